Source: an optimization exercise on an open RTL-to-GDS flow (aim: small area, a short achievable clock period and few clock cycles). Production flows keep margins and buffers that such runs may drop.
At most, simulation tests tie the RTL to the original design; equivalence was not proved.
The runs stand in the order in which they began. Some may have run side by side, so a run need not build on the results above it, and the first need not be the original design.
Not every run is shown, and edits may drop behaviour that the tests do not exercise.
Function not checked in runs 5 and 6: the RTL went through the layout flow alone.

<file path="constraint.sdc">
create_clock -name core_clock -period 11.0 [get_ports {clk}]
set_input_delay 2.2000 -clock core_clock [delete_from_list [all_inputs] [get_ports {clk}]]
set_output_delay 2.2000 -clock core_clock [all_outputs]
set_load 0.01 [all_outputs]
</file>
<file path="run.sh">
#!/bin/bash
# synth_recipe.tcl (not shown) runs the flow's synth.tcl, then flattens the netlist and writes it again
# the make line also repeats each setting of config.mk as NAME=value (left out here)
make -C /OpenROAD-flow-scripts/flow DESIGN_CONFIG=/design/flow/config.mk WORK_HOME=/design/flow/orfs CLKGATE_MAP_FILE= SYNTH_SCRIPT=/design/flow/synth_recipe.tcl finish
</file>
<file path="design.v">
module fpmc_alu (
    input  wire        clk,
    input  wire        rst,         
    input  wire        in_valid,
    output wire        in_ready,
    input  wire [2:0]  op,
    input  wire [4:0]  bits,
    input  wire [63:0] opa,
    input  wire [31:0] opb,
    output wire        out_valid,
    input  wire        out_ready,
    output wire [63:0] res,
    output wire [3:0]  code
);
    localparam [2:0] OP_QUANT_B   = 3'd0;
    localparam [2:0] OP_QUANT_C   = 3'd1;
    localparam [2:0] OP_DEQUANT_B = 3'd2;
    localparam [2:0] OP_DEQUANT_C = 3'd3;
    localparam [2:0] OP_LIMRANGE  = 3'd4;
    localparam [2:0] OP_EXTRACT   = 3'd5;
    localparam [2:0] OP_RAMP      = 3'd6;
    localparam [3:0] RC_OK          = 4'd0;
    localparam [3:0] RC_ILLEGAL_CMD = 4'd2;
    localparam [3:0] RC_BAD_OPERAND = 4'd7;
    localparam [31:0] LR_U230 = 32'h36F6F6F6;
    localparam [1:0] S_IDLE = 2'd0;
    localparam [1:0] S_CALC = 2'd1;
    localparam [1:0] S_DIV  = 2'd2;
    localparam [1:0] S_DONE = 2'd3;
    localparam DIV_W = 50;    
    reg [1:0]  state;
    reg [2:0]  op_q;
    reg [4:0]  bits_q;
    reg [63:0] opa_q;
    reg [63:0] res_q;
    reg [3:0]  code_q;
    reg [DIV_W-1:0] div_num;    
    reg [DIV_W-1:0] div_quo;    
    reg [33:0]      div_rem;    
    reg [33:0]      div_den;    
    reg [5:0]       div_cnt;
    assign in_ready  = (state == S_IDLE);
    assign out_valid = (state == S_DONE);
    assign res       = res_q;
    assign code      = code_q;
    wire        qb_s = opa_q[63];
    wire [62:0] qb_raw = opa_q[62:0];
    wire [33:0] qb_m = (qb_raw > 63'h3_FFFF_FFFF) ? 34'h3_FFFF_FFFF : qb_raw[33:0];
    reg  [2:0]  qb_e;
    reg  [4:0]  qb_sh;
    always @(*) begin
        if (qb_m < 34'h0_2000_0000) begin
            qb_e = 3'd3; qb_sh = 5'd17;
        end else if (qb_m < 34'h0_4000_0000) begin
            qb_e = 3'd2; qb_sh = 5'd18;
        end else if (qb_m < 34'h0_8000_0000) begin
            qb_e = 3'd1; qb_sh = 5'd19;
        end else if (qb_m < 34'h1_0000_0000) begin
            qb_e = 3'd0; qb_sh = 5'd20;
        end else if (qb_m < 34'h2_0000_0000) begin
            qb_e = 3'd7; qb_sh = 5'd21;
        end else begin
            qb_e = 3'd6; qb_sh = 5'd22;
        end
    end
    wire [33:0] qb_win  = qb_m >> qb_sh;           
    wire [12:0] qb_pre  = qb_win[11:0] + 13'd4;
    wire [11:0] qb_sat  = qb_pre[12] ? 12'hFFF : qb_pre[11:0];
    wire [11:0] qb_mant = qb_sat & 12'hFF8;
    wire [15:0] quant_b = {qb_s, qb_e, qb_mant};
    wire [63:0] qc_r  = {1'b0, opa_q[62:0]} + 64'h0000_0000_0008_0000;
    wire [63:0] qc_cl = (qc_r > 64'h0000_0007_FFFF_FFFF) ? 64'h0000_0007_FFFF_FFFF : qc_r;
    wire [2:0]  qc_int = qc_cl[34:32];
    wire [11:0] qc_fr  = qc_cl[31:20];
    wire [15:0] quant_c = {opa_q[63], qc_int, qc_fr};
    wire [15:0] dq_w = opa_q[15:0];
    wire [2:0]  dq_e = dq_w[14:12];
    wire [8:0]  dq_M = dq_w[11:3];
    reg  [62:0] dqb_mag;
    reg         dqb_bad;
    always @(*) begin
        dqb_bad = 1'b0;
        case (dq_e)
            3'd3:    dqb_mag = {54'd0, dq_M} << 20;
            3'd2:    dqb_mag = {54'd0, dq_M} << 21;
            3'd1:    dqb_mag = {54'd0, dq_M} << 22;
            3'd0:    dqb_mag = {54'd0, dq_M} << 23;
            3'd7:    dqb_mag = {54'd0, dq_M} << 24;
            3'd6:    dqb_mag = {54'd0, dq_M} << 25;
            default: begin dqb_mag = 63'd0; dqb_bad = 1'b1; end
        endcase
    end
    wire [63:0] dequant_b = {dq_w[15], dqb_mag};
    wire [63:0] dequant_c = {dq_w[15], 28'd0, dq_w[14:0], 20'd0};
    wire [31:0] lr_a = qb_m[33:2];                  
    wire [63:0] lr_prod = LR_U230 * lr_a;
    wire [63:0] limrange = {opa_q[63], 29'd0, lr_prod[61:28]};
    wire [15:0] ex_v = opa_q[15:0];
    wire [15:0] extract = ex_v >> (5'd16 - bits_q);
    wire bits_ok = (bits != 5'd0) && (bits <= 5'd16);
    wire [31:0]      rp_i   = opa[31:0];
    wire [31:0]      rp_n   = opb;
    wire [31:0]      rp_nm1 = rp_n - 32'd1;
    wire [DIV_W-1:0] rp_num = ({18'd0, rp_i} << (bits + 5'd1))
                            - ({18'd0, rp_i} << 1)
                            + {18'd0, rp_nm1};
    wire [33:0]      rp_den = {1'b0, rp_nm1, 1'b0};
    wire             rp_bad = (rp_n < 32'd2) || (rp_i >= rp_n);
    wire [34:0] div_trial = {div_rem, div_num[DIV_W-1]};
    wire        div_fits  = (div_trial >= {1'b0, div_den});
    wire [34:0] div_next  = div_fits ? (div_trial - {1'b0, div_den}) : div_trial;
    always @(posedge clk) begin
        if (rst) begin
            state   <= S_IDLE;
            res_q   <= 64'd0;
            code_q  <= RC_OK;
            div_cnt <= 6'd0;
        end else begin
            case (state)
                S_IDLE: begin
                    if (in_valid) begin
                        op_q   <= op;
                        bits_q <= bits;
                        opa_q  <= opa;
                        if (op == 3'd7 ||
                            ((op == OP_EXTRACT || op == OP_RAMP) && !bits_ok)) begin
                            res_q  <= 64'd0;
                            code_q <= RC_ILLEGAL_CMD;
                            state  <= S_DONE;
                        end else if (op == OP_RAMP) begin
                            if (rp_bad) begin
                                res_q  <= 64'd0;
                                code_q <= RC_BAD_OPERAND;
                                state  <= S_DONE;
                            end else begin
                                div_num <= rp_num;
                                div_den <= rp_den;
                                div_rem <= 34'd0;
                                div_quo <= {DIV_W{1'b0}};
                                div_cnt <= 6'd0;
                                state   <= S_DIV;
                            end
                        end else begin
                            state <= S_CALC;
                        end
                    end
                end
                S_CALC: begin
                    code_q <= RC_OK;
                    case (op_q)
                        OP_QUANT_B:   res_q <= {48'd0, quant_b};
                        OP_QUANT_C:   res_q <= {48'd0, quant_c};
                        OP_DEQUANT_B: begin
                            if (dqb_bad) begin
                                res_q  <= 64'd0;
                                code_q <= RC_BAD_OPERAND;
                            end else begin
                                res_q  <= dequant_b;
                            end
                        end
                        OP_DEQUANT_C: res_q <= dequant_c;
                        OP_LIMRANGE:  res_q <= limrange;
                        default:      res_q <= {48'd0, extract};
                    endcase
                    state <= S_DONE;
                end
                S_DIV: begin
                    div_rem <= div_next[33:0];
                    div_quo <= {div_quo[DIV_W-2:0], div_fits};
                    div_num <= {div_num[DIV_W-2:0], 1'b0};
                    div_cnt <= div_cnt + 6'd1;
                    if (div_cnt == DIV_W - 1) begin
                        res_q  <= {{(64-DIV_W){1'b0}}, div_quo[DIV_W-2:0], div_fits};
                        code_q <= RC_OK;
                        state  <= S_DONE;
                    end
                end
                S_DONE: begin
                    if (out_ready)
                        state <= S_IDLE;
                end
            endcase
        end
    end
endmodule
</file>
<file path="config.mk">
export PLATFORM = sky130hd
export DESIGN_NAME = fpmc_alu
export DESIGN_NICKNAME = fpmc_alu
export VERILOG_FILES = /design/flow/design.v
export SDC_FILE = /design/flow/constraint.sdc
export NUM_CORES = 4
export LEC_CHECK = 0
export CAP_MARGIN = 20
export CORE_MARGIN = 2
export CORE_UTILIZATION = 40
export PLACE_DENSITY = 0.6
export SLEW_MARGIN = 20
</file>
==> summary.txt, run 1 <==
antenna violations before repair 3; EDFF count, synth 237; post-synthesis mux area share 3.823%; Residual DRC 0; sum of routed wire length over all layers 135500 um; Syn Inst Count 4470; final net count 5689; DRT Pass-1 Iters 5; CTS sink count 298; Worst R2R End res_q[27]; Crit Path Class reg -> reg; TritonCTS clock tree built; Min-Delay Endpoint res_q[46]; CP max stage delay 0.68 ns; Fillers 10010; post-synth cell types 108; status finished clean; vias in the first global route 33990; share of layout cells above drive strength 1 5.575%; flop2flop setup slack 0.66 ns; Adder-Cell Fraction of Synth Area 38.08%; Total GRT Usage 25.36%; Max Cap Viol 0; top cell type by total area after synthesis fa_1; Worst Path Required 11.55 ns; CP endpoint kind flop; RSZ-0062 raised after global routing false; Slew Viols, Final 0; worst-skew pair later-pin latency 0.63 ns; dpl hpwl 114900 um; top post-synthesis cells by count 845 x inv_1, 527 x fa_1, 433 x ha_1, 360 x nand2_1, 245 x nor2_1; FF-to-FF Start opa_q[24]; grt total ovfl 0; Setup Buffers After CTS 0; Bufs on Longest Clock Path 3; Setup Skew 0.04611 ns; arrival time worst endpoint 10.89 ns; Buf/Inv on CP 5; Synth Flop Type edfxtp_1; slowest CP cell or4_4; critical path fanouts, max 12; critical path startpoint opa_q[24]; fin crit share 94.01%; DR vias/cell 5.479; most common cell in the netlist inv_1; post-route minimum period 10.34 ns; Post-DRT Antenna Nets 0; crit-path most repeated cell fa_1; Max Freq 96.70 MHz; post-layout util 44.93%; WHS Path Cells 2; area delta synth->final 11.15%; Root Driver clkbuf_16; Die Height 327.9 um; Yosys warnings 1; H-tree depth 1; combinational family with the most area after synthesis adder cells; post-synth top area share 25.15%; Clk pin slew, worst setup/hold paths 0.07 ns; Slew headroom 31.45%; pin count of the biggest net entering global routing 101; number of CTS-inserted buffers 31; final hold viol count 0; post-synthesis compound-gate area fraction 13.07%; Slew @ Worst Pin 1.027 ns; first-pass GRT wire length 206900 um; post-DR wirelength/cell 22.48 um; CP Launch Type flop; sequential element share of the synthesized area 19.87%; Top delay family on crit path adder cells; Syn Area/Cell 9.386 um^2; Post-Syn Area 41960 um^2; RePlAce Congestion 0.9859; Area contributors post-synth fa_1 25%, edfxtp_1 17%, ha_1 13%; core area 103800 um^2; Port Buffer Count 163; die width 327.9 um; num rows 118; vias post-DR 33030; number of cells on the worst reg-to-reg path 31; Initial Util 40.42%; share of synthesized registers carrying an async set or reset 0%; hold_sp res_q[46]; simple-gate share of the synthesized area 12.36%; initial drt markers 2863; Hold Crit Class reg -> reg; final-report setup violation count 0; Die ar. 107500 um^2; post-synthesis xor/xnor area fraction 3.716%; post-synthesis register bit count 298; I/O Pins 178
routing by layer:
layer  vias up  track usage, %  wire length, um
li1      15340               -                -
met1     16320           32.78            56010
met4         2           8.985             5639
met3       228           4.161             9211
met2      1143           42.87            64660
met5         -               0               12
state kept, by name, indices dropped and copies added, names as in the netlist:
name	flops
op_q	3
res_q	51
div_rem	34
div_quo	49
code_q	2
bits_q	5
div_den	32
state	2
opa_q	64
div_num	50
div_cnt	6
cell type report:
cell class                 count  area (um^2)  area share (%)
tap                         1380         1727           3.702
multi-input combinational   3193        30030           64.40
antenna                        2        5.005         0.01073
sequential                   298         8338           17.88
inverter                     848         3183           6.825
clock inverter                20        178.9          0.3837
clock buffer                  38        864.6           1.854
timing repair buffer         249         2308           4.950
tightest hold or removal path, cell delays in order (launching register included):
cell     delay (ns)
dfxtp_1        0.31
nand2_1        0.05
a21oi_1        0.05
kinds of logic (layout without fill, tap and decap cells):
group / after synthesis / in the layout
simple gates: 1074 / 1074
buf+inv: 992 / 1155
fa+ha+maj: 961 / 961
compound gates: 839 / 839
flops: 298 / 298
xor+xnor: 178 / 178
mux: 127 / 127
other cells: 1 / 16
layout by cell type, fill, tap and decap left out, types with 23 or more instances in the layout:
master,instances
nand4_1,58
o31ai_1,23
mux4_2,25
a31oi_1,26
edfxtp_1,237
ha_1,432
a21oi_1,228
nor2b_1,25
nand2b_1,32
dfxtp_1,61
a21o_1,90
mux2i_1,86
and2_1,62
nor2_1,236
and3_1,30
fa_1,527
o211ai_1,25
xnor2_1,108
clkbuf_16,33
nand3_1,71
a211oi_1,30
xor2_1,64
or3_1,25
inv_1,845
nor4_1,23
nand2_1,360
o21ai_0,186
buf_4,83
clkdlybuf4s50_1,162
o21a_1,29
nor3_1,59
through the flow:
stage / setup TNS (ns) / hold slack (ns) / setup WS, ns / cells / area [um^2]
6_report: 0 / 0.4531 / 0.6588 / 6028 / 46640
4_1_cts: 0 / 0.4534 / 0.01247 / 6026 / 46580
2_1_floorplan: 0 / 0.4658 / 1.134 / 4483 / 42010
3_5_place_dp: -0.01285 / 0.4451 / -0.01285 / 5968 / 45540
3_3_place_gp: 0 / 0.4407 / 0.1026 / 5966 / 45490
5_1_grt: 0 / 0.4752 / 0.06460 / 6026 / 46630
repair_timing:
action,in CTS,in global routing
hold buffers,0,0
endpoints found under the setup margin,0,24
resized for setup,0,12
worst max-delay path by stage:
stage | cells past startpoint | end | slack, ns
finish | 31 | res_q[27] | 0.66
global placement | 29 | res_q[24] | 0.10
floorplan | 33 | res_q[24] | 1.13
detailed placement | 34 | res_q[27] | -0.01
CTS | 34 | res_q[27] | 0.01
global route | 33 | res_q[27] | 0.06
Testbench counts, summed over its fixed seeds: cycles 141,796.
Power of run 1 is not shown: the default activity estimate is doubtful for this run.
==> run 2: changes to the inputs <==
==> design.v (replaced) <==
module fpmc_alu (
    input  wire        clk,
    input  wire        rst,         
    input  wire        in_valid,
    output wire        in_ready,
    input  wire [2:0]  op,
    input  wire [4:0]  bits,
    input  wire [63:0] opa,
    input  wire [31:0] opb,
    output wire        out_valid,
    input  wire        out_ready,
    output wire [63:0] res,
    output wire [3:0]  code
);
    localparam [2:0] OP_QUANT_B   = 3'd0;
    localparam [2:0] OP_QUANT_C   = 3'd1;
    localparam [2:0] OP_DEQUANT_B = 3'd2;
    localparam [2:0] OP_DEQUANT_C = 3'd3;
    localparam [2:0] OP_LIMRANGE  = 3'd4;
    localparam [2:0] OP_EXTRACT   = 3'd5;
    localparam [2:0] OP_RAMP      = 3'd6;
    localparam [33:0] LR_SAT = 34'h3_6F6F_6F5C;
    reg        s1v;           
    reg        rdy;           
    reg        m_one;         
    reg        m_step;        
    reg        m_c1;          
    reg        m_c2;          
    reg        m_l1;          
    reg        m_lh;          
    reg        m_l5;          
    reg [2:0]  op_q;
    reg [4:0]  bits_q;
    reg        sgn;           
    reg        ovf35;         
    reg [2:0]  hi3;           
    reg [31:0] I;             
    reg [40:0] R;             
    reg [35:0] N;             
    reg [15:0] Q;             
    reg [4:0]  cnt;
    reg        cs;            
    reg        ov;
    reg [34:0] res_q;
    reg        r63;
    reg        c_ill, c_bad;
    assign in_ready  = rdy;
    assign out_valid = ov;
    assign res  = {r63, 28'd0, res_q};
    assign code = {1'b0, c_bad, c_bad | c_ill, c_bad};
    wire m_lr = m_l1 | m_lh | m_l5;
    wire [41:0] ax = m_lr ? {9'd0, R[40:8]} :
                     m_c1 ? {1'b0, R}       : {R, 1'b1};
    wire [41:0] ay = m_l1 ? {7'd0, I, 3'd0} :
                     m_lh ? {2'd0, I, 8'd0} :
                     m_l5 ? {4'd0, I, 6'd0} : {41'd0, m_c2 & cs};
    wire [41:0] az = m_c1 ? {10'd0, I} : {6'd0, N};
    wire [41:0] sum  = ax + ay + ~az + 42'd1;
    wire        fits = ~sum[41];
    wire [15:0] q_up  = Q + 16'd1;
    wire [15:0] q_dn  = Q - 16'd1;
    wire [15:0] q_fin = !fits ? Q : (cs ? q_dn : q_up);
    wire bits_ok = (bits_q != 5'd0) && (bits_q <= 5'd16);
    wire rp_bad  = (N[31:1] == 31'd0) || (I >= N[31:0]);
    wire [34:0] a35   = {hi3, I};
    wire        ovf34 = ovf35 | hi3[2];
    wire [33:0] qb_m  = ovf34 ? 34'h3_FFFF_FFFF : a35[33:0];
    reg  [2:0]  qb_e;
    reg  [11:0] qb_win;
    always @(*) begin
        if (qb_m[33:29] == 5'd0) begin
            qb_e = 3'd3; qb_win = qb_m[28:17];
        end else if (qb_m[33:30] == 4'd0) begin
            qb_e = 3'd2; qb_win = qb_m[29:18];
        end else if (qb_m[33:31] == 3'd0) begin
            qb_e = 3'd1; qb_win = qb_m[30:19];
        end else if (qb_m[33:32] == 2'd0) begin
            qb_e = 3'd0; qb_win = qb_m[31:20];
        end else if (qb_m[33] == 1'b0) begin
            qb_e = 3'd7; qb_win = qb_m[32:21];
        end else begin
            qb_e = 3'd6; qb_win = qb_m[33:22];
        end
    end
    wire [9:0]  qb_inc  = {1'b0, qb_win[11:3]} + {9'd0, qb_win[2]};
    wire [8:0]  qb_mant = qb_inc[9] ? 9'h1FF : qb_inc[8:0];
    wire [15:0] quant_b = {sgn, qb_e, qb_mant, 3'd0};
    wire [15:0] qc_inc  = {1'b0, a35[34:20]} + {15'd0, a35[19]};
    wire [14:0] qc_v    = (ovf35 | qc_inc[15]) ? 15'h7FFF : qc_inc[14:0];
    wire [15:0] quant_c = {sgn, qc_v};
    wire [15:0] dq_w = I[15:0];
    reg  [33:0] dqb_mag;
    reg         dqb_bad;
    always @(*) begin
        dqb_bad = 1'b0;
        case (dq_w[14:12])
            3'd3:    dqb_mag = {5'd0, dq_w[11:3], 20'd0};
            3'd2:    dqb_mag = {4'd0, dq_w[11:3], 21'd0};
            3'd1:    dqb_mag = {3'd0, dq_w[11:3], 22'd0};
            3'd0:    dqb_mag = {2'd0, dq_w[11:3], 23'd0};
            3'd7:    dqb_mag = {1'd0, dq_w[11:3], 24'd0};
            3'd6:    dqb_mag = {dq_w[11:3], 25'd0};
            default: begin dqb_mag = 34'd0; dqb_bad = 1'b1; end
        endcase
    end
    wire [15:0] extract = dq_w >> (5'd16 - bits_q);
    reg [34:0] nres;
    reg        n63, nill, nbad;
    always @(*) begin
        nres = 35'd0; n63 = 1'b0; nill = 1'b0; nbad = 1'b0;
        if (m_c2) begin
            if (!bits_ok)      nill = 1'b1;
            else if (rp_bad)   nbad = 1'b1;
            else               nres = {19'd0, q_fin};
        end else if (m_l5) begin
            nres = ovf34 ? {1'b0, LR_SAT} : {1'b0, sum[37:4]};
            n63  = sgn;
        end else begin
            case (op_q)
                OP_QUANT_B:   nres = {19'd0, quant_b};
                OP_QUANT_C:   nres = {19'd0, quant_c};
                OP_DEQUANT_B: begin
                    if (dqb_bad) nbad = 1'b1;
                    else begin nres = {1'b0, dqb_mag}; n63 = dq_w[15]; end
                end
                OP_DEQUANT_C: begin nres = {dq_w[14:0], 20'd0}; n63 = dq_w[15]; end
                OP_EXTRACT: begin
                    if (!bits_ok) nill = 1'b1;
                    else          nres = {19'd0, extract};
                end
                default: nill = 1'b1;
            endcase
        end
    end
    wire s1_last = m_one | m_c2 | m_l5;
    wire accept  = in_valid && rdy;
    wire s1_done = s1v && s1_last && (!ov || out_ready);
    wire a_ramp = (op == OP_RAMP);
    wire a_lr   = (op == OP_LIMRANGE);
    wire s1v_n  = accept | (s1v & ~s1_done);
    wire ov_n   = s1_done | (ov & ~out_ready);
    wire last_n = accept ? ~(a_ramp | a_lr) :
                  (m_one | m_c2 | m_l5 | m_c1 | (m_lh & cnt[1]));
    always @(posedge clk) begin
        if (rst) begin
            s1v <= 1'b0;
            ov  <= 1'b0;
            rdy <= 1'b0;
        end else begin
            s1v <= s1v_n;
            ov  <= ov_n;
            rdy <= ~s1v_n | (last_n & ~ov_n);
        end
        if (s1_done) begin
            res_q <= nres;
            r63   <= n63;
            c_ill <= nill;
            c_bad <= nbad;
        end
        if (rdy) begin
            m_one  <= ~(a_ramp | a_lr);
            m_step <= a_ramp;
            m_c1   <= 1'b0;
            m_c2   <= 1'b0;
            m_l1   <= a_lr;
            m_lh   <= 1'b0;
            m_l5   <= 1'b0;
            op_q   <= op;
            bits_q <= bits;
            sgn    <= opa[63];
            ovf35  <= (opa[62:35] != 28'd0);
            hi3    <= opa[34:32];
            I      <= a_lr ? opa[33:2] : opa[31:0];
            R      <= a_lr ? {opa[33:2], 9'd0} : {9'd0, opa[31:0]};
            N      <= a_ramp ? {4'd0, opb} : 36'd0;
            Q      <= 16'd0;
            cnt    <= a_lr ? 5'd0 : bits;
        end else begin
            if (m_step) begin
                R   <= fits ? sum[40:0] : {R[39:0], 1'b0};
                Q   <= {Q[14:0], fits};
                cnt <= cnt - 5'd1;
                if (cnt == 5'd1) begin
                    m_step <= 1'b0;
                    m_c1   <= 1'b1;
                end
            end
            if (m_c1) begin
                cs   <= sum[41];
                R    <= sum[41] ? ~sum[40:0] : sum[40:0];
                m_c1 <= 1'b0;
                m_c2 <= 1'b1;
            end
            if (m_l1) begin
                N    <= sum[35:0];
                R    <= 41'd0;
                m_l1 <= 1'b0;
                m_lh <= 1'b1;
            end
            if (m_lh) begin
                R   <= sum[40:0];
                cnt <= cnt + 5'd1;
                if (cnt[1]) begin
                    m_lh <= 1'b0;
                    m_l5 <= 1'b1;
                end
            end
        end
    end
endmodule
--- a/config.mk
+++ b/config.mk
@@ -9,4 +9,5 @@
 export CORE_MARGIN = 2
-export CORE_UTILIZATION = 40
+export CORE_UTILIZATION = 50
 export PLACE_DENSITY = 0.6
+export SETUP_SLACK_MARGIN = 5
 export SLEW_MARGIN = 20
==> run 2 against run 1 <==
Net effect:
- area after synthesis is 56% lower
- utilization is 12 points higher
- clock skew is 0.034 ns lower
- final area is 56% lower
- global-route usage is 12 points higher
- hold slack better by 0.056 ns
- setup slack better by 4.6 ns
- count of clock-buffer cells in the layout is 20 lower
- non-clock buffer count is 73 lower
- via count is 45% lower
- register-to-register slack better by 4.6 ns
- cell count is 53% lower
- critical endpoint is now R[11]
==> summary.txt, run 2 <==
RePlAce Congestion 0.9973 (+1.2%); Residual DRC 0 (unchanged); crit-path most repeated cell a21oi_1; Clk pin slew, worst setup/hold paths 0.08 ns (about the same); post-synth cell types 84 (-22%); Syn Area/Cell 8.060 um^2 (-14%); RSZ-0062 raised after global routing true; initial drt markers 2490 (-13%); number of CTS-inserted buffers 17 (-45%); post-DR wirelength/cell 25.72 um (+14%); Yosys warnings 1 (unchanged); FF-to-FF Start m_l1; most common cell in the netlist a21oi_1; final net count 2568 (-55%); EDFF count, synth 167 (-30%); post-synthesis xor/xnor area fraction 3.576% (-0.14 points); CTS sink count 192 (-36%); simple-gate share of the synthesized area 19.00% (+6.6 points); Setup Skew 0.01242 ns (-0.03369 ns); slowest CP cell or3b_4; Crit Path Class reg -> reg; hold_sp s1v; post-route minimum period 5.742 ns (-4.599 ns); Bufs on Longest Clock Path 2 (-1); Adder-Cell Fraction of Synth Area 10.83% (-27 points); Cell Count, Final, Fillers Out 2805 (-53%); H-tree depth 4 (+3); Die Height 195.7 um (-40%); antenna violations before repair 3 (unchanged); num rows 70 (-41%); Area contributors post-synth edfxtp_1 27%, a21oi_1 7.6%, ha_1 7.0%; DP Cell Count 2767 (-54%); share of layout cells above drive strength 1 5.310% (-0.26 points); area delta synth->final 12.53%; DRT Pass-1 Iters 6 (+1); final hold viol count 0 (unchanged); Slew Viols, Final 0 (unchanged); status finished clean; vias in the first global route 16950 (-50%); Max Freq 174.1 MHz (+80%); Worst Path Required 11.29 ns (-0.26 ns); sequential element share of the synthesized area 30.03% (+10 points); most common cell after layout, fill and taps aside a21oi_1; critical path fanouts, max 70 (+58); Slew headroom 20.35% (-11 points); Initial Util 50.42% (+10 points); Die ar. 38290 um^2 (-64%); core area 36430 um^2 (-65%); dpl hpwl 54320 um (-53%); critical path startpoint m_l1; Root Driver clkbuf_16; CP Cell Sequence clkbuf_8 -> or3_2 -> buf_6 -> nor2_1 -> a21oi_1 -> fa_1 -> inv_1 -> ha_1 -> a21oi_1 -> nand2_1 -> o211ai_1 -> a21oi_1 -> o21ai_1 -> a21oi_1 -> or3b_4 -> inv_16 -> mux2_2 -> o221ai_1; CP Launch Type flop; combinational family with the most area after synthesis compound AO/OA/AOI/OAI gates; Hold Crit Class reg -> reg; post-synth top area share 27.30% (+2.2 points); CP max stage delay 0.58 ns (-0.10 ns); top post-synthesis cells by count 279 x a21oi_1, 278 x nand2_1, 215 x nor2_1, 175 x o21ai_0, 167 x edfxtp_1; grt total ovfl 0 (unchanged); Total GRT Usage 37.25% (+12 points); sum of routed wire length over all layers 72150 um (-47%); post-synthesis register bit count 192 (-36%); TritonCTS clock tree built; Top reg by flops R; worst-skew pair later-pin latency 0.48 ns (-0.15 ns); DR vias/cell 6.435 (+17%); Max Cap Viol 0 (unchanged); fin crit share 52.20% (-42 points); arrival time worst endpoint 6.03 ns (-4.86 ns); post-synthesis mux area share 5.333% (+1.5 points); top flop regs R: 41 flops, N: 36 flops, res_q: 35 flops; Post-DRT Antenna Nets 0 (unchanged); post-synthesis compound-gate area fraction 23.62% (+11 points); Syn Inst Count 2279 (-49%); Synth Flop Type edfxtp_1; die width 195.7 um (-40%); max reg flops 41 (-36%); setup_tns 0 ns (unchanged); I/O Pins 178 (unchanged); Slew @ Worst Pin 1.186 ns (+0.1589 ns); Post-Syn Area 18370 um^2 (-56%); first-pass GRT wire length 106200 um (-49%); Port Buffer Count 148 (-9.2%); top cell type by total area after synthesis edfxtp_1; pin count of the biggest net entering global routing 98 (-3.0%); vias post-DR 18050 (-45%); final-report setup violation count 0 (unchanged); most frequent cells in the layout 279 x a21oi_1, 278 x nand2_1, 213 x nor2_1; CP endpoint kind flop; share of synthesized registers carrying an async set or reset 0% (unchanged)
==> run 2: worst paths after layout <==
check,slack [ns],cells after the start,to
hold / removal,0.51,2,s1v
setup / recovery,5.26,18,R[11]
hold reg to reg,0.51,2,s1v
setup reg to reg,5.26,18,R[11]
==> run 2: cell families (layout without fill, tap and decap cells) <==
family	count (synthesis)	in the layout
muxes	84	84
adders and majority gates	138	138
and+or+nand+nor	755	756
other	1	31
DFF	192	192
buffers and inverters	321	348
AOI/OAI and AO/OA	713	713
xor gates and xnor gates	75	75
==> run 2: critical path: cells and delay by family (launching register included) <==
kind,cells,cell delay [ns]
AO/OA/AOI/OAI,7,1.50
AND/OR/NAND/NOR,4,1.39
adder cells (fa/ha/maj),2,0.88
buffers and inverters,4,0.87
multiplexers,1,0.38
flip-flops,1,0.32
==> run 2: timing repair <==
| item | CTS | global route |
|---|---|---|
| setup endpoints to repair | 54 | 66 |
| cloned | 0 | 1 |
| hold buffers | 0 | 0 |
| setup buffers | 0 | 2 |
| gates resized for setup | 3 | 13 |
| hold endpoints to repair | 0 | 0 |
==> run 2: per-stage QoR <==
stage	utilization [%]	cell area, um^2	setup slack [ns]	hold WS, ns
3_3_place_gp	54.57	19880	4.494	0.4800
2_1_floorplan	-	18470	5.891	0.4254
6_report	56.73	20670	5.258	0.5089
5_1_grt	56.72	20660	4.978	0.5258
3_5_place_dp	54.64	19910	4.612	0.4910
4_1_cts	56.34	20530	5.015	0.5046
==> run 2: cell type report <==
class | instances | area [um^2]
Fill cell | 3418 | 15770
Multi-Input combinational cell | 1795 | 11640
Sequential cell | 192 | 5529
Timing Repair Buffer | 176 | 1767
Tap cell | 468 | 585.6
Inverter | 140 | 541.8
Clock buffer | 18 | 429.2
Clock inverter | 14 | 175.2
Antenna cell | 2 | 5.005
==> run 2: layer usage <==
metal | share of wire, % | global-route usage (%) | vias up
met2 | 44 | 57.26 | 1076
met3 | 11 | 8.888 | 220
met5 | 0.13 | 0 | -
met1 | 39 | 48.98 | 8535
li1 | - | - | 8214
met4 | 5.8 | 19.42 | 4
Testbench counts for the RTL of run 2, summed over its fixed seeds: cycles 41,929.
Power of run 2 is not shown: the default activity estimate is doubtful for this run.
==> run 3: changes to the inputs <==
--- a/config.mk
+++ b/config.mk
@@ -9,5 +9,4 @@
 export CORE_MARGIN = 2
-export CORE_UTILIZATION = 50
+export CORE_UTILIZATION = 40
 export PLACE_DENSITY = 0.6
-export SETUP_SLACK_MARGIN = 5
 export SLEW_MARGIN = 20
==> run 3 against run 2 <==
Net effect:
- still clean on timing, DRC and antenna
- routed wire length fell by 0.73%
- non-clock buffer count fell by 5
- first-iteration DRC count fell by 10%
- final area fell by 0.16%
- global-route usage fell by 7.5 points
- hold slack got worse by 0.035 ns
- setup slack got worse by 0.99 ns
- critical endpoint is now R[26]
- largest cell class unchanged
- highest routed layer is now met4
==> summary.txt, run 3 <==
top flop regs R: 41 flops, N: 36 flops, res_q: 35 flops; max reg flops 41 (unchanged); DRT Pass-1 Iters 8 (+2); share of layout cells above drive strength 1 4.852% (-0.46 points); EDFF count, synth 167 (unchanged); Syn Area/Cell 8.060 um^2 (unchanged); Setup Skew 0.01719 ns (+0.004770 ns); worst-skew pair later-pin latency 0.48 ns (about the same); CP Cell Sequence buf_4 -> o21ai_0 -> fa_1 -> inv_1 -> ha_1 -> a21oi_1 -> nor3b_1 -> a21oi_1 -> o21ai_1 -> nand3_1 -> or3b_4 -> clkinv_4 -> nand2_2 -> a211oi_1 -> a211o_1; Worst R2R End R[26]; post-DR wirelength/cell 24.45 um (-4.9%); fin crit share 61.19% (+9.0 points); Slew headroom 23.87% (+3.5 points); RePlAce Congestion 1.003 (+0.61%); num rows 78 (+11%); pin count of the biggest net entering global routing 114 (+16%); first-pass GRT wire length 105100 um (-1.0%); DR vias/cell 6.113 (-5.0%); die width 218.3 um (+12%); Max Freq 148.6 MHz (-15%); top cell type by total area after synthesis edfxtp_1; final worst slack 4.269 ns (-0.9887 ns); sum of routed wire length over all layers 71620 um (-0.73%); CP Launch Type flop; Clk pin slew, worst setup/hold paths 0.08 ns (about the same); arrival time worst endpoint 6.96 ns (+0.93 ns); Setup Buffers After CTS 0 (unchanged); most common cell in the netlist a21oi_1; Die Height 218.3 um (+12%); Die ar. 47650 um^2 (+24%); Initial Util 40.48% (-9.9 points); number of CTS-inserted buffers 17 (unchanged); Yosys warnings 1 (unchanged); Port Buffer Count 148 (unchanged); final hold viol count 0 (unchanged); post-route minimum period 6.731 ns (+0.9887 ns); core area 45380 um^2 (+25%); Antenna Cells 0 (-2); Slew @ Worst Pin 1.136 ns (-0.05055 ns); Top reg by flops R; FF-to-FF Start m_c1; Post-DRT Antenna Nets 0 (unchanged); Buf/Inv on CP 3 (-1); initial drt markers 2241 (-10%); Area contributors post-synth edfxtp_1 27%, a21oi_1 7.6%, ha_1 7.0%; final-report setup violation count 0 (unchanged); top post-synthesis cells by count 279 x a21oi_1, 278 x nand2_1, 215 x nor2_1, 175 x o21ai_0, 167 x edfxtp_1; slowest CP cell dfxtp_4; TritonCTS clock tree built; Worst Path Required 11.23 ns (-0.06 ns); Top delay family on crit path compound AO/OA/AOI/OAI gates; crit path to R[26]; Max Cap Viol 0 (unchanged); antenna violations before repair 0 (-3); Post-Syn Area 18370 um^2 (unchanged); post-synthesis register bit count 192 (unchanged); CP max stage delay 1.06 ns (+0.48 ns); area delta synth->final 12.35%; Bufs on Longest Clock Path 2 (unchanged); vias post-DR 17900 (-0.80%); Hold Crit Class reg -> reg; Residual DRC 0 (unchanged); grt total ovfl 0 (unchanged); final net count 2562 (-0.23%); post-synth cell types 84 (unchanged); H-tree depth 4 (unchanged); setup_tns 0 ns (unchanged); flop2flop setup slack 4.27 ns (-0.99 ns); CTS Hold Bufs 0 (unchanged); dpl hpwl 55350 um (+1.9%); critical path startpoint m_c1; status finished clean; sequential element share of the synthesized area 30.03% (unchanged); critical path fanouts, max 113 (+61%); number of cells on the worst reg-to-reg path 15 (-3); Syn Inst Count 2279 (unchanged); Post-Place Setup Slack 4.514 ns (-0.09872 ns); Slew Viols, Final 0 (unchanged); vias in the first global route 16630 (-1.9%); CP endpoint kind flop; Total GRT Usage 29.73% (-7.5 points); most common cell after layout, fill and taps aside a21oi_1; I/O Pins 178 (unchanged); most frequent cells in the layout 279 x a21oi_1, 278 x nand2_1, 213 x nor2_1; Crit Path Class reg -> reg; Root Driver clkbuf_16; CTS resizes 0 (-3); share of synthesized registers carrying an async set or reset 0% (unchanged); crit-path most repeated cell a21oi_1; Worst path depth 15 (-3); Synth Flop Type edfxtp_1; CTS sink count 192 (unchanged); RSZ-0062 raised after global routing false; post-synth top area share 27.30% (unchanged)
==> run 3: layout make-up <==
class / count / area, um^2
Sequential cell: 192 / 5525
Inverter: 140 / 530.5
Clock buffer: 18 / 429.2
Timing Repair Buffer: 171 / 1667
Multi-Input combinational cell: 1794 / 11600
Fill cell: 4521 / 24740
Tap cell: 600 / 750.7
Clock inverter: 14 / 131.4
==> run 3: worst min path at each step <==
| stage | startpoint | to | slack, ns | cells after the start |
|---|---|---|---|---|
| after global placement | s1v | rdy | 0.46 | 1 |
| after detailed placement | s1v | rdy | 0.46 | 1 |
| after global routing | s1v | rdy | 0.52 | 1 |
| after CTS | s1v | rdy | 0.48 | 1 |
| after floorplan | s1v | rdy | 0.43 | 1 |
| final | s1v | rdy | 0.47 | 1 |
==> run 3: cells by family after synthesis <==
logic type	synth area share [%]
and+or+nand+nor	19.00
AOI/OAI and AO/OA	23.62
buffers and inverters	7.588
DFF	30.03
adders and majority gates	10.83
muxes	5.333
xor gates and xnor gates	3.576
other	0.02041
==> run 3: worst register-to-register path, delay by kind of cell (launching register included) <==
family / cells / cell delay [ns]
and+or+nand+nor: 4 / 1.52
adders and majority gates: 2 / 0.95
buffers and inverters: 3 / 1.39
DFF: 1 / 1.06
AOI/OAI and AO/OA: 6 / 1.58
==> run 3: metal layers <==
metal	GRT usage, %	vias to the layer above	wire [um]
li1	-	8205	-
met1	39.11	8530	28630
met2	46.79	1026	32480
met3	6.277	143	7228
met4	13.58	0	3283
met5	0	-	0
==> run 3: metrics by stage <==
stage / cell area, um^2 / std cells / util (%) / hold WS [ns]
4_1_cts: 20620 / 2928 / 45.43 / 0.4779
6_report: 20640 / 2929 / 45.48 / 0.4738
3_5_place_dp: 20060 / 2896 / 44.20 / 0.4567
2_1_floorplan: 18470 / 2307 / - / 0.4254
3_3_place_gp: 20040 / 2896 / 44.15 / 0.4561
5_1_grt: 20640 / 2929 / 45.48 / 0.5224
Power of run 3 is not shown: the default activity estimate is doubtful for this run.
==> run 4: changes to the inputs <==
==> flow/run.sh (new file) <==
#!/bin/bash
# Standard ORFS layout, with timing repair aimed at a setup slack margin of 6.5 ns
# (the clock period and constraints stay the design's).
set -euo pipefail
bash standard.sh SETUP_SLACK_MARGIN=6.5 TNS_END_PERCENT=100 finish > flow_make.log 2>&1
==> standard.sh (new file) <==
#!/bin/bash
# synth_recipe.tcl (not shown) runs the flow's synth.tcl, then flattens the netlist and writes it again
# the make line also repeats each setting of config.mk as NAME=value (left out here)
make -C /OpenROAD-flow-scripts/flow DESIGN_CONFIG=/design/flow/config.mk WORK_HOME=/design/flow/orfs CLKGATE_MAP_FILE= SYNTH_SCRIPT=/design/flow/synth_recipe.tcl "${@:-finish}"
--- a/config.mk
+++ b/config.mk
@@ -9,3 +9,3 @@
 export CORE_MARGIN = 2
-export CORE_UTILIZATION = 40
+export CORE_UTILIZATION = 50
 export PLACE_DENSITY = 0.6
removed: run.sh
==> run 4 against run 3 <==
Net effect:
- setup slack better by 1.8 ns
- synthesized cell count unchanged
- highest routed layer unchanged
- critical path depth up 5
- sequential share of layout area down 3.3 points
- first-iteration DRC count up 13%
- final area up 14%
- routed wire length up 14%
==> summary.txt, run 4 <==
status finished clean; most common cell after layout, fill and taps aside nand2_1; Residual DRC 0 (unchanged); top cell type by total area after synthesis edfxtp_1; Hold Crit Class reg -> reg; post-DR wirelength/cell 27.88 um (+14%); Fillers 3037 (-33%); grt total ovfl 0 (unchanged); Synth Flop Type edfxtp_1; Root Driver clkbuf_16; final-report setup violation count 0 (unchanged); Max Freq 202.3 MHz (+36%); Port Buffer Count 148 (unchanged); most frequent cells in the layout 272 x nand2_1, 235 x a21oi_1, 194 x nor2_1; Worst Path Required 11.23 ns (about the same); post-route minimum period 4.942 ns (-1.789 ns); share of layout cells above drive strength 1 17.65% (+13 points); number of CTS-inserted buffers 17 (unchanged); Slew headroom 13.34% (-11 points); H-tree depth 4 (unchanged); vias in the first global route 18340 (+10%); Crit Path Class reg -> reg; fin crit share 44.93% (-16 points); first-pass GRT wire length 116900 um (+11%); CP max stage delay 0.55 ns (-0.51 ns); antenna violations before repair 1 (+1); sum of routed wire length over all layers 81320 um (+14%); slowest CP cell fa_1; setup_tns 0 ns (unchanged); Yosys warnings 1 (unchanged); Syn Inst Count 2279 (unchanged); post-synth cell types 84 (unchanged); Slew Viols, Final 0 (unchanged); vias post-DR 19550 (+9.2%); Placed Area 20020 um^2 (-0.18%); Max Cap Viol 0 (unchanged); CTS Hold Bufs 0 (unchanged); critical path fanouts, max 6 (-95%); CP endpoint kind flop; num rows 70 (-10%); Post-DRT Antenna Nets 0 (unchanged); I/O Pins 178 (unchanged); top flop regs R: 41 flops, N: 36 flops, res_q: 35 flops; dpl hpwl 54750 um (-1.1%); Syn Area/Cell 8.060 um^2 (unchanged); share of synthesized registers carrying an async set or reset 0% (unchanged); post-synthesis register bit count 192 (unchanged); initial drt markers 2535 (+13%); DR vias/cell 6.700 (+9.6%); most common cell in the netlist a21oi_1; Buf/Inv on CP 5 (+2); crit-path most repeated cell buf_12; RSZ-0062 raised after global routing true; DRT Pass-1 Iters 7 (-1); final net count 2680 (+4.6%); Slew @ Worst Pin 1.297 ns (+0.1615 ns); CP Launch Type flop; post-synth top area share 27.30% (unchanged); max reg flops 41 (unchanged); pin count of the biggest net entering global routing 57 (-50%); cell area after layout 23590 um^2 (+14%); die width 195.7 um (-10%); area delta synth->final 28.43%; Area contributors post-synth edfxtp_1 27%, a21oi_1 7.6%, ha_1 7.0%; Top reg by flops R; worst-skew pair later-pin latency 0.48 ns (about the same); Bufs on Longest Clock Path 2 (unchanged); Die Height 195.7 um (-10%); Initial Util 50.42% (+9.9 points); Setup Skew 0.01807 ns (+0.0008826 ns); CP Cell Sequence buf_12 -> or3_4 -> buf_12 -> buf_16 -> nor2_2 -> a21oi_1 -> fa_1 -> inv_2 -> ha_4 -> nand4_1 -> a21oi_2 -> or3b_4 -> nor3_4 -> o21ai_2 -> nand3_1 -> or3b_4 -> buf_12 -> ha_4 -> a211oi_4 -> a221o_1; RePlAce Congestion 0.9752 (-2.8%); TritonCTS clock tree built; sequential element share of the synthesized area 30.03% (unchanged); Top delay family on crit path simple AND/OR/NAND/NOR gates; core area 36430 um^2 (-20%); CTS sink count 192 (unchanged); arrival time worst endpoint 5.17 ns (-1.79 ns); final hold viol count 0 (unchanged); Clk pin slew, worst setup/hold paths 0.08 ns (about the same); EDFF count, synth 167 (unchanged); Total GRT Usage 41.24% (+12 points); Die ar. 38290 um^2 (-20%); top post-synthesis cells by count 279 x a21oi_1, 278 x nand2_1, 215 x nor2_1, 175 x o21ai_0, 167 x edfxtp_1; Post-Syn Area 18370 um^2 (unchanged)
==> run 4: worst register-to-register path, cell delays in order (launching register included) <==
cell and delay [ns]:
dfxtp_4 0.36, buf_12 0.13, or3_4 0.44, buf_12 0.18, buf_16 0.16, nor2_2 0.10
a21oi_1 0.06, fa_1 0.55, inv_2 0.06, ha_4 0.27, nand4_1 0.14, a21oi_2 0.15
or3b_4 0.42, nor3_4 0.18, o21ai_2 0.10, nand3_1 0.08, or3b_4 0.50, buf_12 0.18
ha_4 0.27, a211oi_4 0.06, a221o_1 0.29
==> run 4: per-layer routing <==
layer  vias to the layer above  wire [um]  GRT usage (%)
met5                         -          0              0
met4                         0       6197          23.82
met3                       374      10260          11.67
met2                      1480      34930          62.86
met1                      9231      29930          52.63
li1                       8460          -              -
==> run 4: stage by stage <==
stage | util, % | setup slack (ns) | hold slack [ns] | cells
finish | 64.75 | 6.058 | 0.4782 | 2917
global placement | 54.89 | 4.666 | 0.4540 | 2763
floorplan | - | 6.515 | 0.4254 | 2307
global route | 64.74 | 5.983 | 0.4976 | 2915
detailed placement | 54.95 | 4.445 | 0.4550 | 2763
CTS | 62.42 | 6.257 | 0.4774 | 2897
==> run 4: cell families (layout without fill, tap and decap cells) <==
logic type                 Yosys count  count (layout)  share of synthesized area, %
and+or+nand+nor                    755             755                         19.00
AOI/OAI and AO/OA                  713             713                         23.62
buffers and inverters              321             461                         7.588
DFF                                192             192                         30.03
adders and majority gates          138             138                         10.83
muxes                               84              84                         5.333
xor gates and xnor gates            75              75                         3.576
other                                1              31                       0.02041
==> run 4: what timing repair did <==
action	4_1_cts	5_1_grt
gates cloned	15	1
setup endpoints to repair	109	94
setup buffers	87	17
resized for setup	226	129
pin swaps	49	48
==> run 4: worst paths after layout <==
kind | startpoint | end | slack, ns | cells after the start
max | m_l1 | R[0] | 6.06 | 20
min | s1v | rdy | 0.48 | 1
max reg2reg | m_l1 | R[0] | 6.06 | 20
min reg2reg | s1v | rdy | 0.48 | 1
==> run 4: cell type report <==
class                   instances  area, um^2  share of cell area, %
well taps                     468       585.6                  2.482
repair inverters                6       125.1                 0.5304
clock inverters                14       168.9                 0.7160
repair buffers                283        3020                  12.80
flip-flops and latches        192        5535                  23.46
multi-input cells            1794       13170                  55.81
inverters                     140       555.5                  2.355
clock buffers                  18       429.2                  1.819
diodes                          2       5.005                0.02121
Power of run 4 is not shown: the default activity estimate is doubtful for this run.
==> run 5: changes to the inputs <==
--- a/design.v
+++ b/design.v
@@ -31,2 +31,3 @@
     reg        m_l5;          
+    reg        m_lr;          
     reg [2:0]  op_q;
@@ -50,10 +51,17 @@
     assign code = {1'b0, c_bad, c_bad | c_ill, c_bad};
-    wire m_lr = m_l1 | m_lh | m_l5;
-    wire [41:0] ax = m_lr ? {9'd0, R[40:8]} :
-                     m_c1 ? {1'b0, R}       : {R, 1'b1};
+    wire        rs = R[40];
+    wire        ng = (m_step | m_c1) & rs;    
+    wire [41:0] ax = m_lr ? {9'd0, R[40:8]}             :
+                     m_c1 ? {rs, R}                     :
+                     m_c2 ? {R ^ {41{cs}}, 1'b1}        : {R, ~rs};
     wire [41:0] ay = m_l1 ? {7'd0, I, 3'd0} :
                      m_lh ? {2'd0, I, 8'd0} :
-                     m_l5 ? {4'd0, I, 6'd0} : {41'd0, m_c2 & cs};
-    wire [41:0] az = m_c1 ? {10'd0, I} : {6'd0, N};
-    wire [41:0] sum  = ax + ay + ~az + 42'd1;
+                     m_l5 ? {4'd0, I, 6'd0} :
+                     ng   ? {6'd0, N}       : {41'd0, m_c2 & cs};
+    wire [41:0] az = m_c1 ? {10'd0, I} :
+                     ng   ? 42'd0       : {6'd0, N};
+    wire [41:0] cz   = ~az;
+    wire [41:0] c_s  = ax ^ ay ^ cz;
+    wire [41:0] c_c  = (ax & ay) | (ax & cz) | (ay & cz);
+    wire [41:0] sum  = c_s + {c_c[40:0], ~ng};
     wire        fits = ~sum[41];
@@ -105,3 +113,4 @@
     end
-    wire [15:0] extract = dq_w >> (5'd16 - bits_q);
+    wire [31:0] ex_sh   = {16'd0, dq_w} << bits_q[4:0];
+    wire [15:0] extract = ex_sh[31:16];
     reg [34:0] nres;
@@ -153,3 +162,3 @@
         end
-        if (s1_done) begin
+        if (!ov || out_ready) begin
             res_q <= nres;
@@ -167,2 +176,3 @@
             m_l5   <= 1'b0;
+            m_lr   <= a_lr;
             op_q   <= op;
@@ -179,3 +189,3 @@
             if (m_step) begin
-                R   <= fits ? sum[40:0] : {R[39:0], 1'b0};
+                R   <= sum[40:0];
                 Q   <= {Q[14:0], fits};
@@ -189,3 +199,3 @@
                 cs   <= sum[41];
-                R    <= sum[41] ? ~sum[40:0] : sum[40:0];
+                R    <= sum[40:0];
                 m_c1 <= 1'b0;
==> flow/run.sh (replaced) <==
#!/bin/bash
# Standard ORFS layout, with timing repair aimed at a setup slack margin of 7.0 ns
# (the clock period and constraints stay the design's).
set -euo pipefail
bash standard.sh SETUP_SLACK_MARGIN=7.0 TNS_END_PERCENT=100 finish > flow_make.log 2>&1
==> run 5 against run 4 <==
Net effect:
- still clean
- global-route usage decreased by 2.4 points
- setup slack got worse by 0.026 ns
- synthesized cell count decreased by 2.6%
- register-to-register slack got worse by 0.03 ns
- critical path type unchanged
==> summary.txt, run 5 <==
top post-synthesis cells by count 332 x nand2_1, 206 x a21oi_1, 178 x nor2_1, 168 x edfxtp_1, 163 x o21ai_0; Syn Inst Count 2220 (-2.6%); post-synthesis register bit count 193 (+0.52%); TritonCTS clock tree built; Cell Count, Final, Fillers Out 2850 (-2.3%); max reg flops 41 (unchanged); Min Hold Slack 0.4984 ns (+0.02029 ns); initial drt markers 2683 (+5.8%); Die ar. 37410 um^2 (-2.3%); CP Launch Type flop; Area contributors post-synth edfxtp_1 28%, nand2_1 6.9%, ha_1 6.8%; Total GRT Usage 38.88% (-2.4 points); top cell type by total area after synthesis edfxtp_1; Slew Viols, Final 0 (unchanged); Max Freq 201.3 MHz (-0.53%); CP max stage delay 0.51 ns (-0.04 ns); Max Cap Viol 0 (unchanged); Hold Crit Class reg -> reg; CP Cell Sequence o21a_4 -> buf_12 -> clkinvlp_4 -> buf_12 -> buf_12 -> o31a_1 -> a21oi_2 -> fa_1 -> ha_4 -> a21oi_1 -> o211ai_1 -> a21boi_0 -> o31a_1 -> nor4b_4 -> buf_6 -> buf_6 -> o41ai_4 -> a211oi_4 -> buf_6 -> buf_16 -> mux2i_1 -> o221ai_1; core area 35480 um^2 (-2.6%); antenna violations before repair 1 (unchanged); Yosys warnings 1 (unchanged); Residual DRC 0 (unchanged); DP Cell Count 2697 (-2.4%); CTS Hold Bufs 0 (unchanged); post-synthesis compound-gate area fraction 22.89% (-0.73 points); Slew headroom 28.13% (+15 points); Port Buffer Count 148 (unchanged); top flop regs R: 41 flops, N: 36 flops, res_q: 35 flops; die width 193.4 um (-1.1%); most frequent cells in the layout 325 x nand2_1, 169 x nor2_1, 168 x edfxtp_1; CP endpoint kind flop; final-report setup violation count 0 (unchanged); combinational family with the most area after synthesis compound AO/OA/AOI/OAI gates; setup_tns 0 ns (unchanged); DRT Pass-1 Iters 6 (-1); first-pass GRT wire length 110400 um (-5.6%); Syn Area/Cell 8.081 um^2 (+0.26%); Crit Path Class reg -> reg; Root Driver clkbuf_16; RSZ-0062 raised after global routing true; cell area after layout 23290 um^2 (-1.3%); critical path fanouts, max 8 (+2); share of synthesized registers carrying an async set or reset 0% (unchanged); Die Height 193.4 um (-1.1%); simple-gate share of the synthesized area 18.19% (-0.81 points); post-synthesis xor/xnor area fraction 5.712% (+2.1 points); post-DR wirelength/cell 26.54 um (-4.8%); Post-Syn Area 17940 um^2 (-2.3%); Adder-Cell Fraction of Synth Area 11.08% (+0.25 points); pin count of the biggest net entering global routing 90 (+58%); post-synth top area share 28.12% (+0.82 points); dpl hpwl 52540 um (-4.0%); Initial Util 50.56% (+0.14 points); post-synthesis mux area share 4.164% (-1.2 points); slowest CP cell fa_1; WHS Path Cells 1 (unchanged); post-synth cell types 76 (-9.5%); RePlAce Congestion 1.057 (+8.4%); num rows 69 (-1.4%); worst-skew pair later-pin latency 0.48 ns (about the same); I/O Pins 178 (unchanged); vias in the first global route 17520 (-4.5%); number of cells on the worst reg-to-reg path 22 (+10%); arrival time worst endpoint 5.15 ns (-0.02 ns); post-route minimum period 4.968 ns (+0.02631 ns); grt total ovfl 0 (unchanged); final net count 2621 (-2.2%); EDFF count, synth 168 (+0.60%); status finished clean; Top reg by flops R; CTS sink count 193 (+0.52%); H-tree depth 4 (unchanged); Setup Skew 0.02077 ns (+0.002698 ns); final hold viol count 0 (unchanged); sequential element share of the synthesized area 30.91% (+0.89 points); share of layout cells above drive strength 1 18.79% (+1.1 points); number of CTS-inserted buffers 17 (unchanged); most common cell after layout, fill and taps aside nand2_1; fin crit share 45.17% (+0.24 points); most common cell in the netlist nand2_1; area delta synth->final 29.84%; Clk pin slew, worst setup/hold paths 0.08 ns (about the same); Antenna Cells 0 (-2); Post-DRT Antenna Nets 0 (unchanged); Placed Area 19690 um^2 (-1.7%); vias post-DR 18750 (-4.1%); Slew @ Worst Pin 1.078 ns (-0.2191 ns); Worst Path Required 11.19 ns (-0.04 ns); sum of routed wire length over all layers 75630 um (-7.0%); Synth Flop Type edfxtp_1; Bufs on Longest Clock Path 2 (unchanged); DR vias/cell 6.580 (-1.8%)
==> run 5: cell count changes after synthesis, moves of 27 or more <==
cell     previous run  this run
a22oi_1            40        13
nor2b_1            60        25
o22ai_1             9        39
xor2_1             31        70
nor2_1            215       178
nand2_1           278       332
inv_1             137       104
a21oi_1           279       206
==> run 5: repair_timing <==
item,4_1_cts,5_1_grt
endpoints found under the hold margin,0,0
setup buffers,81,31
resized for setup,248,136
pin swaps,39,67
endpoints found under the setup margin,144,105
gates cloned,10,0
==> run 5: cell families after synthesis <==
group                      after synthesis
AOI/OAI and AO/OA                      663
xor gates and xnor gates               117
adders and majority gates              136
buffers and inverters                  300
DFF                                    193
muxes                                   72
other                                    1
and+or+nand+nor                        738
==> run 5: final timing paths <==
kind                            slack [ns]  endpoint   from
worst max-delay path                  6.03  res_q[7]  R[40]
worst min-delay path                  0.50       rdy    s1v
worst max register to register        6.03  res_q[7]  R[40]
worst min register to register        0.50       rdy    s1v
==> run 5: area by class of cell <==
| class | count | area [um^2] |
|---|---|---|
| clock buffers | 18 | 429.2 |
| clock inverters | 13 | 118.9 |
| fillers | 2932 | 12190 |
| inverters | 109 | 422.9 |
| multi-input cells | 1755 | 12970 |
| flip-flops and latches | 193 | 5563 |
| well taps | 461 | 576.8 |
| repair buffers | 301 | 3208 |
==> run 5: critical path, delay by kind of cell, from the launching register on <==
family          cells  cell delay [ns]
compound gates     10             1.89
flops               1             0.40
simple gates        1             0.23
fa+ha+maj           2             0.81
mux                 1             0.23
buf+inv             8             1.08
==> run 5: layer usage <==
layer | GRT usage (%) | up-vias | share of wire, %
met2 | 55.99 | 1369 | 42
met5 | 0 | - | 0.012
met4 | 18.83 | 2 | 5.3
met1 | 54.11 | 8907 | 40
li1 | - | 8229 | -
met3 | 10.25 | 246 | 13
==> run 5: metrics by stage <==
step | setup slack (ns) | utilization, %
floorplan | 6.619 | -
global placement | 4.575 | 55.47
detailed placement | 4.549 | 55.49
CTS | 6.185 | 63.46
global route | 5.948 | 65.65
finish | 6.032 | 65.65
Power of run 5 is not shown: the default activity estimate is doubtful for this run.
==> run 6: changes to the inputs <==
--- a/design.v
+++ b/design.v
@@ -43,2 +43,3 @@
     reg        cs;            
+    reg        ng_q;          
     reg        ov;
@@ -52,6 +53,6 @@
     wire        rs = R[40];
-    wire        ng = (m_step | m_c1) & rs;    
+    wire        ng = ng_q;                    
     wire [41:0] ax = m_lr ? {9'd0, R[40:8]}             :
                      m_c1 ? {rs, R}                     :
-                     m_c2 ? {R ^ {41{cs}}, 1'b1}        : {R, ~rs};
+                     m_c2 ? {R ^ {41{cs}}, 1'b1}        : {R, ~ng};
     wire [41:0] ay = m_l1 ? {7'd0, I, 3'd0} :
@@ -187,3 +188,5 @@
             cnt    <= a_lr ? 5'd0 : bits;
-        end else begin
+            ng_q   <= 1'b0;
+        end else begin
+            ng_q <= m_step & sum[41];
             if (m_step) begin
==> flow/run.sh (replaced) <==
#!/bin/bash
# Standard ORFS layout (standard.sh) with two changes:
# - the port buffers that placement inserts are sky130_fd_sc_hd__buf_1 (the
#   resizer upsizes them where timing needs it);
# - timing repair aims at a setup slack margin of 5 ns.
# The clock period and constraints stay the design's. make's output is in
# flow_make.log; each ORFS step logs to orfs/logs.
set -euo pipefail
bash standard.sh "BUFFER_PORTS_ARGS=-buffer_cell sky130_fd_sc_hd__buf_1" \
    SETUP_SLACK_MARGIN=5 finish > flow_make.log 2>&1
==> run 6 against run 5 <==
Net effect:
- still clean
- fmax fell by 14%
- non-clock buffer count fell by 128
- final area fell by 18%
- utilization fell by 12 points
- largest cell class unchanged
==> summary.txt, run 6 <==
status finished clean; final hold viol count 0 (unchanged); area occupied by multi-input gates 11120 um^2 (-14%); arrival time worst endpoint 5.98 ns (+0.83 ns); Die ar. 37060 um^2 (-0.94%); Sequential Area 5574 um^2 (+0.20%); Area contributors post-synth edfxtp_1 28%, ha_1 6.9%, nand2_1 6.0%; sum of routed wire length over all layers 67820 um (-10%); Port Buffer Count 148 (unchanged); FF-to-FF Start m_lh; die width 192.5 um (-0.47%); Initial Util 50.32% (-0.24 points); CP Cell Sequence or2_4 -> nor3_1 -> nand2_1 -> o21ai_0 -> fa_1 -> ha_1 -> o21ai_0 -> o21ai_0 -> a211oi_1 -> a211o_1 -> o21ai_1 -> nand2_1 -> o211a_1 -> a311oi_4 -> buf_4 -> mux2i_1 -> o221ai_1; Worst R2R End res_q[3]; CTS sink count 194 (+0.52%); top cell type by total area after synthesis edfxtp_1; most frequent cells in the layout 284 x nand2_1, 198 x nor2_1, 174 x a21oi_1; Post-Syn Area 17770 um^2 (-0.96%); Residual DRC 0 (unchanged); critical path fanouts, max 34 (+26); hold_sp s1v; CP endpoint kind flop; number of cells on the worst reg-to-reg path 17 (-23%); DRT Pass-1 Iters 6 (unchanged); Fillers 3441 (+17%); pin count of the biggest net entering global routing 97 (+7.8%); TritonCTS clock tree built; Crit Path Class reg -> reg; WHS Path Cells 1 (unchanged); Bufs on Longest Clock Path 2 (unchanged); I/O Pins 178 (unchanged); area delta synth->final 7.084%; top post-synthesis cells by count 286 x nand2_1, 201 x nor2_1, 174 x a21oi_1, 168 x edfxtp_1, 161 x o21ai_0; Worst Path Required 11.19 ns (about the same); Setup Skew 0.01157 ns (-0.009198 ns); initial drt markers 1939 (-28%); post-DR wirelength/cell 25.50 um (-3.9%); setup_tns 0 ns (unchanged); final net count 2430 (-7.3%); flop2flop setup slack 5.21 ns (-0.82 ns); vias in the first global route 15990 (-8.8%); most common cell in the netlist nand2_1; H-tree depth 4 (unchanged); fin crit share 52.64% (+7.5 points); Max Freq 172.7 MHz (-14%); final-report setup violation count 0 (unchanged); max reg flops 41 (unchanged); antenna violations before repair 0 (-1); share of layout cells above drive strength 1 4.502% (-14 points); CTS Hold Bufs 0 (unchanged); Antenna Cells 0 (unchanged); EDFF count, synth 168 (unchanged); DR vias/cell 6.444 (-2.1%); top flop regs R: 41 flops, N: 36 flops, res_q: 35 flops; post-synth top area share 28.39% (+0.27 points); worst-skew pair later-pin latency 0.47 ns (about the same); Syn Inst Count 2147 (-3.3%); Clk pin slew, worst setup/hold paths 0.09 ns (about the same); num rows 69 (unchanged); Die Height 192.5 um (-0.47%); vias post-DR 17140 (-8.6%); number of CTS-inserted buffers 17 (unchanged); Min-Delay Endpoint rdy; CP Launch Type flop; Top reg by flops R; Total GRT Usage 36.81% (-2.1 points); Post-DRT Antenna Nets 0 (unchanged); Hold Crit Class reg -> reg; Synth Flop Type edfxtp_1; Max Cap Viol 0 (unchanged); dpl hpwl 51550 um (-1.9%); DP Cell Count 2627 (-2.6%); slowest CP cell dfxtp_1; most common cell after layout, fill and taps aside nand2_1; Syn Area/Cell 8.275 um^2 (+2.4%); Yosys warnings 1 (unchanged); first-pass GRT wire length 100200 um (-9.3%); post-route minimum period 5.791 ns (+0.8223 ns); Slew @ Worst Pin 1.136 ns (+0.05838 ns); post-synth cell types 88 (+16%); Root Driver clkbuf_16; RePlAce Congestion 0.9475 (-10%); crit-path most repeated cell o21ai_0; sequential element share of the synthesized area 31.32% (+0.41 points); Cell Count, Final, Fillers Out 2660 (-6.7%); grt total ovfl 0 (unchanged); post-synthesis register bit count 194 (+0.52%); Slew Viols, Final 0 (unchanged); Slew headroom 23.54% (-4.6 points); RSZ-0062 raised after global routing false; CP max stage delay 0.75 ns (+0.24 ns); core area 35310 um^2 (-0.49%); share of synthesized registers carrying an async set or reset 0% (unchanged)
## run 6: kinds of logic after synthesis
group	synth area share (%)
DFF	31.32
adders and majority gates	11.18
other	0.02111
xor gates and xnor gates	5.423
buffers and inverters	6.951
AOI/OAI and AO/OA	23.10
and+or+nand+nor	17.63
muxes	4.366
## run 6: critical path: cells and delay by family, from the launching register on
family                     cells  cell delay (ns)
adders and majority gates      2             0.87
and+or+nand+nor                4             0.93
muxes                          1             0.28
buffers and inverters          1             0.37
DFF                            1             0.75
AOI/OAI and AO/OA              9             2.21
## run 6: cell type report
type                            count  area share, %
Multi-Input combinational cell   1695          58.44
Inverter                          105          2.072
Timing Repair Buffer              173          3.959
Tap cell                          461          3.032
Clock inverter                     15         0.9667
Clock buffer                       17          2.236
Sequential cell                   194          29.30
## run 6: repair_timing
item,in CTS,in global routing
setup endpoints to repair,2,20
gates resized for setup,1,6
setup buffers,0,1
gates cloned,0,0
## run 6: layer usage
metal	up-vias	part of all wire (%)	GRT usage, %	wire [um]
li1	7810	-	-	-
met4	0	5.8	20.58	3934
met5	-	0	0	0
met3	202	9.3	7.692	6318
met2	1014	44	56.03	29830
met1	8115	41	48.71	27740
## run 6: worst max-delay path by stage
stage	startpoint	endpoint	slack, ns	depth (start not counted)
CTS	m_l1	res_q[1]	5.03	17
detailed placement	cs	res_q[3]	5.00	19
global route	m_lh	res_q[1]	5.02	17
floorplan	cs	res_q[15]	6.01	22
global placement	cs	res_q[15]	5.07	19
finish	m_lh	res_q[3]	5.21	17
## run 6: through the flow
stage	hold slack (ns)	utilization [%]	setup WS (ns)	area (um^2)
global placement	0.4369	52.05	5.075	18380
global route	0.4880	53.88	5.015	19030
CTS	0.4586	53.81	5.035	19000
finish	0.4599	53.88	5.209	19030
detailed placement	0.4411	52.07	5.001	18390
floorplan	0.4162	-	6.014	17870
Power of run 6 is not shown: the default activity estimate is doubtful for this run.
==> run 7: changes to the inputs <==
--- a/design.v
+++ b/design.v
@@ -33,3 +33,4 @@
     reg [2:0]  op_q;
-    reg [4:0]  bits_q;
+    reg [4:0]  bits_q;        
+    reg        bok;           
     reg        sgn;           
@@ -41,3 +42,2 @@
     reg [15:0] Q;             
-    reg [4:0]  cnt;
     reg        cs;            
@@ -68,6 +68,11 @@
     wire        fits = ~sum[41];
-    wire [15:0] q_up  = Q + 16'd1;
-    wire [15:0] q_dn  = Q - 16'd1;
-    wire [15:0] q_fin = !fits ? Q : (cs ? q_dn : q_up);
-    wire bits_ok = (bits_q != 5'd0) && (bits_q <= 5'd16);
+    reg  [15:0] q_cy;
+    integer     k;
+    always @(*) begin
+        q_cy[0] = 1'b1;
+        for (k = 1; k < 16; k = k + 1)
+            q_cy[k] = q_cy[k-1] & (Q[k-1] ^ cs);
+    end
+    wire [15:0] q_fin = fits ? (Q ^ q_cy) : Q;
+    wire bits_ok = bok;
     wire rp_bad  = (N[31:1] == 31'd0) || (I >= N[31:0]);
@@ -152,3 +157,3 @@
     wire last_n = accept ? ~(a_ramp | a_lr) :
-                  (m_one | m_c2 | m_l5 | m_c1 | (m_lh & cnt[1]));
+                  (m_one | m_c2 | m_l5 | m_c1 | (m_lh & bits_q[1]));
     always @(posedge clk) begin
@@ -179,3 +184,4 @@
             op_q   <= op;
-            bits_q <= bits;
+            bits_q <= a_lr ? 5'd0 : bits;
+            bok    <= (bits != 5'd0) && (bits <= 5'd16);
             sgn    <= opa[63];
@@ -187,3 +193,2 @@
             Q      <= 16'd0;
-            cnt    <= a_lr ? 5'd0 : bits;
             ng_q   <= 1'b0;
@@ -194,4 +199,4 @@
                 Q   <= {Q[14:0], fits};
-                cnt <= cnt - 5'd1;
-                if (cnt == 5'd1) begin
+                bits_q <= bits_q - 5'd1;
+                if (bits_q == 5'd1) begin
                     m_step <= 1'b0;
@@ -214,4 +219,4 @@
                 R   <= sum[40:0];
-                cnt <= cnt + 5'd1;
-                if (cnt[1]) begin
+                bits_q <= bits_q + 5'd1;
+                if (bits_q[1]) begin
                     m_lh <= 1'b0;
==> run 7 against run 6 <==
Net effect:
- still clean
- final area is 1.6% lower
- setup slack better by 0.069 ns
- area after synthesis is 1.1% lower
- utilization is 0.30 points higher
- largest cell class unchanged
==> summary.txt, run 7 <==
Setup Skew 0.02096 ns (+0.009383 ns); grt total ovfl 0 (unchanged); Slew @ Worst Pin 1.202 ns (+0.06541 ns); Port Buffer Count 148 (unchanged); number of CTS-inserted buffers 17 (unchanged); fin crit share 52.02% (-0.63 points); Clk pin slew, worst setup/hold paths 0.08 ns (about the same); status finished clean; Post-DRT Antenna Nets 0 (unchanged); Crit Path Class reg -> reg; DR WL met2 29870 um (+0.15%); initial drt markers 2221 (+15%); metal3 WL 6439 um (+1.9%); vias post-DR 16930 (-1.2%); Yosys warnings 1 (unchanged); Total GRT Usage 37.15% (+0.34 points); post-DR wirelength/cell 25.71 um (+0.82%); most common cell after layout, fill and taps aside nand2_1; post-route minimum period 5.722 ns (-0.06900 ns); Top reg by flops R; top post-synthesis cells by count 297 x nand2_1, 202 x a21oi_1, 186 x o21ai_0, 164 x edfxtp_1, 161 x nor2_1; WL met1 28960 um (+4.4%); Die Height 191.5 um (-0.52%); CP endpoint kind flop; H-tree depth 4 (unchanged); RSZ-0062 raised after global routing false; top cell type by total area after synthesis edfxtp_1; post-synth cell types 84 (-4.5%); Hold Crit Class reg -> reg; dpl hpwl 50710 um (-1.6%); CP Cell Sequence nand2_2 -> buf_8 -> xnor2_1 -> nor2_1 -> a21oi_1 -> o21ai_0 -> fa_1 -> inv_1 -> fa_1 -> nor2b_1 -> o21a_1 -> o21ai_0 -> o311a_1 -> a21oi_1 -> a41o_1 -> nand3_1 -> o21ai_0 -> xnor2_1 -> o21ai_0; Post-Syn Area 17580 um^2 (-1.1%); EDFF count, synth 164 (-2.4%); post-synthesis register bit count 190 (-2.1%); Slew headroom 19.60% (-3.9 points); Syn Inst Count 2139 (-0.37%); num rows 68 (-1.4%); Bufs on Longest Clock Path 2 (unchanged); share of synthesized registers carrying an async set or reset 0% (unchanged); post-synth top area share 28.01% (-0.38 points); Worst Path Required 11.20 ns (about the same); Die ar. 36670 um^2 (-1.0%); final net count 2404 (-1.1%); RePlAce Congestion 1.002 (+5.7%); Area contributors post-synth edfxtp_1 28%, nand2_1 6.3%, ha_1 6.0%; area delta synth->final 6.470%; top flop regs R: 41 flops, N: 36 flops, res_q: 35 flops; Slew Viols, Final 0 (unchanged); Syn Area/Cell 8.218 um^2 (-0.69%); CP max stage delay 0.63 ns (-0.12 ns); Root Driver clkbuf_16; top routing layer used met4; Max Freq 174.8 MHz (+1.2%); crit-path most repeated cell o21ai_0; Synth Flop Type edfxtp_1; Residual DRC 0 (unchanged); Max Cap Viol 0 (unchanged); DR vias/cell 6.403 (-0.63%); CTS sink count 190 (-2.1%); CTS Hold Bufs 0 (unchanged); first-pass GRT wire length 99720 um (-0.45%); worst-skew pair later-pin latency 0.48 ns (about the same); share of layout cells above drive strength 1 5.210% (+0.71 points); slowest CP cell fa_1; setup_tns 0 ns (unchanged); final-report setup violation count 0 (unchanged); TritonCTS clock tree built; arrival time worst endpoint 5.92 ns (-0.06 ns); critical path fanouts, max 41 (+21%); Initial Util 50.89% (+0.57 points); I/O Pins 178 (unchanged); sum of routed wire length over all layers 67970 um (+0.22%); final hold viol count 0 (unchanged); sequential element share of the synthesized area 30.98% (-0.35 points); DRT Pass-1 Iters 7 (+1); CP Launch Type flop; most frequent cells in the layout 294 x nand2_1, 202 x a21oi_1, 185 x o21ai_0; die width 191.5 um (-0.52%); antenna violations before repair 0 (unchanged); pin count of the biggest net entering global routing 126 (+30%); vias in the first global route 15440 (-3.4%); max reg flops 41 (unchanged); core area 34540 um^2 (-2.2%); most common cell in the netlist nand2_1
==> run 7: logic make-up (layout without fill, tap and decap cells) <==
family                     count (synthesis)  count (layout)  synth area share, %
adders and majority gates                121             121                10.19
and+or+nand+nor                          690             690                18.02
muxes                                     59              59                3.658
buffers and inverters                    287             308                7.680
xor gates and xnor gates                 118             118                5.879
AOI/OAI and AO/OA                        673             673                23.57
other                                      1              30              0.02133
DFF                                      190             190                30.98
==> run 7: final cells by class <==
class	instances	area, um^2
Multi-Input combinational cell	1690	10930
Tap cell	455	569.3
Fill cell	3339	15830
Clock inverter	14	146.4
Inverter	95	360.3
Antenna cell	1	2.502
Clock buffer	18	429.2
Timing Repair Buffer	181	827.0
Sequential cell	190	5455
==> run 7: final timing paths <==
check / slack [ns] / end / depth (start not counted) / start
worst max-delay path: 5.28 / N[28] / 19 / cs
worst min-delay path: 0.49 / rdy / 1 / s1v
worst max register to register: 5.28 / N[28] / 19 / cs
worst min register to register: 0.49 / rdy / 1 / s1v
==> run 7: worst max-delay path: cells and delay by family (launching register included) <==
kind / cells / cell delay, ns
simple gates: 4 / 0.58
flops: 1 / 0.58
compound gates: 9 / 2.17
xor+xnor: 2 / 0.53
buf+inv: 2 / 0.47
fa+ha+maj: 2 / 1.09
==> run 7: repair_timing <==
action | CTS | global route
resized for setup | 3 | 5
endpoints found under the setup margin | 10 | 32
endpoints found under the hold margin | 0 | 0
pin swaps | 0 | 1
setup buffers | 0 | 8
==> run 7: through the flow <==
stage	hold slack (ns)	cells	util (%)	worst slack (ns)	cell area, um^2
final	0.4883	2644	54.18	5.278	18720
after global routing	0.5247	2643	54.18	5.011	18710
after CTS	0.4807	2635	53.95	5.046	18640
after detailed placement	0.4696	2603	52.25	4.841	18050
after global placement	0.4363	2603	52.25	4.908	18050
after floorplan	0.4254	2167	-	6.033	17680
==> run 7: metal layers <==
metal,vias to the layer above,GRT usage (%)
met2,956,56.61
li1,7707,-
met1,8128,52.76
met5,-,0
met4,0,14.17
met3,139,6.040
Testbench counts for the RTL of run 7, summed over its fixed seeds: cycles 41,929.
Power of run 7 is not shown: the default activity estimate is doubtful for this run.
==> run 8: changes to the inputs <==
--- a/design.v
+++ b/design.v
@@ -53,12 +53,14 @@
     wire        rs = R[40];
+    wire [31:0] la = {hi3[1:0], I[31:2]};
     wire        ng = ng_q;                    
-    wire [41:0] ax = m_lr ? {9'd0, R[40:8]}             :
+    wire [41:0] ax = m_l1 ? {9'd0, la, 1'b0}            :
+                     m_lr ? {9'd0, R[40:8]}             :
                      m_c1 ? {rs, R}                     :
                      m_c2 ? {R ^ {41{cs}}, 1'b1}        : {R, ~ng};
-    wire [41:0] ay = m_l1 ? {7'd0, I, 3'd0} :
-                     m_lh ? {2'd0, I, 8'd0} :
-                     m_l5 ? {4'd0, I, 6'd0} :
+    wire [41:0] ay = m_l1 ? {7'd0, la, 3'd0} :
+                     m_lh ? {2'd0, la, 8'd0} :
+                     m_l5 ? {4'd0, la, 6'd0} :
                      ng   ? {6'd0, N}       : {41'd0, m_c2 & cs};
-    wire [41:0] az = m_c1 ? {10'd0, I} :
-                     ng   ? 42'd0       : {6'd0, N};
+    wire [41:0] az = m_c1        ? {10'd0, I} :
+                     (ng | m_l1) ? 42'd0      : {6'd0, N};
     wire [41:0] cz   = ~az;
@@ -157,3 +159,3 @@
     wire last_n = accept ? ~(a_ramp | a_lr) :
-                  (m_one | m_c2 | m_l5 | m_c1 | (m_lh & bits_q[1]));
+                  (m_one | m_c2 | m_l5 | m_c1 | (m_lh & Q[1]));
     always @(posedge clk) begin
@@ -184,3 +186,3 @@
             op_q   <= op;
-            bits_q <= a_lr ? 5'd0 : bits;
+            bits_q <= bits;
             bok    <= (bits != 5'd0) && (bits <= 5'd16);
@@ -189,5 +191,5 @@
             hi3    <= opa[34:32];
-            I      <= a_lr ? opa[33:2] : opa[31:0];
-            R      <= a_lr ? {opa[33:2], 9'd0} : {9'd0, opa[31:0]};
-            N      <= a_ramp ? {4'd0, opb} : 36'd0;
+            I      <= opa[31:0];
+            R      <= {9'd0, opa[31:0]};
+            N      <= {4'd0, opb};
             Q      <= 16'd0;
@@ -219,4 +221,4 @@
                 R   <= sum[40:0];
-                bits_q <= bits_q + 5'd1;
-                if (bits_q[1]) begin
+                Q   <= {Q[14:0], 1'b1};
+                if (Q[1]) begin
                     m_lh <= 1'b0;
--- a/flow/run.sh
+++ b/flow/run.sh
@@ -4,3 +4,3 @@
 #   resizer upsizes them where timing needs it);
-# - timing repair aims at a setup slack margin of 5 ns.
+# - timing repair aims at a setup slack margin of 6 ns.
 # The clock period and constraints stay the design's. make's output is in
@@ -9,2 +9,2 @@
 bash standard.sh "BUFFER_PORTS_ARGS=-buffer_cell sky130_fd_sc_hd__buf_1" \
-    SETUP_SLACK_MARGIN=5 finish > flow_make.log 2>&1
+    SETUP_SLACK_MARGIN=6 finish > flow_make.log 2>&1
--- a/config.mk
+++ b/config.mk
@@ -7,2 +7,3 @@
 export LEC_CHECK = 0
+export ABC_AREA = 1
 export CAP_MARGIN = 20
==> run 8 against run 7 <==
Net effect:
- still clean
- count of clock-buffer cells in the layout up 1
- die area grew 2.5%
- critical path depth grew 3
- register-to-register slack gained 0.74 ns
- utilization increased by 1.3 points
- final area increased by 5.4%
- global-route usage increased by 5.1 points
- critical path type unchanged
- critical endpoint is now res_q[22]
==> summary.txt, run 8 <==
status finished clean; vias post-DR 20380 (+20%); sum of routed wire length over all layers 82070 um (+21%); FF-to-FF Start m_c1; vias in the first global route 19140 (+24%); I/O Pins 178 (unchanged); gr busiest metal met2; post-layout util 55.45% (+1.3 points); H-tree depth 4 (unchanged); Hold Crit Class reg -> reg; Area contributors post-synth edfxtp_1 25%, nand2_1 14%, o21ai_0 6.7%; RSZ-0062 raised after global routing true; grt met1 use 49.72% (-3.0 points); grt total ovfl 0 (unchanged); most common cell after layout, fill and taps aside nand2_1; post-synth top area share 25.16% (-2.9 points); core area 35570 um^2 (+3.0%); CTS Hold Bufs 0 (unchanged); Slew Viols, Final 0 (unchanged); setup_tns 0 ns (unchanged); Port Buffer Count 148 (unchanged); crit path to res_q[22]; Syn Area/Cell 7.006 um^2 (-15%); most common cell in the netlist nand2_1; Post-Syn Area 18020 um^2 (+2.5%); post-route minimum period 4.984 ns (-0.7379 ns); critical path startpoint m_c1; dpl hpwl 62010 um (+22%); Root Driver clkbuf_16; Bufs on Longest Clock Path 2 (unchanged); top post-synthesis cells by count 673 x nand2_1, 252 x inv_1, 243 x o21ai_0, 202 x nor2_1, 164 x a21oi_1; Synth Flop Type edfxtp_1; DR vias/cell 6.498 (+1.5%); final-report setup violation count 0 (unchanged); most frequent cells in the layout 672 x nand2_1, 249 x inv_1, 236 x o21ai_0; first-pass GRT wire length 117900 um (+18%); top cell type by total area after synthesis edfxtp_1; CP endpoint kind flop; number of CTS-inserted buffers 17 (unchanged); share of synthesized registers carrying an async set or reset 0% (unchanged); die width 193.8 um (+1.2%); Slew @ Worst Pin 0.9411 ns (-0.2608 ns); Total GRT Usage 42.25% (+5.1 points); share of layout cells above drive strength 1 6.135% (+0.93 points); arrival time worst endpoint 5.21 ns (-0.71 ns); post-DR wirelength/cell 26.16 um (+1.8%); Die ar. 37570 um^2 (+2.5%); antenna violations before repair 4 (+4); area delta synth->final 9.457%; Post-DRT Antenna Nets 0 (unchanged); num rows 69 (+1.5%); met2 Use GR 69.19% (+13 points); pin count of the biggest net entering global routing 69 (-45%); DRT Pass-1 Iters 8 (+1); Worst R2R End res_q[22]; final net count 2888 (+20%); flop2flop setup slack 6.02 ns (+0.74 ns); Top reg by flops R; post-synthesis register bit count 190 (unchanged); WHS Path Cells 2 (+1); Syn Inst Count 2572 (+20%); Die Height 193.8 um (+1.2%); TritonCTS clock tree built; EDFF count, synth 151 (-7.9%); CP Launch Type flop; top flop regs R: 41 flops, N: 36 flops, res_q: 35 flops; Slew headroom 37.03% (+17 points); number of cells on the worst reg-to-reg path 22 (+3); Setup Skew 0.01487 ns (-0.006083 ns); Residual DRC 0 (unchanged); Worst Path Required 11.23 ns (+0.03 ns); met3 Usage GRT 10.18% (+4.1 points); initial drt markers 2896 (+30%); Initial Util 50.66% (-0.23 points); final hold viol count 0 (unchanged); Clk pin slew, worst setup/hold paths 0.08 ns (about the same); post-synth cell types 61 (-27%); Max Cap Viol 0 (unchanged); max reg flops 41 (unchanged); Crit Path Class reg -> reg; critical path fanouts, max 66 (+61%); RePlAce Congestion 1.091 (+8.9%); Max Freq 200.7 MHz (+15%); Yosys warnings 1 (unchanged); sequential element share of the synthesized area 29.50% (-1.5 points); fin crit share 45.31% (-6.7 points); worst-skew pair later-pin latency 0.49 ns (about the same); CTS sink count 190 (unchanged)
-- run 8: cell count changes in the layout (fill, tap and decap cells not counted), sizes merged, moves of 42 or more --
cell	delta
nand2	+383
mux2i	-42
o21ai	+78
inv	+165
nand3	+97
nor2	+56
xor2	-47
-- run 8: critical path: stages, from the launching register on --
cell       delay, ns
dfxtp_2         0.35
buf_12          0.25
clkinv_16       0.24
nand2_1         0.13
o21ai_0         0.07
o21ai_0         0.12
o21ai_0         0.19
fa_1            0.59
inv_1           0.06
fa_1            0.40
inv_1           0.16
nand3_1         0.09
nand2_1         0.20
nand3_1         0.10
nand2_1         0.16
nand2_1         0.08
nand2_1         0.24
nand2_1         0.10
nand2_1         0.17
a31oi_2         0.23
xnor2_2         0.22
o21ai_1         0.30
nand2_1         0.10
-- run 8: cell families (layout without fill, tap and decap cells) --
| logic type | count (synthesis) | in the layout | share of synthesized area [%] |
|---|---|---|---|
| adders and majority gates | 120 | 120 | 9.874 |
| AOI/OAI and AO/OA | 671 | 671 | 22.25 |
| other | 1 | 32 | 0.02081 |
| buffers and inverters | 419 | 491 | 9.728 |
| and+or+nand+nor | 1121 | 1122 | 26.09 |
| muxes | 2 | 2 | 0.1111 |
| DFF | 190 | 190 | 29.50 |
| xor gates and xnor gates | 48 | 48 | 2.437 |
-- run 8: timing repair --
action / 4_1_cts / 5_1_grt
resized for setup: 26 / 45
cloned: 0 / 1
pin swaps: 0 / 2
setup buffers: 6 / 6
setup endpoints to repair: 89 / 57
hold endpoints to repair: 0 / 0
-- run 8: how the worst min path moves through the flow --
stage	start	endpoint	slack (ns)
global route	N[34]	N[34]	0.51
global placement	Q[15]	Q[15]	0.47
detailed placement	Q[15]	Q[15]	0.48
finish	Q[15]	Q[15]	0.49
CTS	Q[15]	Q[15]	0.49
floorplan	Q[15]	Q[15]	0.44
-- run 8: per-stage QoR --
step | area, um^2 | instances | hold slack, ns | setup WS, ns
final | 19720 | 3137 | 0.4925 | 6.016
after detailed placement | 18760 | 3089 | 0.4771 | 5.114
after global placement | 18760 | 3089 | 0.4663 | 5.048
after CTS | 19460 | 3127 | 0.4910 | 6.002
after floorplan | 18120 | 2600 | 0.4449 | 7.061
after global routing | 19720 | 3135 | 0.5131 | 5.900
-- run 8: per-layer routing --
layer  wire length (um)  share of wire, %  vias up
met2              37080                45     1552
met4               6464               7.9        2
met1              29150                36     9445
met3               9349                11      395
met5                 23             0.028        -
li1                   -                 -     8990
-- run 8: layout make-up --
class,count,area [um^2]
Sequential cell,190,5324
Inverter,269,1079
Clock inverter,13,123.9
Multi-Input combinational cell,1992,11250
Timing Repair Buffer,190,925.9
Tap cell,461,576.8
Clock buffer,19,432.9
Antenna cell,3,7.507
Fill cell,3386,15850
Testbench counts for the RTL of run 8, summed over its fixed seeds: cycles 41,929.
Power of run 8 is not shown: the default activity estimate is doubtful for this run.
==> run 9: changes to the inputs <==
--- a/flow/run.sh
+++ b/flow/run.sh
@@ -4,3 +4,3 @@
 #   resizer upsizes them where timing needs it);
-# - timing repair aims at a setup slack margin of 6 ns.
+# - timing repair aims at a setup slack margin of 6.5 ns.
 # The clock period and constraints stay the design's. make's output is in
@@ -9,2 +9,2 @@
 bash standard.sh "BUFFER_PORTS_ARGS=-buffer_cell sky130_fd_sc_hd__buf_1" \
-    SETUP_SLACK_MARGIN=6 finish > flow_make.log 2>&1
+    SETUP_SLACK_MARGIN=6.5 finish > flow_make.log 2>&1
--- a/config.mk
+++ b/config.mk
@@ -7,3 +7,2 @@
 export LEC_CHECK = 0
-export ABC_AREA = 1
 export CAP_MARGIN = 20
==> run 9 against run 8 <==
Net effect:
- routed wire length decreased by 14%
- fmax increased by 3.5%
- global-route usage decreased by 3.3 points
- first-iteration DRC count decreased by 21%
- cell count decreased by 15%
- utilization increased by 5.7 points
- register-to-register slack improved by 0.17 ns
- die area decreased by 5.0%
- final area increased by 4.3%
- area after synthesis decreased by 5.1%
- sequential share of layout area decreased by 1.1 points
- critical endpoint is now res_q[7]
==> summary.txt, run 9 <==
CP max stage delay 0.52 ns (-0.07 ns); Buf/Inv on CP 4 (unchanged); Die ar. 35680 um^2 (-5.0%); core area 33620 um^2 (-5.5%); CP endpoint kind flop; Worst Path Required 11.20 ns (-0.03 ns); CP Cell Sequence buf_4 -> or2_4 -> buf_4 -> a221oi_1 -> a221oi_1 -> fa_1 -> ha_4 -> nand4_1 -> nor2_2 -> nand4_1 -> a311oi_4 -> o21ai_1 -> nand2_2 -> buf_12 -> mux2_4 -> buf_4 -> nor3_4 -> xnor2_1 -> o22ai_1; arrival time worst endpoint 5.02 ns (-0.19 ns); Yosys warnings 1 (unchanged); final net count 2438 (-16%); Top delay family on crit path simple AND/OR/NAND/NOR gates; most common cell in the netlist a21oi_1; dpl hpwl 47960 um (-23%); Top reg by flops R; critical path fanouts, max 7 (-89%); post-DR wirelength/cell 26.55 um (+1.5%); Slew headroom 26.15% (-11 points); Residual DRC 0 (unchanged); max reg flops 41 (unchanged); final hold viol count 0 (unchanged); DRT Pass-1 Iters 9 (+1); Clk pin slew, worst setup/hold paths 0.08 ns (about the same); Initial Util 50.85% (+0.19 points); Root Driver clkbuf_16; post-synth cell types 86 (+41%); share of layout cells above drive strength 1 16.55% (+10 points); initial drt markers 2290 (-21%); post-synthesis register bit count 190 (unchanged); top post-synthesis cells by count 225 x a21oi_1, 223 x nand2_1, 170 x o21ai_0, 169 x nor2_1, 151 x edfxtp_1; final-report setup violation count 0 (unchanged); die width 188.9 um (-2.6%); Min Hold Slack 0.4673 ns (-0.02522 ns); first-pass GRT wire length 103400 um (-12%); Crit Path Class reg -> reg; Antenna Cells 0 (-3); Max Freq 207.6 MHz (+3.5%); Synth Flop Type edfxtp_1; sequential element share of the synthesized area 31.10% (+1.6 points); Total GRT Usage 38.97% (-3.3 points); vias post-DR 17500 (-14%); top cell type by total area after synthesis edfxtp_1; vias in the first global route 16300 (-15%); crit-path most repeated cell buf_4; gr busiest metal met2; antenna violations before repair 0 (-4); Port Buffer Count 148 (unchanged); Post-DRT Antenna Nets 0 (unchanged); grt met1 use 52.37% (+2.7 points); top flop regs R: 41 flops, N: 36 flops, res_q: 35 flops; Bufs on Longest Clock Path 2 (unchanged); worst-skew pair later-pin latency 0.48 ns (about the same); Slew Viols, Final 0 (unchanged); I/O Pins 178 (unchanged); post-route minimum period 4.817 ns (-0.1664 ns); CTS Hold Bufs 0 (unchanged); Setup Skew 0.01653 ns (+0.001656 ns); Hold Crit Class reg -> reg; Slew @ Worst Pin 1.105 ns (+0.1640 ns); RSZ-0062 raised after global routing true; CTS sink count 190 (unchanged); grt total ovfl 0 (unchanged); TritonCTS clock tree built; EDFF count, synth 151 (unchanged); sum of routed wire length over all layers 70930 um (-14%); Cell Count, Final, Fillers Out 2671 (-15%); pin count of the biggest net entering global routing 87 (+26%); fin crit share 43.79% (-1.5 points); RePlAce Congestion 0.9661 (-11%); Fillers 2971 (-12%); CP Launch Type flop; met2 Use GR 59.36% (-9.8 points); DR vias/cell 6.553 (+0.85%); post-synth top area share 26.53% (+1.4 points); Syn Area/Cell 8.194 um^2 (+17%); H-tree depth 4 (unchanged); Syn Inst Count 2086 (-19%); most common cell after layout, fill and taps aside nand2_1; Max Cap Viol 0 (unchanged); slowest CP cell fa_1; Die Height 188.9 um (-2.6%); Area contributors post-synth edfxtp_1 27%, a21oi_1 6.6%, ha_1 6.1%; status finished clean; number of CTS-inserted buffers 17 (unchanged); Post-Syn Area 17090 um^2 (-5.1%); area delta synth->final 20.35%; met3 Usage GRT 9.286% (-0.89 points); DP Cell Count 2545 (-18%); num rows 67 (-2.9%); setup_tns 0 ns (unchanged); most frequent cells in the layout 216 x nand2_1, 202 x a21oi_1, 159 x nor2_1; share of synthesized registers carrying an async set or reset 0% (unchanged)
## run 9: metrics by stage
step	area (um^2)	util (%)	setup slack [ns]
3_3_place_gp	17720	52.71	4.962
4_1_cts	19530	58.08	6.327
6_report	20570	61.19	6.183
3_5_place_dp	17720	52.71	4.907
2_1_floorplan	17280	-	6.517
5_1_grt	20570	61.19	6.013
## run 9: routing by layer
layer / wire length (um) / vias up
met1: 28200 / 8299
met3: 7939 / 258
met4: 3976 / 0
met2: 30810 / 1156
met5: 0 / -
li1: - / 7790
## run 9: kinds of logic after synthesis
group | Yosys count | synth area share (%)
AOI/OAI and AO/OA | 698 | 25.80
and+or+nand+nor | 616 | 16.65
buffers and inverters | 301 | 7.401
DFF | 190 | 31.10
adders and majority gates | 120 | 10.41
xor gates and xnor gates | 120 | 6.149
muxes | 40 | 2.474
other | 1 | 0.02194
## run 9: final cells by class
type                    instances  area, um^2  share of cell area [%]
flip-flops and latches        190        5335                   25.94
repair inverters                1       7.507                 0.03649
inverters                     112       432.9                   2.104
clock inverters                10       97.59                  0.4744
well taps                     448       560.5                   2.725
repair buffers                257        1669                   8.114
clock buffers                  22       485.5                   2.360
multi-input cells            1631       11980                   58.25
## run 9: repair_timing
| action | 4_1_cts | 5_1_grt |
|---|---|---|
| pin swaps | 41 | 87 |
| setup endpoints to repair | 106 | 70 |
| gates resized for setup | 129 | 158 |
| setup buffers | 46 | 38 |
| cloned | 9 | 1 |
## run 9: path summary, 6_finish.rpt
kind | from | end | slack, ns | cells after the start
setup / recovery | m_l1 | res_q[7] | 6.18 | 19
hold / removal | s1v | rdy | 0.47 | 1
hold reg to reg | s1v | rdy | 0.47 | 1
setup reg to reg | m_l1 | res_q[7] | 6.18 | 19
Power of run 9 is not shown: the default activity estimate is doubtful for this run.
==> run 10: changes to the inputs <==
--- a/flow/run.sh
+++ b/flow/run.sh
@@ -4,3 +4,3 @@
 #   resizer upsizes them where timing needs it);
-# - timing repair aims at a setup slack margin of 6.5 ns.
+# - timing repair aims at a setup slack margin of 6 ns.
 # The clock period and constraints stay the design's. make's output is in
@@ -9,2 +9,2 @@
 bash standard.sh "BUFFER_PORTS_ARGS=-buffer_cell sky130_fd_sc_hd__buf_1" \
-    SETUP_SLACK_MARGIN=6.5 finish > flow_make.log 2>&1
+    SETUP_SLACK_MARGIN=6 finish > flow_make.log 2>&1
==> run 10 against run 9 <==
Net effect:
- still clean
- die area stayed put
- first-iteration DRC count is 4.5% lower
- area after synthesis stayed put
- routed wire length is 2.6% lower
- non-clock buffer count is 54 lower
- utilization is 3.9 points lower
- cell count is 2.2% lower
- critical endpoint is now res_q[23]
==> summary.txt, run 10 <==
status finished clean; Syn Inst Count 2086 (unchanged); Crit Path Class reg -> reg; grt total ovfl 0 (unchanged); arrival time worst endpoint 5.14 ns (+0.12 ns); post-synth cell types 86 (unchanged); Slew headroom 21.48% (-4.7 points); Bufs on Longest Clock Path 2 (unchanged); flop2flop setup slack 6.11 ns (-0.07 ns); most common cell after layout, fill and taps aside nand2_1; dpl hpwl 48570 um (+1.3%); antenna violations before repair 4 (+4); sum of routed wire length over all layers 69110 um (-2.6%); final hold viol count 0 (unchanged); TritonCTS clock tree built; RePlAce Congestion 1.011 (+4.6%); critical path startpoint cs; Die Height 188.9 um (unchanged); FF-to-FF Start cs; Worst R2R End res_q[23]; vias in the first global route 15860 (-2.7%); I/O Pins 178 (unchanged); fin crit share 44.44% (+0.65 points); most frequent cells in the layout 221 x nand2_1, 220 x a21oi_1, 164 x nor2_1; Initial Util 50.85% (unchanged); Placed Area 17710 um^2 (about the same); number of CTS-inserted buffers 17 (unchanged); post-synthesis register bit count 190 (unchanged); die width 188.9 um (unchanged); DRT Pass-1 Iters 6 (-3); setup_tns 0 ns (unchanged); num rows 67 (unchanged); share of layout cells above drive strength 1 10.08% (-6.5 points); Post-Syn Area 17090 um^2 (unchanged); CP endpoint kind flop; sequential element share of the synthesized area 31.10% (unchanged); Setup Skew 0.01525 ns (-0.001278 ns); Clk pin slew, worst setup/hold paths 0.08 ns (about the same); top cell type by total area after synthesis edfxtp_1; Port Buffer Count 148 (unchanged); Worst Path Required 11.25 ns (+0.05 ns); Slew Viols, Final 0 (unchanged); Yosys warnings 1 (unchanged); Top reg by flops R; top post-synthesis cells by count 225 x a21oi_1, 223 x nand2_1, 170 x o21ai_0, 169 x nor2_1, 151 x edfxtp_1; CTS sink count 190 (unchanged); Syn Area/Cell 8.194 um^2 (unchanged); critical path fanouts, max 5 (-2); area delta synth->final 12.75%; final net count 2377 (-2.5%); Fillers 3154 (+6.2%); Sequential Area 5330 um^2 (about the same); CP Launch Type flop; Die ar. 35680 um^2 (unchanged); final worst slack 6.111 ns (-0.07140 ns); H-tree depth 4 (unchanged); Root Driver clkbuf_16; RSZ-0062 raised after global routing true; post-DR wirelength/cell 26.47 um (-0.32%); max reg flops 41 (unchanged); Total GRT Usage 37.97% (-0.99 points); EDFF count, synth 151 (unchanged); post-synth top area share 26.53% (unchanged); vias post-DR 17070 (-2.5%); top flop regs R: 41 flops, N: 36 flops, res_q: 35 flops; crit path to res_q[23]; core area 33620 um^2 (unchanged); Hold Crit Class reg -> reg; initial drt markers 2187 (-4.5%); Post-DRT Antenna Nets 0 (unchanged); Max Cap Viol 0 (unchanged); pin count of the biggest net entering global routing 89 (+2.3%); most common cell in the netlist a21oi_1; first-pass GRT wire length 100900 um (-2.4%); Area contributors post-synth edfxtp_1 27%, a21oi_1 6.6%, ha_1 6.1%; post-layout util 57.33% (-3.9 points); number of cells on the worst reg-to-reg path 19 (unchanged); Residual DRC 0 (unchanged); area occupied by multi-input gates 11190 um^2 (-6.6%); share of synthesized registers carrying an async set or reset 0% (unchanged); cell area after layout 19270 um^2 (-6.3%); final-report setup violation count 0 (unchanged); Synth Flop Type edfxtp_1; Post-Place Setup Slack 4.966 ns (+0.05853 ns); Slew @ Worst Pin 1.167 ns (+0.06195 ns); worst-skew pair later-pin latency 0.48 ns (about the same); post-route minimum period 4.889 ns (+0.07140 ns); Max Freq 204.6 MHz (-1.5%); CTS Hold Bufs 0 (unchanged); DR vias/cell 6.539 (-0.21%)
run 10: changes by cell type in the layout (fill, tap and decap cells not counted), sizes merged:
cell,before,now
buf,256,200
nand2,229,223
clkinv,4,8
clkbuf,22,19
inv,113,115
clkinvlp,5,4
diode,0,1
or2,9,8
run 10: how the worst min path moves through the flow:
| stage | start | end | slack [ns] | cells past startpoint |
|---|---|---|---|---|
| CTS | s1v | rdy | 0.46 | 1 |
| global placement | s1v | rdy | 0.44 | 1 |
| global route | s1v | rdy | 0.49 | 1 |
| detailed placement | s1v | rdy | 0.45 | 1 |
| finish | s1v | rdy | 0.46 | 1 |
| floorplan | s1v | rdy | 0.43 | 1 |
run 10: cell families (layout without fill, tap and decap cells):
family	Yosys count	in the layout	share of synthesized area, %
compound gates	698	698	25.80
xor+xnor	120	120	6.149
fa+ha+maj	120	120	10.41
buf+inv	301	348	7.401
flops	190	190	31.10
mux	40	41	2.474
other cells	1	30	0.02194
simple gates	616	616	16.65
run 10: worst max-delay path, cell delays in order, from the launching register on:
cell	delay [ns]
edfxtp_1	0.43
nand2_4	0.20
clkbuf_16	0.20
xor2_1	0.15
nor2_1	0.05
a21oi_1	0.13
nor2_1	0.06
a211oi_1	0.31
a21oi_1	0.11
fa_1	0.49
ha_1	0.36
nand2_1	0.14
a211o_1	0.34
a311oi_2	0.30
or2_1	0.19
nor2_4	0.06
o21bai_1	0.13
a21oi_1	0.09
xnor2_1	0.62
o2bb2ai_1	0.29
run 10: what timing repair did:
action / CTS / global route
pin swaps: 6 / 23
setup buffers: 11 / 11
cloned: 3 / 4
endpoints found under the setup margin: 99 / 71
resized for setup: 30 / 86
run 10: metal layers:
metal | global-route usage [%] | up-vias | wire length, um
met5 | 0 | - | 26
met4 | 15.93 | 4 | 3173
met3 | 11.10 | 199 | 8186
met2 | 56.72 | 1097 | 29530
met1 | 51.42 | 8142 | 28190
li1 | - | 7632 | -
run 10: cell type report:
type	instances	area share (%)
inverters	112	2.201
flip-flops and latches	190	27.66
clock inverters	15	0.9154
well taps	448	2.909
clock buffers	17	2.207
diodes	1	0.01298
multi-input cells	1624	58.05
repair buffers	203	6.025
repair inverters	1	0.02597
run 10: per-stage QoR:
step / hold slack, ns / cells
2_1_floorplan: 0.4254 / 2114
6_report: 0.4595 / 2611
3_5_place_dp: 0.4490 / 2549
3_3_place_gp: 0.4442 / 2549
5_1_grt: 0.4856 / 2610
4_1_cts: 0.4624 / 2595
Power of run 10 is not shown: the default activity estimate is doubtful for this run.
==> run 11: changes to the inputs <==
--- a/design.v
+++ b/design.v
@@ -24,2 +24,4 @@
     reg        rdy;           
+    reg        rdy_t;         
+    reg        rdy_o, rdy_to;  
     reg        m_one;         
@@ -48,3 +50,4 @@
     reg        c_ill, c_bad;
-    assign in_ready  = rdy;
+    wire   rdy_c     = rdy | (rdy_t & out_ready);
+    assign in_ready  = rdy_o | (rdy_to & out_ready);
     assign out_valid = ov;
@@ -152,3 +155,3 @@
     wire s1_last = m_one | m_c2 | m_l5;
-    wire accept  = in_valid && rdy;
+    wire accept  = in_valid && rdy_c;
     wire s1_done = s1v && s1_last && (!ov || out_ready);
@@ -165,2 +168,5 @@
             rdy <= 1'b0;
+            rdy_t <= 1'b0;
+            rdy_o <= 1'b0;
+            rdy_to <= 1'b0;
         end else begin
@@ -169,2 +175,5 @@
             rdy <= ~s1v_n | (last_n & ~ov_n);
+            rdy_t <= s1v_n & last_n & ov_n;
+            rdy_o <= ~s1v_n | (last_n & ~ov_n);
+            rdy_to <= s1v_n & last_n & ov_n;
         end
@@ -176,3 +185,3 @@
         end
-        if (rdy) begin
+        if (rdy_c) begin
             m_one  <= ~(a_ramp | a_lr);
==> run 11 against run 10 <==
Net effect:
- still clean on timing, DRC and antenna
- setup slack got worse by 0.090 ns
- register-to-register slack got worse by 0.08 ns
- hold slack improved by 0.022 ns
- first-iteration DRC count increased by 33%
- clock skew about the same
- critical endpoint is now in_ready
- largest cell class unchanged
==> summary.txt, run 11 <==
share of synthesized registers carrying an async set or reset 0% (unchanged); share of layout cells above drive strength 1 13.61% (+3.5 points); top flop regs R: 41 flops, N: 36 flops, res_q: 35 flops; DP Cell Count 2562 (+0.51%); Slew @ Worst Pin 1.070 ns (-0.09720 ns); FF-to-FF Start cs; pin count of the biggest net entering global routing 86 (-3.4%); RePlAce Congestion 0.9832 (-2.7%); post-route minimum period 4.979 ns (+0.08992 ns); arrival time worst endpoint 2.78 ns (-2.36 ns); Hold Crit Class reg -> reg; Residual DRC 0 (unchanged); most frequent cells in the layout 261 x nand2_1, 213 x a21oi_1, 158 x nor2_1; area delta synth->final 17.88%; grt total ovfl 0 (unchanged); vias post-DR 17570 (+2.9%); WHS Path Cells 2 (+1); CP endpoint kind output port; die width 189.7 um (+0.43%); antenna violations before repair 0 (-4); sequential element share of the synthesized area 30.94% (-0.15 points); first-pass GRT wire length 102500 um (+1.6%); CP Cell Sequence buf_6 -> a21oi_4 -> buf_12 -> inv_16 -> buf_6; CTS sink count 191 (+0.53%); initial drt markers 2901 (+33%); vias in the first global route 15970 (+0.66%); Clk pin slew, worst setup/hold paths 0.08 ns (about the same); post-synth top area share 26.30% (-0.23 points); fin crit share 45.26% (+0.82 points); worst-skew pair later-pin latency 0.47 ns (about the same); Antenna Cells 0 (-1); Buf/Inv on CP 4 (+3); Port Buffer Count 148 (unchanged); critical path fanouts, max 3 (-2); Post-DRT Antenna Nets 0 (unchanged); slowest CP cell a21oi_4; RSZ-0062 raised after global routing true; num rows 68 (+1.5%); Slew Viols, Final 0 (unchanged); Worst R2R End res_q[14]; max reg flops 41 (unchanged); area occupied by multi-input gates 11720 um^2 (+4.8%); post-synth cell types 91 (+5.8%); DR vias/cell 6.606 (+1.0%); Die Height 189.7 um (+0.43%); setup_tns 0 ns (unchanged); Yosys warnings 1 (unchanged); number of CTS-inserted buffers 17 (unchanged); Worst Path Required 8.80 ns (-2.45 ns); Total GRT Usage 38.32% (+0.35 points); Bufs on Longest Clock Path 2 (unchanged); I/O Pins 178 (unchanged); Worst path depth 5 (-14); Syn Area/Cell 8.230 um^2 (+0.45%); top cell type by total area after synthesis edfxtp_1; most common cell in the netlist nand2_1; CP max stage delay 0.17 ns (-0.45 ns); Min-Delay Endpoint Q[15]; Sequential Area 5346 um^2 (+0.31%); core area 34290 um^2 (+2.0%); sum of routed wire length over all layers 71840 um (+3.9%); final worst slack 6.021 ns (-0.08992 ns); number of cells on the worst reg-to-reg path 20 (+1); Crit Path Class in -> out; TritonCTS clock tree built; final-report setup violation count 0 (unchanged); Initial Util 50.29% (-0.56 points); Max Cap Viol 0 (unchanged); dpl hpwl 49440 um (+1.8%); Setup Skew 0.01511 ns (-0.0001452 ns); Top reg by flops R; Syn Inst Count 2095 (+0.43%); CP Launch Type primary input; Slew headroom 28.50% (+7.0 points); top post-synthesis cells by count 263 x nand2_1, 228 x a21oi_1, 164 x nor2_1, 151 x edfxtp_1, 147 x o21ai_0; Synth Flop Type edfxtp_1; EDFF count, synth 151 (unchanged); Cell Count, Final, Fillers Out 2660 (+1.9%); Die ar. 35990 um^2 (+0.86%); status finished clean; Max Freq 200.9 MHz (-1.8%); final net count 2420 (+1.8%); post-synthesis register bit count 191 (+0.53%); most common cell after layout, fill and taps aside nand2_1; Area contributors post-synth edfxtp_1 26%, a21oi_1 6.6%, ha_1 6.0%; hold_sp Q[15]; Post-Place Setup Slack 4.526 ns (-0.4399 ns); Root Driver clkbuf_16; Fillers 3124 (-0.95%); Top delay family on crit path buffers and inverters; crit-path most repeated cell buf_6; final hold viol count 0 (unchanged); DRT Pass-1 Iters 10 (+4); flop2flop setup slack 6.03 ns (-0.08 ns); post-DR wirelength/cell 27.01 um (+2.0%); Post-Syn Area 17240 um^2 (+0.88%); H-tree depth 4 (unchanged)
-- run 11: cell count changes in the layout (fill, tap and decap cells not counted), sizes merged, moves of 9 or more --
cell | previous run | this run
nor3 | 43 | 30
inv | 115 | 106
nand2 | 223 | 263
xnor2 | 58 | 49
buf | 200 | 230
o21ai | 180 | 156
-- run 11: worst max path at each step --
stage	from	endpoint	slack, ns
after floorplan	out_ready	in_ready	5.98
after global placement	m_l1	res_q[7]	4.54
after detailed placement	m_l1	res_q[13]	4.53
after CTS	m_c2	res_q[32]	5.97
after global routing	cs	R[40]	5.85
final	out_ready	in_ready	6.02
-- run 11: layout make-up --
class	instances	share of cell area [%]
multi-input combinational	1637	57.68
sequential	191	26.30
timing repair buffer	241	8.249
tap	455	2.801
clock buffer	18	2.216
inverter	103	2.025
clock inverter	14	0.6833
timing repair inverter	1	0.04309
-- run 11: metrics by stage --
step	instance area, um^2	util, %	hold WS, ns
after floorplan	17390	-	0.4444
after global placement	17860	52.09	0.4674
after detailed placement	17860	52.09	0.4753
after CTS	19270	56.21	0.4869
after global routing	20330	59.28	0.5301
final	20330	59.28	0.4812
-- run 11: cells by family (layout without fill, tap and decap cells) --
logic type               after synthesis  after routing  synth area share [%]
XOR/XNOR                             114            114                 5.791
multiplexers                          47             47                 3.222
adder cells (fa/ha/maj)              120            120                 10.32
buffers and inverters                295            377                 7.249
AO/OA/AOI/OAI                        697            697                 25.72
AND/OR/NAND/NOR                      630            630                 16.73
other                                  1             29               0.02175
flip-flops                           191            191                 30.94
-- run 11: metal layers --
layer	up-vias	track usage [%]	wire (um)
li1	7761	-	-
met1	8341	53.28	28820
met2	1224	58.06	30830
met3	246	7.120	8377
met4	0	17.41	3819
met5	-	0	0
-- run 11: tightest hold or removal path, stage by stage (launching register included) --
cell     delay (ns)
dfxtp_1        0.33
nand2_1        0.06
a21oi_1        0.05
-- run 11: timing repair --
item,CTS,global route
setup buffers,19,32
hold buffers,0,0
pin swaps,16,83
gates resized for setup,108,124
endpoints found under the setup margin,123,49
cloned,5,9
Testbench counts for the RTL of run 11, summed over its fixed seeds: cycles 38,958.
Power of run 11 is not shown: the default activity estimate is doubtful for this run.
==> run 12: changes to the inputs <==
--- a/config.mk
+++ b/config.mk
@@ -9,4 +9,4 @@
 export CORE_MARGIN = 2
-export CORE_UTILIZATION = 50
-export PLACE_DENSITY = 0.6
+export CORE_UTILIZATION = 56
+export PLACE_DENSITY = 0.65
 export SLEW_MARGIN = 20
==> run 12 against run 11 <==
Net effect:
- hold slack better by 0.011 ns
- fmax shrank 1.9%
- utilization grew 5.6 points
- die area down 10%
- non-clock buffer count is 24 lower
- final area is 2.8% lower
- count of clock-buffer cells in the layout is 1 lower
- via count hardly changed
- synthesized cell count is the same
==> summary.txt, run 12 <==
status finished clean; initial drt markers 3135 (+8.1%); Die Height 179.5 um (-5.4%); worst-skew pair later-pin latency 0.49 ns (+0.02 ns); dpl hpwl 45760 um (-7.4%); CP endpoint kind flop; number of CTS-inserted buffers 17 (unchanged); RSZ-0062 raised after global routing true; critical path fanouts, max 6 (+3); CP max stage delay 0.55 ns (+0.38 ns); EDFF count, synth 151 (unchanged); DRT Pass-1 Iters 6 (-4); max reg flops 41 (unchanged); Max Cap Viol 0 (unchanged); Residual DRC 0 (unchanged); top cell type by total area after synthesis edfxtp_1; most common cell in the netlist nand2_1; die width 179.5 um (-5.4%); core area 30430 um^2 (-11%); Port Buffer Count 148 (unchanged); Worst R2R End res_q[14]; Area contributors post-synth edfxtp_1 26%, a21oi_1 6.6%, ha_1 6.0%; slowest CP cell fa_1; Bufs on Longest Clock Path 2 (unchanged); final-report setup violation count 0 (unchanged); Top reg by flops R; Buf/Inv on CP 3 (-1); Setup Skew 0.02138 ns (+0.006277 ns); post-synth top area share 26.30% (unchanged); flop2flop setup slack 5.92 ns (-0.11 ns); pin count of the biggest net entering global routing 82 (-4.7%); CP Launch Type flop; setup_tns 0 ns (unchanged); FF-to-FF Start cs; Total GRT Usage 40.99% (+2.7 points); first-pass GRT wire length 100600 um (-1.9%); post-route minimum period 5.076 ns (+0.09697 ns); area delta synth->final 14.53%; CP Cell Sequence nand2_4 -> buf_12 -> xnor2_2 -> nor2_1 -> a21oi_1 -> o21ai_1 -> mux2_4 -> fa_1 -> ha_4 -> a21oi_4 -> o211ai_1 -> a311o_1 -> a21oi_2 -> buf_4 -> a211oi_4 -> buf_6 -> o21a_4 -> o21ai_4 -> nand3_4 -> mux2_4 -> a211o_1; Syn Inst Count 2095 (unchanged); Clk pin slew, worst setup/hold paths 0.07 ns (about the same); arrival time worst endpoint 5.31 ns (+2.53 ns); Crit Path Class reg -> reg; Die ar. 32210 um^2 (-10%); DR vias/cell 6.817 (+3.2%); Slew @ Worst Pin 1.060 ns (-0.009683 ns); Min-Delay Endpoint Q[15]; sum of routed wire length over all layers 68190 um (-5.1%); sequential element share of the synthesized area 30.94% (unchanged); hold_sp Q[15]; TritonCTS clock tree built; Antenna Cells 0 (unchanged); Syn Area/Cell 8.230 um^2 (unchanged); Top delay family on crit path compound AO/OA/AOI/OAI gates; post-synth cell types 91 (unchanged); RePlAce Congestion 1.038 (+5.6%); H-tree depth 4 (unchanged); Hold Crit Class reg -> reg; CTS sink count 191 (unchanged); Slew Viols, Final 0 (unchanged); final net count 2399 (-0.87%); Synth Flop Type edfxtp_1; Max Freq 197.0 MHz (-1.9%); final hold viol count 0 (unchanged); share of layout cells above drive strength 1 11.13% (-2.5 points); fin crit share 46.14% (+0.88 points); grt total ovfl 0 (unchanged); Slew headroom 29.06% (+0.56 points); I/O Pins 178 (unchanged); crit-path most repeated cell mux2_4; CTS Hold Bufs 0 (unchanged); Root Driver clkbuf_16; vias post-DR 17590 (+0.091%); most common cell after layout, fill and taps aside nand2_1; post-synthesis register bit count 191 (unchanged); Worst Path Required 11.23 ns (+2.43 ns); top flop regs R: 41 flops, N: 36 flops, res_q: 35 flops; share of synthesized registers carrying an async set or reset 0% (unchanged); antenna violations before repair 3 (+3); num rows 64 (-5.9%); most frequent cells in the layout 260 x nand2_1, 217 x a21oi_1, 162 x nor2_1; post-DR wirelength/cell 26.43 um (-2.1%); Initial Util 56.67% (+6.4 points); Yosys warnings 1 (unchanged); Post-DRT Antenna Nets 0 (unchanged); Post-Syn Area 17240 um^2 (unchanged); vias in the first global route 16260 (+1.8%); top post-synthesis cells by count 263 x nand2_1, 228 x a21oi_1, 164 x nor2_1, 151 x edfxtp_1, 147 x o21ai_0; WHS Path Cells 2 (unchanged); number of cells on the worst reg-to-reg path 21 (+5.0%)
-- run 12: changes by cell type in the layout (fill, tap and decap cells not counted), moves of 5 or more --
cell	delta
buf_4	-18
a211oi_2	-7
clkbuf_16	-7
a211oi_1	+6
ha_2	+6
ha_4	-6
o21ai_2	-6
o21ai_1	+5
-- run 12: worst max path at each step --
stage / from / depth (start not counted) / slack [ns] / endpoint
2_1_floorplan: out_ready / 4 / 5.98 / in_ready
3_3_place_gp: cs / 20 / 4.74 / res_q[7]
3_5_place_dp: cs / 20 / 4.67 / res_q[7]
4_1_cts: out_ready / 5 / 6.00 / in_ready
5_1_grt: m_l5 / 23 / 5.82 / res_q[14]
6_report: cs / 21 / 5.92 / res_q[14]
-- run 12: metrics by stage --
stage | util [%] | cells | hold slack, ns | cell area [um^2] | worst slack (ns)
2_1_floorplan | - | 2123 | 0.4444 | 17390 | 5.984
4_1_cts | 62.73 | 2565 | 0.4925 | 19090 | 6.000
5_1_grt | 64.90 | 2580 | 0.5246 | 19750 | 5.820
6_report | 64.90 | 2580 | 0.4918 | 19750 | 5.924
3_5_place_dp | 58.39 | 2501 | 0.4773 | 17770 | 4.666
3_3_place_gp | 58.39 | 2501 | 0.4639 | 17770 | 4.737
-- run 12: logic make-up after synthesis --
group	after synthesis	synth area share, %
other	1	0.02175
AOI/OAI and AO/OA	697	25.72
xor gates and xnor gates	114	5.791
adders and majority gates	120	10.32
muxes	47	3.222
and+or+nand+nor	630	16.73
DFF	191	30.94
buffers and inverters	295	7.249
-- run 12: timing repair --
action,in CTS,in global routing
pin swaps,15,41
setup buffers,24,12
cloned,8,3
resized for setup,80,97
endpoints found under the setup margin,85,48
-- run 12: tightest hold or removal path: cells and delay by family, from the launching register on --
kind             cells  cell delay (ns)
flip-flops           1             0.33
AO/OA/AOI/OAI        1             0.05
AND/OR/NAND/NOR      1             0.06
-- run 12: routing by layer --
metal,GRT usage [%],vias to the layer above,wire (um)
li1,-,7719,-
met3,10.98,223,8454
met2,60.21,1295,28930
met5,0,-,24
met1,55.69,8347,26820
met4,20.88,4,3966
-- run 12: cell type report --
type	count	area, um^2
multi-input combinational	1638	11480
inverter	103	404.1
tap	396	495.5
clock buffer	17	425.4
fill	2624	10680
clock inverter	15	183.9
sequential	191	5351
timing repair buffer	217	1376
timing repair inverter	3	26.28
Power of run 12 is not shown: the default activity estimate is doubtful for this run.
==> run 13: changes to the inputs <==
--- a/design.v
+++ b/design.v
@@ -135,3 +135,3 @@
         end else if (m_l5) begin
-            nres = ovf34 ? {1'b0, LR_SAT} : {1'b0, sum[37:4]};
+            nres = {1'b0, sum[37:4]};
             n63  = sgn;
@@ -146,2 +146,3 @@
                 OP_DEQUANT_C: begin nres = {dq_w[14:0], 20'd0}; n63 = dq_w[15]; end
+                OP_LIMRANGE:  begin nres = {1'b0, LR_SAT}; n63 = sgn; end
                 OP_EXTRACT: begin
@@ -158,3 +159,3 @@
     wire a_ramp = (op == OP_RAMP);
-    wire a_lr   = (op == OP_LIMRANGE);
+    wire a_lr   = (op == OP_LIMRANGE) && (opa[62:34] == 29'd0);
     wire s1v_n  = accept | (s1v & ~s1_done);
--- a/config.mk
+++ b/config.mk
@@ -9,4 +9,4 @@
 export CORE_MARGIN = 2
-export CORE_UTILIZATION = 56
-export PLACE_DENSITY = 0.65
+export CORE_UTILIZATION = 50
+export PLACE_DENSITY = 0.6
 export SLEW_MARGIN = 20
==> run 13 against run 12 <==
Net effect:
- die area increased by 13%
- critical path type unchanged
- final area barely moved
- highest routed layer unchanged
- global-route usage decreased by 1.5 points
- utilization shrank 7.4 points
- hold slack improved by 0.011 ns
==> summary.txt, run 13 <==
Die ar. 36240 um^2 (+13%); post-DR wirelength/cell 27.68 um (+4.7%); DR vias/cell 6.633 (-2.7%); RePlAce Congestion 0.9562 (-7.9%); share of synthesized registers carrying an async set or reset 0% (unchanged); CP max stage delay 0.58 ns (+0.03 ns); core area 34370 um^2 (+13%); most common cell after layout, fill and taps aside nand2_1; num rows 68 (+6.3%); Max Freq 198.3 MHz (+0.63%); area delta synth->final 13.72%; EDFF count, synth 151 (unchanged); sum of routed wire length over all layers 73240 um (+7.4%); CP endpoint kind flop; share of layout cells above drive strength 1 10.77% (-0.36 points); grt total ovfl 0 (unchanged); DP Cell Count 2565 (+2.6%); Initial Util 50.53% (-6.1 points); I/O Pins 178 (unchanged); final hold viol count 0 (unchanged); Hold Crit Class reg -> reg; die width 190.4 um (+6.1%); Worst Path Required 11.34 ns (+0.11 ns); top post-synthesis cells by count 270 x nand2_1, 193 x a21oi_1, 161 x nor2_1, 151 x edfxtp_1, 130 x o21ai_0; Slew headroom 22.28% (-6.8 points); Setup Skew 0.01627 ns (-0.005110 ns); Cell Count, Final, Fillers Out 2646 (+2.6%); initial drt markers 2441 (-22%); max reg flops 41 (unchanged); status finished clean; Antenna Cells 0 (unchanged); Clk pin slew, worst setup/hold paths 0.08 ns (about the same); arrival time worst endpoint 5.38 ns (+0.07 ns); top flop regs R: 41 flops, N: 36 flops, res_q: 35 flops; post-synthesis register bit count 191 (unchanged); Port Buffer Count 148 (unchanged); post-synth cell types 90 (-1.1%); Area contributors post-synth edfxtp_1 26%, ha_1 6.0%, nand2_1 5.8%; Max Cap Viol 0 (unchanged); CP Launch Type flop; top cell type by total area after synthesis edfxtp_1; Synth Flop Type edfxtp_1; Slew Viols, Final 0 (unchanged); final-report setup violation count 0 (unchanged); most common cell in the netlist nand2_1; first-pass GRT wire length 104700 um (+4.2%); post-synth top area share 26.11% (-0.19 points); post-route minimum period 5.044 ns (-0.03171 ns); cell area after layout 19750 um^2 (about the same); Post-Syn Area 17370 um^2 (+0.73%); vias in the first global route 15900 (-2.2%); sequential element share of the synthesized area 30.72% (-0.22 points); final net count 2406 (+0.29%); Placed Area 17970 um^2 (+1.2%); CTS Hold Bufs 0 (unchanged); slowest CP cell a222oi_1; Root Driver clkbuf_16; Post-DRT Antenna Nets 0 (unchanged); worst-skew pair later-pin latency 0.48 ns (about the same); DRT Pass-1 Iters 10 (+4); Syn Inst Count 2098 (+0.14%); CTS sink count 191 (unchanged); Crit Path Class reg -> reg; vias post-DR 17550 (-0.20%); setup_tns 0 ns (unchanged); Top reg by flops R; flop2flop setup slack 5.96 ns (+0.03 ns); Total GRT Usage 39.53% (-1.5 points); dpl hpwl 51320 um (+12%); Slew @ Worst Pin 1.158 ns (+0.09734 ns); pin count of the biggest net entering global routing 71 (-13%); Min Hold Slack 0.5029 ns (+0.01101 ns); Bufs on Longest Clock Path 2 (unchanged); antenna violations before repair 1 (-2); Syn Area/Cell 8.278 um^2 (+0.58%); CP Cell Sequence buf_16 -> nor2b_1 -> buf_4 -> a222oi_1 -> fa_1 -> ha_4 -> nand4_1 -> nor4_4 -> nand2_1 -> o221ai_4 -> o21a_4 -> or3_4 -> nand4_4 -> or4_1 -> nand3_1; Yosys warnings 1 (unchanged); H-tree depth 4 (unchanged); number of CTS-inserted buffers 17 (unchanged); TritonCTS clock tree built; fin crit share 45.85% (-0.29 points); Residual DRC 0 (unchanged); RSZ-0062 raised after global routing true; critical path fanouts, max 66 (+60); most frequent cells in the layout 265 x nand2_1, 184 x a21oi_1, 158 x nor2_1; Die Height 190.4 um (+6.1%)
==> run 13: cell types whose count changed after synthesis, moves of 7 or more <==
| cell | change |
|---|---|
| inv_1 | +10 |
| a22oi_1 | +19 |
| nor2b_1 | -13 |
| o21a_1 | -7 |
| o211ai_1 | +11 |
| o21ai_0 | -17 |
| nand2_1 | +7 |
| a222oi_1 | +17 |
| nor4_1 | -7 |
| a22o_1 | +13 |
| a221oi_1 | -32 |
| nand3_1 | +13 |
| a21oi_1 | -35 |
==> run 13: final timing paths <==
check | endpoint | cells past startpoint | startpoint
setup / recovery | res_q[10] | 15 | m_l1
hold / removal | Q[15] | 2 | Q[15]
setup reg to reg | res_q[10] | 15 | m_l1
hold reg to reg | Q[15] | 2 | Q[15]
==> run 13: area by class of cell <==
type | instances | area, um^2
inverter | 113 | 441.7
clock buffer | 17 | 425.4
clock inverter | 15 | 171.4
timing repair inverter | 2 | 17.52
timing repair buffer | 221 | 1329
sequential | 191 | 5351
tap | 455 | 569.3
fill | 3219 | 14620
multi-input combinational | 1632 | 11440
==> run 13: critical path, delay by kind of cell, from the launching register on <==
| family | cells | cell delay [ns] |
|---|---|---|
| flip-flops | 1 | 0.41 |
| buffers and inverters | 2 | 0.53 |
| AO/OA/AOI/OAI | 3 | 1.03 |
| adder cells (fa/ha/maj) | 2 | 0.92 |
| AND/OR/NAND/NOR | 8 | 1.98 |
==> run 13: logic make-up (layout without fill, tap and decap cells) <==
family / Yosys count / in the layout / synth area share (%)
muxes: 44 / 44 / 2.673
adders and majority gates: 120 / 120 / 10.24
xor gates and xnor gates: 115 / 115 / 5.799
and+or+nand+nor: 655 / 656 / 17.54
other: 1 / 29 / 0.02159
DFF: 191 / 191 / 30.72
AOI/OAI and AO/OA: 668 / 668 / 25.52
buffers and inverters: 304 / 368 / 7.478
==> run 13: through the flow <==
stage	setup slack [ns]	util, %
after detailed placement	4.778	52.29
final	5.956	57.46
after floorplan	6.015	-
after global placement	4.870	52.29
after CTS	6.007	55.88
after global routing	5.799	57.46
==> run 13: layer usage <==
layer	up-vias	GRT usage (%)	part of all wire [%]
met1	8390	53.88	40
met3	227	6.864	11
li1	7763	-	-
met5	-	0	0.018
met4	2	23.88	6.4
met2	1170	58.60	43
==> run 13: repair_timing <==
item | CTS | global route
setup buffers | 23 | 19
resized for setup | 69 | 77
gates cloned | 6 | 1
pin swaps | 12 | 21
setup endpoints to repair | 103 | 55
Testbench counts for the RTL of run 13, summed over its fixed seeds: cycles 38,286.
Power of run 13 is not shown: the default activity estimate is doubtful for this run.

re-timing with driven ports:
No port has a modelled driver above. Below, the same layouts with a new extraction and two added sets of constraints.
Step 1 (the two cells are an assumption about what drives the block):
set clk [get_ports {clk}]
set_driving_cell -lib_cell sky130_fd_sc_hd__clkbuf_16 $clk
set_driving_cell -lib_cell sky130_fd_sc_hd__buf_2 [delete_from_list [all_inputs] $clk]
Step 2 adds t to the input delays and takes it off the output delays; t is the mean of the earliest and latest rising clock arrival at the registers after step 1. Input paths then give back, and output paths get back, about the clock's delay inside the block.
Three values: ideal, step 1, step 2; two values: the first two.
run	shift t [ns]	setup slack, ns	hold slack, ns	worst slew at a driven data input, ns
run 1	0.670	0.659 / 0.659 / 0.659	0.453 / 0.453 / 0.453	0.07
run 2	0.531	5.258 / 5.258 / 5.258	0.509 / 0.509 / 0.509	0.04
run 3	0.524	4.269 / 4.269 / 4.269	0.474 / 0.474 / 0.474	0.04
run 4	0.531	6.058 / 6.058 / 6.058	0.478 / 0.478 / 0.478	0.04
run 5	0.528	6.032 / 6.032 / 6.032	0.498 / 0.498 / 0.498	0.05
run 6	0.524	5.209 / 5.209 / 5.209	0.460 / 0.460 / 0.460	0.06
run 7	0.530	5.278 / 5.278 / 5.278	0.488 / 0.488 / 0.488	0.07
run 8	0.534	6.016 / 6.016 / 6.016	0.493 / 0.493 / 0.493	0.06
run 9	0.530	6.183 / 6.183 / 6.183	0.467 / 0.467 / 0.467	0.04
run 10	0.532	6.111 / 6.111 / 6.111	0.459 / 0.459 / 0.459	0.05
run 11	0.524	6.021 / 5.990 / 5.650	0.481 / 0.481 / 0.481	0.04
run 12	0.540	5.924 / 5.924 / 5.854	0.492 / 0.492 / 0.492	0.05
run 13	0.530	5.956 / 5.956 / 5.956	0.503 / 0.503 / 0.503	0.05
After both steps every run listed still meets setup and hold. The setup slack of run 11, which loses most, moves by -0.031 ns with the drivers and by -0.371 ns with both steps.
